Source: an optimization exercise on an open RTL-to-GDS flow (aim: small area and a short achievable clock period). Production flows keep margins and buffers that such runs may drop.
Where RTL was checked, it was by simulation tests only, not by an equivalence proof against the original.
Order is by start time. A run may have started before the one above it ended, and the first run may already hold edits.
Not every run is shown, and edits may drop behaviour that the tests do not exercise.
No functional check of the RTL was part of runs 2 and 4.
No activity file was given, so power comes from the tool's default toggle rates.

## flow/design.v

```verilog
module acf (
    input  wire        clk,
    input  wire        rst,
    input  wire        bus_wr,
    input  wire [8:0]  bus_addr,
    input  wire [31:0] bus_wdata,
    output reg  [31:0] bus_rdata,    
    input  wire        rx_valid,
    input  wire [7:0]  rx_data,
    input  wire        line_fault,
    output wire        open_req,
    input  wire        open_ok,
    input  wire        open_fail,
    output wire        tx_valid,
    output wire [7:0]  tx_data,
    input  wire        tx_ready,
    input  wire        tick
);
    localparam integer DEPTH       = 256;     
    localparam integer SETTLE_TICKS = 50;     
    localparam integer WR_TICKS    = 2000;    
    localparam integer RD_TICKS    = 2000;    
    localparam [2:0] P_NONE    = 3'd0,
                     P_OPENING = 3'd1,
                     P_SETTLE  = 3'd2,
                     P_SEND    = 3'd3,
                     P_RDWAIT  = 3'd4,    
                     P_RDXFER  = 3'd5;    
    localparam [2:0] CC_OK = 3'd0, CC_CONN = 3'd1, CC_ILLEGAL = 3'd2;
    localparam [2:0] CA_NONE = 3'd0, CA_OPEN = 3'd1, CA_WRITE = 3'd2,
                     CA_READ = 3'd3, CA_NOTOPEN = 3'd4;
    localparam [2:0] V_OK = 3'd1, V_SHORT = 3'd2, V_CRC = 3'd3,
                     V_MARKER = 3'd4, V_COUNT = 3'd5;
    function [7:0] crc8_step(input [7:0] a, input [7:0] b);
        integer i;
        reg [7:0] x;
        begin
            x = a ^ b;
            for (i = 0; i < 8; i = i + 1)
                x = x[0] ? ((x >> 1) ^ 8'h8C) : (x >> 1);
            crc8_step = x;
        end
    endfunction
    reg [7:0]  acc;
    reg        sess;
    reg [2:0]  pend;
    reg [1:0]  txk;           
    reg [7:0]  rd_arg;        
    reg [8:0]  xfer_len;      
    reg [8:0]  xfer_idx;      
    reg [10:0] timer;         
    reg [2:0]  cc, cause;
    reg        rej_busy, aborted, rvalid, ovf, line_err;
    reg [31:0] reading;
    reg [2:0]  vcode;
    reg [7:0]  vrx, vcalc, vobs;
    reg [8:0]  rxlen;
    reg [7:0]  rxbuf [0:DEPTH-1];
    reg [7:0]  fifo  [0:DEPTH-1];
    reg [7:0]  head, tail;
    reg [8:0]  count;
    reg [7:0]  acc_n;
    reg        sess_n;
    reg [2:0]  pend_n;
    reg [1:0]  txk_n;
    reg [7:0]  rd_arg_n;
    reg [8:0]  xfer_len_n, xfer_idx_n;
    reg [10:0] timer_n;
    reg [2:0]  cc_n, cause_n;
    reg        rej_busy_n, aborted_n, rvalid_n, ovf_n, line_err_n;
    reg [31:0] reading_n;
    reg [2:0]  vcode_n;
    reg [7:0]  vrx_n, vcalc_n, vobs_n;
    reg [8:0]  rxlen_n;
    reg        fifo_push, fifo_pop, fifo_clear;
    wire [31:0] w      = bus_wdata;
    wire [7:0]  op     = w[15:8];
    wire [7:0]  arg    = w[7:0];
    wire        cmd_wr = bus_wr && (bus_addr[8:2] == 7'd0);
    wire        legal  = (w[31:16] == 16'd0) &&
                         ((op == 8'h02) || (op == 8'h13) ||
                          (arg == 8'd0 && (op == 8'h01 || op == 8'h10 || op == 8'h11 ||
                                           op == 8'h12 || op == 8'h20)));
    reg [7:0] calc;
    integer   j;
    always @(*) begin
        calc = 8'd0;
        for (j = 0; j < 12; j = j + 1)
            calc = crc8_step(calc, rxbuf[j]);
    end
    wire [15:0] raw = {rxbuf[4], rxbuf[5]};
    wire [8:0] max_len  = {1'b0, rd_arg} + 9'd1;
    wire [8:0] deliver  = (count <= max_len) ? count : max_len;
    always @(*) begin
        acc_n = acc; sess_n = sess; pend_n = pend; txk_n = txk;
        rd_arg_n = rd_arg; xfer_len_n = xfer_len; xfer_idx_n = xfer_idx;
        timer_n = timer; cc_n = cc; cause_n = cause;
        rej_busy_n = rej_busy; aborted_n = aborted; rvalid_n = rvalid;
        ovf_n = ovf; line_err_n = line_err; reading_n = reading;
        vcode_n = vcode; vrx_n = vrx; vcalc_n = vcalc; vobs_n = vobs;
        rxlen_n = rxlen;
        fifo_push = 1'b0; fifo_pop = 1'b0; fifo_clear = 1'b0;
        if (rx_valid && sess) begin
            if (count != DEPTH[8:0]) fifo_push = 1'b1;
            else                ovf_n = 1'b1;
        end
        if (line_fault && sess && pend == P_SEND) begin
            sess_n = 1'b0; fifo_clear = 1'b1; ovf_n = 1'b0; line_err_n = 1'b0;
            pend_n = P_NONE; cc_n = CC_CONN; cause_n = CA_WRITE;
        end else if (line_fault && sess && (pend == P_RDWAIT || pend == P_RDXFER)) begin
            rxlen_n = 9'd0;
            sess_n = 1'b0; fifo_clear = 1'b1; ovf_n = 1'b0; line_err_n = 1'b0;
            pend_n = P_NONE; cc_n = CC_CONN; cause_n = CA_READ;
        end else begin
            if (line_fault && sess)
                line_err_n = 1'b1;
            case (pend)
                P_OPENING:
                    if (open_ok) begin
                        sess_n = 1'b1; pend_n = P_SETTLE; timer_n = 11'd0;
                    end else if (open_fail) begin
                        pend_n = P_NONE; cc_n = CC_CONN; cause_n = CA_OPEN;
                    end
                P_SETTLE:
                    if (tick) begin
                        if (timer == SETTLE_TICKS[10:0] - 11'd1) begin
                            pend_n = P_NONE; cc_n = CC_OK; cause_n = CA_NONE;
                        end else
                            timer_n = timer + 11'd1;
                    end
                P_SEND:
                    if (tx_ready) begin
                        if (txk == 2'd3) begin
                            pend_n = P_NONE; cc_n = CC_OK; cause_n = CA_NONE;
                        end else
                            txk_n = txk + 2'd1;
                    end else if (tick) begin
                        if (timer == WR_TICKS[10:0] - 11'd1) begin
                            sess_n = 1'b0; fifo_clear = 1'b1; ovf_n = 1'b0; line_err_n = 1'b0;
                            pend_n = P_NONE; cc_n = CC_CONN; cause_n = CA_WRITE;
                        end else
                            timer_n = timer + 11'd1;
                    end
                P_RDWAIT:
                    if (count != 9'd0) begin
                        pend_n = P_RDXFER; xfer_len_n = deliver; xfer_idx_n = 9'd0;
                    end else if (tick) begin
                        if (timer == RD_TICKS[10:0] - 11'd1) begin
                            rxlen_n = 9'd0;
                            pend_n = P_NONE; cc_n = CC_OK; cause_n = CA_NONE;
                        end else
                            timer_n = timer + 11'd1;
                    end
                P_RDXFER: begin
                    fifo_pop   = 1'b1;
                    xfer_idx_n = xfer_idx + 9'd1;
                    if (xfer_idx + 9'd1 == xfer_len) begin
                        rxlen_n = xfer_len;
                        pend_n = P_NONE; cc_n = CC_OK; cause_n = CA_NONE;
                    end
                end
                default: ;
            endcase
        end
        if (cmd_wr) begin
            if (pend != P_NONE && w != 32'h0000_1100) begin
                rej_busy_n = 1'b1;                        
            end else begin
                rej_busy_n = 1'b0; aborted_n = 1'b0; cc_n = CC_OK; cause_n = CA_NONE;
                if (!legal) begin
                    cc_n = CC_ILLEGAL;
                end else begin
                    case (op)
                        8'h01: acc_n = 8'd0;
                        8'h02: acc_n = crc8_step(acc, arg);
                        8'h10: begin                       
                            sess_n = 1'b0; fifo_clear = 1'b1; ovf_n = 1'b0; line_err_n = 1'b0;
                            pend_n = P_OPENING;
                        end
                        8'h11: begin                       
                            if (pend_n != P_NONE) begin
                                aborted_n = 1'b1;
                                if (pend_n == P_RDWAIT || pend_n == P_RDXFER) rxlen_n = 9'd0;
                                pend_n = P_NONE;
                            end
                            sess_n = 1'b0; fifo_clear = 1'b1; ovf_n = 1'b0; line_err_n = 1'b0;
                        end
                        8'h12: begin                       
                            if (!sess_n) begin
                                cc_n = CC_CONN; cause_n = CA_NOTOPEN;
                            end else if (line_err_n) begin
                                sess_n = 1'b0; fifo_clear = 1'b1; ovf_n = 1'b0; line_err_n = 1'b0;
                                cc_n = CC_CONN; cause_n = CA_WRITE;
                            end else begin
                                pend_n = P_SEND; txk_n = 2'd0; timer_n = 11'd0;
                            end
                        end
                        8'h13: begin                       
                            if (!sess_n) begin
                                rxlen_n = 9'd0; cc_n = CC_CONN; cause_n = CA_NOTOPEN;
                            end else if (line_err_n) begin
                                rxlen_n = 9'd0;
                                sess_n = 1'b0; fifo_clear = 1'b1; ovf_n = 1'b0; line_err_n = 1'b0;
                                cc_n = CC_CONN; cause_n = CA_READ;
                            end else begin
                                pend_n = P_RDWAIT; rd_arg_n = arg; timer_n = 11'd0;
                            end
                        end
                        8'h20: begin                       
                            if (rxlen < 9'd13) begin
                                vcode_n = V_SHORT; vrx_n = 8'd0; vcalc_n = 8'd0; vobs_n = 8'd0;
                            end else begin
                                vrx_n = rxbuf[12]; vcalc_n = calc; vobs_n = 8'd0;
                                if (calc != rxbuf[12])
                                    vcode_n = V_CRC;
                                else if (rxbuf[2] != 8'h20) begin
                                    vcode_n = V_MARKER; vobs_n = rxbuf[2];
                                end else if (rxbuf[3] != 8'h04) begin
                                    vcode_n = V_COUNT; vobs_n = rxbuf[3];
                                end else begin
                                    vcode_n = V_OK;
                                    reading_n = raw * 32'd100;
                                    rvalid_n = 1'b1;
                                end
                            end
                        end
                        default: ;
                    endcase
                end
            end
        end
    end
    always @(posedge clk) begin
        if (rst) begin
            acc <= 8'd0; sess <= 1'b0; pend <= P_NONE; txk <= 2'd0;
            rd_arg <= 8'd0; xfer_len <= 9'd0; xfer_idx <= 9'd0; timer <= 11'd0;
            cc <= CC_OK; cause <= CA_NONE;
            rej_busy <= 1'b0; aborted <= 1'b0; rvalid <= 1'b0; ovf <= 1'b0; line_err <= 1'b0;
            reading <= 32'd0; vcode <= 3'd0; vrx <= 8'd0; vcalc <= 8'd0; vobs <= 8'd0;
            rxlen <= 9'd0;
            head <= 8'd0; tail <= 8'd0; count <= 9'd0;
        end else begin
            acc <= acc_n; sess <= sess_n; pend <= pend_n; txk <= txk_n;
            rd_arg <= rd_arg_n; xfer_len <= xfer_len_n; xfer_idx <= xfer_idx_n; timer <= timer_n;
            cc <= cc_n; cause <= cause_n;
            rej_busy <= rej_busy_n; aborted <= aborted_n; rvalid <= rvalid_n;
            ovf <= ovf_n; line_err <= line_err_n;
            reading <= reading_n; vcode <= vcode_n; vrx <= vrx_n; vcalc <= vcalc_n; vobs <= vobs_n;
            rxlen <= rxlen_n;
            if (fifo_clear) begin
                head <= 8'd0; tail <= 8'd0; count <= 9'd0;
            end else begin
                if (fifo_push) tail <= tail + 8'd1;
                if (fifo_pop)  head <= head + 8'd1;
                count <= count + {8'd0, fifo_push} - {8'd0, fifo_pop};
            end
        end
    end
    always @(posedge clk) begin
        if (fifo_push) fifo[tail] <= rx_data;
        if (!rst && fifo_pop) rxbuf[xfer_idx[7:0]] <= fifo[head];
    end
    assign open_req = (pend == P_OPENING);
    assign tx_valid = (pend == P_SEND);
    assign tx_data  = !tx_valid     ? 8'h00 :
                      (txk == 2'd0) ? 8'hAA :
                      (txk == 2'd1) ? 8'h02 :
                      (txk == 2'd2) ? 8'h20 : 8'h2E;
    wire [31:0] status = {17'd0, cause, 1'b0, cc, 2'b00,
                          ovf, rvalid, aborted, rej_busy, sess, (pend != P_NONE)};
    wire [6:0] word = bus_addr[8:2];
    reg [31:0] rd_mux;
    always @(*) begin
        case (word)
            7'd1:    rd_mux = status;
            7'd2:    rd_mux = {24'd0, acc};
            7'd3:    rd_mux = {23'd0, rxlen};
            7'd4:    rd_mux = {vobs, vcalc, vrx, 5'd0, vcode};
            7'd5:    rd_mux = reading;
            7'd6:    rd_mux = 32'h2E2002AA;
            7'd7:    rd_mux = 32'h04200D8C;
            7'd8:    rd_mux = {23'd0, count};
            default: rd_mux = 32'd0;
        endcase
        if (word[6])
            rd_mux = {rxbuf[{word[5:0], 2'd3}], rxbuf[{word[5:0], 2'd2}],
                      rxbuf[{word[5:0], 2'd1}], rxbuf[{word[5:0], 2'd0}]};
    end
    always @(posedge clk) begin
        if (rst) bus_rdata <= 32'd0;
        else     bus_rdata <= rd_mux;
    end
endmodule
```

## flow/run.sh

```bash
#!/bin/bash
# synth_recipe.tcl (not shown) runs the flow's synth.tcl, then flattens the netlist and writes it again
# the make line also repeats each setting of config.mk as NAME=value (left out here)
make -C /OpenROAD-flow-scripts/flow DESIGN_CONFIG=/design/flow/config.mk WORK_HOME=/design/flow/orfs CLKGATE_MAP_FILE= SYNTH_SCRIPT=/design/flow/synth_recipe.tcl finish
```

## flow/constraint.sdc

```tcl
create_clock -name core_clock -period 10.0 [get_ports {clk}]
set_input_delay 2.0000 -clock core_clock [delete_from_list [all_inputs] [get_ports {clk}]]
set_output_delay 2.0000 -clock core_clock [all_outputs]
set_load 0.01 [all_outputs]
```

## flow/config.mk

```make
export PLATFORM = sky130hd
export DESIGN_NAME = acf
export DESIGN_NICKNAME = acf
export VERILOG_FILES = /design/flow/design.v
export SDC_FILE = /design/flow/constraint.sdc
export NUM_CORES = 4
export LEC_CHECK = 0
export CAP_MARGIN = 20
export CORE_MARGIN = 2
export CORE_UTILIZATION = 40
export SLEW_MARGIN = 20
```

==> metrics.md, run 1 <==
| Metric | Value |
|---|---|
| Status | `timing/DRC/antenna clean` |
| Largest net degree at the start of global routing | `205` |
| Share of power burned in registers | `0.540` |
| Mapped cell area | `171,000 sq um` |
| Clock tree buffer depth | `4` |
| Port Buffers | `94` |
| Yosys cell types | `74` |
| Max-slew violations | `0` |
| Sequential area share after synthesis | `0.740` |
| IO Count | `100` |
| GR Util All Layers | `0.186` |
| Post-synthesis compound-gate area fraction | `0.0103` |
| Final wirelength | `408 mm` |
| Post-route setup slack | `2.33 ns` |
| Synth cell count leaders | `4,096 x edfxtp_1, 1,352 x mux4_2, 708 x nor2_1` |
| Starting density of the core | `0.401` |
| Core ar. | `427,000 sq um` |
| Relative slew slack | `0.220` |
| Main combinational cell family by area after synthesis | `multiplexers` |
| Total congestion overflow | `0` |
| Post-CTS Setup Bufs | `0` |
| Cell Rows | `240` |
| Fillers | `~35,000` |
| Die ar. | `433,000 sq um` |
| DIE HEIGHT | `658 um` |
| Final setup fails | `0` |
| Xor and xnor area share after synthesis | `0.0234` |
| Post-DP HPWL | `248 mm` |
| Period utilization | `0.767` |
| Pwr dens | `188 nW/um^2` |
| Initial drt markers | `8,468` |
| Switch Pwr | `7.42 mW` |
| Hold wc startpoint | `vcalc[5]` |
| CP max FO | `22` |
| Clk pin slew, worst setup/hold paths | `around 0.070 ns` |
| Crit path required time | `10.80 ns` |
| Post-route ant nets | `0` |
| Gate Count Post-Synth | `7,979` |
| Pre-CTS WS | `approximately 2.4 ns` |
| Num Clock Sinks | `4,280` |
| DR pass1 iterations | `8` |
| Number of synthesized flops with an enable pin | `~4,000` |
| Async set or reset register ratio after synthesis | `0` |
| Clock buffer count from CTS | `424` |
| Max Clk Rate | `130 MHz` |
| Multiplexer share of the synthesized area | `0.181` |
| Nets | `about 8,300` |
| Simple-gate area share of the yosys netlist | `0.0257` |
| Minimum clock period | `7.67 ns` |
| Actual slew at the worst max-slew pin | `between 1 and 1.5 ns` |
| Synth area leader | `edfxtp_1` |
| Vias in the first global route | `a little over 80,000` |
| Placer Congestion | `0.854` |
| Hold endpoint | `vcalc[5]` |
| CTS root buf | `clkbuf_16` |
| Reg2reg end | `reading[20]` |
| Antenna violations before repair | `13` |
| CTS tree | `built` |
| First-pass GRT wire length | `592 mm` |
| Final Hold Vio Count | `0` |
| Critical path class | `flip-flop to flip-flop` |
| DR WL/cell | `28.7 um` |
| FF-to-FF setup slack | `about 2.3 ns` |
| Sw Share | `0.205` |
| Area Overhead vs Synth | `12.5%` |
| Reg area | `about 130,000 sq um` |
| Share of the synthesized area in the top cell type | `0.718` |
| Via Count | `~80,000` |
| DR vias/cell | `5.63` |
| Post-CTS resize count | `0` |
| Hold path depth | `2` |
| # Max-Cap Violations | `0` |
| FF+latch count, synth | `4,280` |
| RSZ-0062 raised after global routing | `false` |
| Combinational Power Share | `0.030` |
| Share of layout cells above drive strength 1 | `0.251` |
| Most common cell in the netlist | `edfxtp_1` |
| Clock power share | `0.430` |
| Hold WC Path Type | `flip-flop to flip-flop` |
| P_int | `between 20 and 30 mW` |
| Crit start category | `flip-flop` |
| Area occupied by multi-input gates | `42,600 sq um` |
| Yosys warnings | `1` |
| Fin Setup TNS | `0 ns` |
| Cts hold-fix bufs | `0` |
| Final core utilization | `0.451` |
| Die width | `658 um` |
| Worst endpoint data arrival time | `8.46 ns` |
| Remaining DRCs | `0` |
| Reg2reg start | `rxbuf[0][2]` |
| Synth area leaders | `edfxtp_1 72%, mux4_2 18%, dfxtp_1 2.2%` |
| Crit end category | `flip-flop` |
| Clk Latency, worst-skew pair | `~0.98 ns` |
| Avg Inst Size Synth | `21.5 sq um` |
| Max IR drop VDD | `around 0.18 mV` |
| Post-synthesis adder-cell area fraction | `0.00805` |
| R2R cell count | `18` |
| Setup Skew | `approximately 0.13 ns` |
| H-Tree Level Count | `5` |
| Leak | `58.4 nW` |
| Top FF cell, synth | `edfxtp_1` |
[area by class of cell]
cell class	count	area share
antenna	7	0.0000909
tap	5687	0.0369
timing repair buffer	213	0.0115
multi-input combinational	3155	0.221
sequential	4280	0.658
inverter	105	0.00205
clock inverter	247	0.0121
clock buffer	530	0.0583
[per-stage QoR]
| step | hold slack [ns] | cell area [sq um] | power (mW) | instances |
|---|---|---|---|---|
| global placement | 0.440 | 179000 | 21.0 | 13400 |
| floorplan | 0.417 | 171000 | 20.5 | 7981 |
| finish | 0.456 | 193000 | 36.2 | 14200 |
| detailed placement | 0.444 | 179000 | 21.0 | 13400 |
| CTS | 0.453 | 192000 | 36.5 | 14200 |
| global route | 0.470 | 193000 | 37.3 | 14200 |
[per-layer routing]
layer  GRT usage  routed length, um
met3      0.0253              23000
met2       0.313             205000
met4      0.0490              10700
met5           0                 13
met1       0.255             169000
[worst max-delay path by stage]
stage,startpoint,to,slack [ns],cells past startpoint
floorplan,rxbuf[0][1],reading[3],3.25,18
global placement,rxbuf[0][5],reading[4],2.54,18
detailed placement,rxbuf[0][1],reading[16],2.42,18
CTS,rxbuf[0][1],reading[20],2.37,18
global route,rxbuf[0][3],reading[21],2.05,18
finish,rxbuf[0][2],reading[20],2.33,18
[registers in the layout (all words and copies together) (netlist names), 9 cells and up, named ones only]
register,cells
reading,21
bus_rdata,32
fifo,2048
rxbuf,2048
rxlen,9
xfer_idx,9
timer,11
count,9
xfer_len,9
[critical path, cell delays in order, from the launching register on]
cell	delay [ns]
edfxtp_1	0.47
xor3_1	0.43
xnor3_1	0.45
xor3_2	0.51
xnor3_2	0.58
xnor3_1	0.41
xnor3_2	0.43
xnor2_1	0.18
xnor3_1	0.49
xnor3_1	0.48
xnor3_1	0.55
xnor3_1	0.53
xnor3_1	0.35
mux2i_1	0.30
o2111ai_2	0.26
nor4_4	0.33
buf_4	0.41
mux2i_1	0.25
nor2_1	0.06
[cell families after synthesis]
family                   after synthesis
XOR/XNOR                             314
adder cells (fa/ha/maj)              103
flip-flops                          4280
AO/OA/AOI/OAI                        281
buffers and inverters                546
other                                  1
multiplexers                        1400
AND/OR/NAND/NOR                     1054
[layout by cell type (no fill, tap or decap), types with 91 or more instances in the layout]
| cell type | instances |
|---|---|
| nor2_1 | 706 |
| xnor2_1 | 147 |
| edfxtp_1 | 4096 |
| a21oi_1 | 120 |
| mux4_2 | 1344 |
| dfxtp_1 | 178 |
| buf_4 | 93 |
| clkbuf_16 | 430 |
| nand2_1 | 134 |
| inv_1 | 104 |
| clkbuf_1 | 91 |
| ha_1 | 91 |
[power by group through the flow]
stage	Clock, mW	Combinational (mW)	Sequential [mW]
after floorplan	0	0.596	19.9
after global placement	0	1.08	19.9
after detailed placement	0	1.10	19.9
after CTS	15.9	1.10	19.5
after global routing	16.6	1.16	19.5
final	15.6	1.09	19.5
==> inputs of run 2 (changes only) <==
==> flow/design.v (replaced) <==
module acf (
    input  wire        clk,
    input  wire        rst,
    input  wire        bus_wr,
    input  wire [8:0]  bus_addr,
    input  wire [31:0] bus_wdata,
    output reg  [31:0] bus_rdata,    
    input  wire        rx_valid,
    input  wire [7:0]  rx_data,
    input  wire        line_fault,
    output wire        open_req,
    input  wire        open_ok,
    input  wire        open_fail,
    output wire        tx_valid,
    output wire [7:0]  tx_data,
    input  wire        tx_ready,
    input  wire        tick
);
    localparam [10:0] SETTLE_LAST = 11'd49;      
    localparam [10:0] WR_LAST     = 11'd1999;    
    localparam [10:0] RD_LAST     = 11'd1999;    
    localparam [2:0] CC_OK = 3'd0, CC_CONN = 3'd1, CC_ILLEGAL = 3'd2;
    localparam [2:0] CA_NONE = 3'd0, CA_OPEN = 3'd1, CA_WRITE = 3'd2,
                     CA_READ = 3'd3, CA_NOTOPEN = 3'd4;
    localparam [2:0] V_OK = 3'd1, V_SHORT = 3'd2, V_CRC = 3'd3,
                     V_MARKER = 3'd4, V_COUNT = 3'd5;
    function [7:0] crc8_step(input [7:0] a, input [7:0] b);
        integer i;
        reg [7:0] x;
        begin
            x = a ^ b;
            for (i = 0; i < 8; i = i + 1)
                x = x[0] ? ((x >> 1) ^ 8'h8C) : (x >> 1);
            crc8_step = x;
        end
    endfunction
    function [7:0] mux4b(input [1:0] s, input [7:0] a, input [7:0] b, input [7:0] c, input [7:0] d);
        case (s)
            2'd0: mux4b = a;
            2'd1: mux4b = b;
            2'd2: mux4b = c;
            default: mux4b = d;
        endcase
    endfunction
    function [31:0] mux4w(input [1:0] s, input [31:0] a, input [31:0] b, input [31:0] c, input [31:0] d);
        case (s)
            2'd0: mux4w = a;
            2'd1: mux4w = b;
            2'd2: mux4w = c;
            default: mux4w = d;
        endcase
    endfunction
    function [7:0] frame_byte(input [1:0] k);
        case (k)
            2'd0: frame_byte = 8'hAA;
            2'd1: frame_byte = 8'h02;
            2'd2: frame_byte = 8'h20;
            default: frame_byte = 8'h2E;
        endcase
    endfunction
    reg [7:0]  acc;
    reg        sess;
    reg        p_open, p_settle, p_send, p_rdwait, p_rdxfer;
    reg [1:0]  txk;
    reg [7:0]  rem;           
    reg [10:0] timer;         
    reg [1:0]  cc;
    reg [2:0]  cause;
    reg        rej_busy, aborted, rvalid, ovf, line_err;
    reg [20:0] reading25;     
    reg [2:0]  vcode;
    reg [7:0]  vrx, vcalc, vobs;
    reg [8:0]  rxlen;
    reg [7:0]  txd;
    reg [8:0]  count;
    reg [7:0]  fp;            
    reg [7:0]  calc;          
    wire busy = p_open | p_settle | p_send | p_rdwait | p_rdxfer;
    wire full = count[8];
    reg          ph;
    reg          sess_i, full_i;
    reg  [7:0]   idx_i;
    reg  [7:0]   rp2;                 
    wire [2047:0] fflat, rflat;       
    wire         pop    = p_rdxfer && !line_fault;
    wire         rxb_we = pop && !rst;
    wire         sh     = rx_valid && sess && !full;           
    wire         shn    = !(rx_valid && !sess_i && full_i);    
    wire [255:0] rsel   = 256'd1 << timer[7:0];
    wire [255:0] rseln  = ~(256'd1 << ~idx_i);
    wire [7:0]   fdat   = rx_data ^ {8{ph}};   
    wire [7:0]   rdat;                         
    genvar gi;
    generate
        for (gi = 0; gi < 256; gi = gi + 1) begin : g_mem
            reg  [7:0] f, r;
            wire [7:0] fin;
            if (gi == 0) begin : g_in
                assign fin = fdat;
            end else begin : g_sh
                assign fin = fflat[(gi-1)*8 +: 8];
            end
            wire rs  = rxb_we && rsel[gi];
            wire rsn = !(rxb_we && !rseln[gi]);
            always @(posedge clk) begin
                f <= ~(({8{sh}} | f) & ({8{shn}} | fin));
                r <= ~(({8{rs}} | r) & ({8{rsn}} | rdat));
            end
            assign fflat[gi*8 +: 8] = f;
            assign rflat[gi*8 +: 8] = r;
        end
    endgenerate
    wire [8*64-1:0] fm1;
    wire [8*16-1:0] fm2;
    wire [8*4-1:0]  fm3;
    wire [7:0]      fnext_raw;
    generate
        for (gi = 0; gi < 64; gi = gi + 1) begin : g_fm1
            assign fm1[gi*8 +: 8] = mux4b(rp2[1:0], fflat[(4*gi)*8 +: 8], fflat[(4*gi+1)*8 +: 8],
                                          fflat[(4*gi+2)*8 +: 8], fflat[(4*gi+3)*8 +: 8]);
        end
        for (gi = 0; gi < 16; gi = gi + 1) begin : g_fm2
            assign fm2[gi*8 +: 8] = mux4b(rp2[3:2], fm1[(4*gi)*8 +: 8], fm1[(4*gi+1)*8 +: 8],
                                          fm1[(4*gi+2)*8 +: 8], fm1[(4*gi+3)*8 +: 8]);
        end
        for (gi = 0; gi < 4; gi = gi + 1) begin : g_fm3
            assign fm3[gi*8 +: 8] = mux4b(rp2[5:4], fm2[(4*gi)*8 +: 8], fm2[(4*gi+1)*8 +: 8],
                                          fm2[(4*gi+2)*8 +: 8], fm2[(4*gi+3)*8 +: 8]);
        end
    endgenerate
    assign fnext_raw = mux4b(rp2[7:6], fm3[0 +: 8], fm3[8 +: 8], fm3[16 +: 8], fm3[24 +: 8]);
    wire [32*16-1:0] rm1;
    wire [32*4-1:0]  rm2;
    wire [31:0]      rxw_raw;
    generate
        for (gi = 0; gi < 16; gi = gi + 1) begin : g_rm1
            assign rm1[gi*32 +: 32] = mux4w(bus_addr[3:2], rflat[(4*gi)*32 +: 32], rflat[(4*gi+1)*32 +: 32],
                                            rflat[(4*gi+2)*32 +: 32], rflat[(4*gi+3)*32 +: 32]);
        end
        for (gi = 0; gi < 4; gi = gi + 1) begin : g_rm2
            assign rm2[gi*32 +: 32] = mux4w(bus_addr[5:4], rm1[(4*gi)*32 +: 32], rm1[(4*gi+1)*32 +: 32],
                                            rm1[(4*gi+2)*32 +: 32], rm1[(4*gi+3)*32 +: 32]);
        end
    endgenerate
    assign rxw_raw = mux4w(bus_addr[7:6], rm2[0 +: 32], rm2[32 +: 32], rm2[64 +: 32], rm2[96 +: 32]);
    integer j;
    reg [7:0]  acc_n;
    reg        sess_n;
    reg        po_n, ps_n, pt_n, pw_n, px_n;
    reg [1:0]  txk_n;
    reg [7:0]  rem_n;
    reg [10:0] timer_n;
    reg [1:0]  cc_n;
    reg [2:0]  cause_n;
    reg        rej_busy_n, aborted_n, rvalid_n, ovf_n, line_err_n;
    reg [20:0] reading25_n;
    reg [2:0]  vcode_n;
    reg [7:0]  vrx_n, vcalc_n, vobs_n;
    reg [8:0]  rxlen_n;
    reg        push, clear;
    wire [31:0] w      = bus_wdata;
    wire [7:0]  op     = w[15:8];
    wire [7:0]  arg    = w[7:0];
    wire        cmd_wr = bus_wr && (bus_addr[8:2] == 7'd0);
    wire        legal  = (w[31:16] == 16'd0) &&
                         ((op == 8'h02) || (op == 8'h13) ||
                          (arg == 8'd0 && (op == 8'h01 || op == 8'h10 || op == 8'h11 ||
                                           op == 8'h12 || op == 8'h20)));
    wire [7:0]  phb  = {8{ph}};
    wire [7:0]  rb2  = rflat[2*8 +: 8] ^ phb;
    wire [7:0]  rb3  = rflat[3*8 +: 8] ^ phb;
    wire [7:0]  rb4  = rflat[4*8 +: 8] ^ phb;
    wire [7:0]  rb5  = rflat[5*8 +: 8] ^ phb;
    wire [7:0]  rb12 = rflat[12*8 +: 8] ^ phb;
    wire       crc_upd = pop && (timer[7:0] < 8'd12);
    wire [7:0] calc_c  = crc8_step((timer[7:0] == 8'd0) ? 8'd0 : calc, fp ^ phb);
    wire [7:0] cm1   = count[7:0] - 8'd1;           
    wire [7:0] first_rem = (!full && cm1 < rem) ? cm1 : rem;
    always @(*) begin
        acc_n = acc; sess_n = sess;
        po_n = p_open; ps_n = p_settle; pt_n = p_send; pw_n = p_rdwait; px_n = p_rdxfer;
        txk_n = txk; rem_n = rem; timer_n = timer; cc_n = cc; cause_n = cause;
        rej_busy_n = rej_busy; aborted_n = aborted; rvalid_n = rvalid;
        ovf_n = ovf; line_err_n = line_err; reading25_n = reading25;
        vcode_n = vcode; vrx_n = vrx; vcalc_n = vcalc; vobs_n = vobs;
        rxlen_n = rxlen;
        push = 1'b0; clear = 1'b0;
        if (rx_valid && sess) begin
            if (!full) push = 1'b1;
            else       ovf_n = 1'b1;
        end
        if (line_fault && sess && p_send) begin
            sess_n = 1'b0; clear = 1'b1; ovf_n = 1'b0; line_err_n = 1'b0;
            pt_n = 1'b0; cc_n = CC_CONN; cause_n = CA_WRITE;
        end else if (line_fault && sess && (p_rdwait || p_rdxfer)) begin
            rxlen_n = 9'd0;
            sess_n = 1'b0; clear = 1'b1; ovf_n = 1'b0; line_err_n = 1'b0;
            pw_n = 1'b0; px_n = 1'b0; cc_n = CC_CONN; cause_n = CA_READ;
        end else begin
            if (line_fault && sess)
                line_err_n = 1'b1;
            if (p_open) begin
                if (open_ok) begin
                    sess_n = 1'b1; po_n = 1'b0; ps_n = 1'b1; timer_n = 11'd0;
                end else if (open_fail) begin
                    po_n = 1'b0; cc_n = CC_CONN; cause_n = CA_OPEN;
                end
            end
            if (p_settle && tick) begin
                if (timer == SETTLE_LAST) begin
                    ps_n = 1'b0; cc_n = CC_OK; cause_n = CA_NONE;
                end else
                    timer_n = timer + 11'd1;
            end
            if (p_send) begin
                if (tx_ready) begin
                    if (txk == 2'd3) begin
                        pt_n = 1'b0; cc_n = CC_OK; cause_n = CA_NONE;
                    end else
                        txk_n = txk + 2'd1;
                end else if (tick) begin
                    if (timer == WR_LAST) begin
                        sess_n = 1'b0; clear = 1'b1; ovf_n = 1'b0; line_err_n = 1'b0;
                        pt_n = 1'b0; cc_n = CC_CONN; cause_n = CA_WRITE;
                    end else
                        timer_n = timer + 11'd1;
                end
            end
            if (p_rdwait) begin
                if (count != 9'd0) begin
                    pw_n = 1'b0; px_n = 1'b1; rem_n = first_rem; timer_n = 11'd0;
                end else if (tick) begin
                    if (timer == RD_LAST) begin
                        rxlen_n = 9'd0;
                        pw_n = 1'b0; cc_n = CC_OK; cause_n = CA_NONE;
                    end else
                        timer_n = timer + 11'd1;
                end
            end
            if (p_rdxfer) begin
                timer_n = timer + 11'd1;
                rem_n = rem - 8'd1;
                if (rem == 8'd0) begin
                    rxlen_n = {1'b0, timer[7:0]} + 9'd1;
                    px_n = 1'b0; cc_n = CC_OK; cause_n = CA_NONE;
                end
            end
        end
        if (cmd_wr) begin
            if (busy && w != 32'h0000_1100) begin
                rej_busy_n = 1'b1;
            end else begin
                rej_busy_n = 1'b0; aborted_n = 1'b0; cc_n = CC_OK; cause_n = CA_NONE;
                if (!legal) begin
                    cc_n = CC_ILLEGAL;
                end else begin
                    case (op)
                        8'h01: acc_n = 8'd0;
                        8'h02: acc_n = crc8_step(acc, arg);
                        8'h10: begin                       
                            sess_n = 1'b0; clear = 1'b1; ovf_n = 1'b0; line_err_n = 1'b0;
                            po_n = 1'b1;
                        end
                        8'h11: begin                       
                            if (po_n || ps_n || pt_n || pw_n || px_n) begin
                                aborted_n = 1'b1;
                                if (pw_n || px_n) rxlen_n = 9'd0;
                                po_n = 1'b0; ps_n = 1'b0; pt_n = 1'b0; pw_n = 1'b0; px_n = 1'b0;
                            end
                            sess_n = 1'b0; clear = 1'b1; ovf_n = 1'b0; line_err_n = 1'b0;
                        end
                        8'h12: begin                       
                            if (!sess_n) begin
                                cc_n = CC_CONN; cause_n = CA_NOTOPEN;
                            end else if (line_err_n) begin
                                sess_n = 1'b0; clear = 1'b1; ovf_n = 1'b0; line_err_n = 1'b0;
                                cc_n = CC_CONN; cause_n = CA_WRITE;
                            end else begin
                                pt_n = 1'b1; txk_n = 2'd0; timer_n = 11'd0;
                            end
                        end
                        8'h13: begin                       
                            if (!sess_n) begin
                                rxlen_n = 9'd0; cc_n = CC_CONN; cause_n = CA_NOTOPEN;
                            end else if (line_err_n) begin
                                rxlen_n = 9'd0;
                                sess_n = 1'b0; clear = 1'b1; ovf_n = 1'b0; line_err_n = 1'b0;
                                cc_n = CC_CONN; cause_n = CA_READ;
                            end else begin
                                pw_n = 1'b1; rem_n = arg; timer_n = 11'd0;
                            end
                        end
                        8'h20: begin                       
                            if (rxlen < 9'd13) begin
                                vcode_n = V_SHORT; vrx_n = 8'd0; vcalc_n = 8'd0; vobs_n = 8'd0;
                            end else begin
                                vrx_n = rb12; vcalc_n = calc; vobs_n = 8'd0;
                                if (calc != rb12)
                                    vcode_n = V_CRC;
                                else if (rb2 != 8'h20) begin
                                    vcode_n = V_MARKER; vobs_n = rb2;
                                end else if (rb3 != 8'h04) begin
                                    vcode_n = V_COUNT; vobs_n = rb3;
                                end else begin
                                    vcode_n = V_OK;
                                    reading25_n = {rb4, rb5} * 21'd25;
                                    rvalid_n = 1'b1;
                                end
                            end
                        end
                        default: ;
                    endcase
                end
            end
        end
    end
    wire [8:0] count_n = clear ? 9'd0 : count + {8'd0, push} - {8'd0, pop};
    assign rdat = fp;
    wire [7:0] fp_n = (count == 9'd0 || (pop && count == 9'd1)) ? ~fdat :
                      pop ? ~fnext_raw : ~fp;
    always @(posedge clk) begin
        fp    <= fp_n;
        if (crc_upd) calc <= calc_c;
        idx_i <= ~timer_n[7:0];
        if (rst) begin
            acc <= 8'd0; sess <= 1'b0;
            p_open <= 1'b0; p_settle <= 1'b0; p_send <= 1'b0; p_rdwait <= 1'b0; p_rdxfer <= 1'b0;
            txk <= 2'd0; rem <= 8'd0; timer <= 11'd0;
            cc <= 2'd0; cause <= CA_NONE;
            rej_busy <= 1'b0; aborted <= 1'b0; rvalid <= 1'b0; ovf <= 1'b0; line_err <= 1'b0;
            reading25 <= 21'd0; vcode <= 3'd0; vrx <= 8'd0; vcalc <= 8'd0; vobs <= 8'd0;
            rxlen <= 9'd0; txd <= 8'd0;
            count <= 9'd0; rp2 <= 8'hFE;
            sess_i <= 1'b1; full_i <= 1'b1; ph <= 1'b0;
        end else begin
            ph <= ~ph;
            sess_i <= ~sess_n;
            full_i <= ~count_n[8];
            acc <= acc_n; sess <= sess_n;
            p_open <= po_n; p_settle <= ps_n; p_send <= pt_n; p_rdwait <= pw_n; p_rdxfer <= px_n;
            txk <= txk_n; rem <= rem_n; timer <= timer_n;
            cc <= cc_n; cause <= cause_n;
            rej_busy <= rej_busy_n; aborted <= aborted_n; rvalid <= rvalid_n;
            ovf <= ovf_n; line_err <= line_err_n;
            reading25 <= reading25_n; vcode <= vcode_n; vrx <= vrx_n; vcalc <= vcalc_n; vobs <= vobs_n;
            rxlen <= rxlen_n;
            txd <= pt_n ? frame_byte(txk_n) : 8'h00;
            count <= count_n;
            rp2   <= count_n[7:0] - 8'd2;
        end
    end
    assign open_req = p_open;
    assign tx_valid = p_send;
    assign tx_data  = txd;
    wire [31:0] status = {17'd0, cause, 2'b00, cc, 2'b00,
                          ovf, rvalid, aborted, rej_busy, sess, busy};
    wire [6:0]  word = bus_addr[8:2];
    reg  [31:0] rd_mux;
    always @(*) begin
        case (word)
            7'd1:    rd_mux = status;
            7'd2:    rd_mux = {24'd0, acc};
            7'd3:    rd_mux = {23'd0, rxlen};
            7'd4:    rd_mux = {vobs, vcalc, vrx, 5'd0, vcode};
            7'd5:    rd_mux = {9'd0, reading25, 2'b00};
            7'd6:    rd_mux = 32'h2E2002AA;
            7'd7:    rd_mux = 32'h04200D8C;
            7'd8:    rd_mux = {23'd0, count};
            default: rd_mux = 32'd0;
        endcase
        if (word[6])
            rd_mux = rxw_raw ^ {32{ph}};
    end
    always @(posedge clk) begin
        if (rst) bus_rdata <= 32'd0;
        else     bus_rdata <= rd_mux;
    end
endmodule
--- a/flow/config.mk
+++ b/flow/config.mk
@@ -8,4 +8,5 @@
 export CAP_MARGIN = 20
 export CORE_MARGIN = 2
 export CORE_UTILIZATION = 40
+export SETUP_SLACK_MARGIN = 5
 export SLEW_MARGIN = 20
==> run 2 against run 1 <==
Still clean. Sequential power fell by 12%. Setup slack improved by 2.6 ns. First-iteration DRC count rose by 26%. Synthesized area fell by 8.5%. Critical endpoint is now bus_rdata[12]. Largest cell class unchanged.
==> metrics.md, run 2 <==
| Metric | Value |
|---|---|
| Period utilization | `0.505` |
| Avg Inst Size Synth | `11.9 sq um` |
| DIE HEIGHT | `630 um` |
| Post-synthesis compound-gate area fraction | `0.192` |
| Minimum clock period | `5.05 ns` |
| Max IR drop VDD | `0.155 mV` |
| Area Overhead vs Synth | `12.7%` |
| Sequential area share after synthesis | `0.547` |
| Initial drt markers | `10,700` |
| Reg2reg start | `rp2[0]` |
| Cell Rows | `229` |
| Mapped cell area | `157,000 sq um` |
| Clk Latency, worst-skew pair | `~1.0 ns` |
| Yosys warnings | `1` |
| Slowest-stage cell, CP | `mux2i_1` |
| Worst endpoint data arrival time | `5.90 ns` |
| Clock tree buffer depth | `4` |
| Num Clock Sinks | `~4,300` |
| DR pass1 iterations | `6` |
| Clock buffer count from CTS | `413` |
| Relative slew slack | `0.116` |
| CP Launch Point | `bus_addr[3]` |
| Setup Skew | `0.0938 ns` |
| Synth area leaders | `dfxtp_1 55%, mux4_2 17%, o22ai_1 16%` |
| Actual slew at the worst max-slew pin | `between 1 and 1.5 ns` |
| Main combinational cell family by area after synthesis | `compound AO/OA/AOI/OAI gates` |
| Remaining DRCs | `0` |
| CTS root buf | `clkbuf_16` |
| Leak | `63.1 nW` |
| Final hold slack | `approximately 0.38 ns` |
| CTS tree | `built` |
| Hold path depth | `1` |
| Top FF cell, synth | `dfxtp_1` |
| Via Count | `approximately 110k` |
| Fin Setup TNS | `0 ns` |
| FF-to-FF setup slack | `approximately 5.3 ns` |
| Crit path largest cell delay | `0.62 ns` |
| Finished Layout Cells | `18,200` |
| Vias in the first global route | `110,000` |
| Nets | `12,800` |
| Cell mode on critical path | `o21ai_0` |
| Die width | `~630 um` |
| Synth area leader | `dfxtp_1` |
| Hold wc startpoint | `g_mem[84].f[1]` |
| Reg2reg end | `fp[6]` |
| IO Count | `100` |
| CP max FO | `slightly above 80` |
| Yosys cell types | `88` |
| Simple-gate area share of the yosys netlist | `0.0362` |
| Clk pin slew, worst setup/hold paths | `about 0.060 ns` |
| Crit end category | `flip-flop` |
| Share of layout cells above drive strength 1 | `0.170` |
| Final core utilization | `0.453` |
| FF+latch count, synth | `4,278` |
| Async set or reset register ratio after synthesis | `0` |
| Hold endpoint | `g_mem[85].f[1]` |
| Crit start category | `input port` |
| Pwr dens | `195 nW/um^2` |
| Synth cell count leaders | `4,270 x dfxtp_1, 4,134 x o22ai_1, 1,165 x mux4_2` |
| Critical path class | `input port to flip-flop` |
| Starting density of the core | `0.402` |
| H-Tree Level Count | `5` |
| R2R cell count | `7` |
| Most frequent cells in the layout | `4,255 x dfxtp_1, 4,134 x o22ai_1, 1,165 x mux4_2` |
| Worst Path Buf+Inv | `2` |
| Post-DP HPWL | `284 mm` |
| Most common cell in the netlist | `dfxtp_1` |
| Status | `timing/DRC/antenna clean` |
| Xor and xnor area share after synthesis | `0.00872` |
| Final setup fails | `0` |
| Commonest non-fill, non-tap cell in the layout | `dfxtp_1` |
| First-pass GRT wire length | `697 mm` |
| DR WL/cell | `roughly 25 um` |
| Antenna violations before repair | `15` |
| Final Hold Vio Count | `0` |
| Fillers | `35,500` |
| DR vias/cell | `6.30` |
| Share of the synthesized area in the top cell type | `0.545` |
| Placer Congestion | `0.868` |
| Post-route ant nets | `0` |
| Gate Count Post-Synth | `13,100` |
| Total congestion overflow | `0` |
| # Max-Cap Violations | `0` |
| Design Power | `34.5 mW` |
| Multiplexer share of the synthesized area | `0.178` |
| Hold WC Path Type | `flip-flop to flip-flop` |
| GR Util All Layers | `0.224` |
| Port Buffers | `94` |
| Top Family by Delay on Critical Path | `multiplexers` |
| Max-slew violations | `0` |
| Number of synthesized flops with an enable pin | `8` |
| Critical path, cell by cell | `buf_8 -> buf_12 -> mux4_2 -> mux2i_1 -> o21ai_0 -> a21oi_1 -> o21ai_0 -> o211ai_1 -> mux2i_1 -> o21ai_0` |
| Core ar. | `390,000 sq um` |
| Post-synthesis adder-cell area fraction | `0.00768` |
| Placed insts | `17,500` |
| Max Clk Rate | `198 MHz` |
| Crit path required time | `10.85 ns` |
| RSZ-0062 raised after global routing | `true` |
| Die ar. | `397,000 sq um` |
| Final wirelength | `465 mm` |
| Largest net degree at the start of global routing | `220` |
==> run 2: cell families (layout without fill, tap and decap cells) <==
family	Yosys count	after routing
buffers and inverters	1228	1140
muxes	1335	1335
other	1	18
DFF	4278	4278
xor gates and xnor gates	156	156
AOI/OAI and AO/OA	4753	4753
and+or+nand+nor	1279	1280
adders and majority gates	89	89
==> run 2: area by class of cell <==
cell class	instances	area [sq um]	area share
Multi-Input combinational cell	7616	66600	0.377
Tap cell	5197	6500	0.0368
Sequential cell	4278	85800	0.485
Antenna cell	15	37.5	0.000212
Timing Repair Buffer	313	3120	0.0176
Inverter	67	251	0.00142
Clock inverter	168	2250	0.0127
Clock buffer	592	12200	0.0688
==> run 2: worst max path at each step <==
stage | endpoint | slack (ns) | cells after the start
2_1_floorplan | rp2[7] | 5.03 | 17
3_3_place_gp | g_mem[102].r[4] | 3.56 | 9
3_5_place_dp | g_mem[101].r[6] | 3.54 | 9
4_1_cts | g_mem[139].r[3] | 4.96 | 9
5_1_grt | bus_rdata[22] | 4.94 | 8
6_report | bus_rdata[12] | 4.95 | 10
==> run 2: through the flow <==
| step | area (sq um) | setup slack, ns |
|---|---|---|
| floorplan | 157000 | 5.03 |
| global placement | 162000 | 3.56 |
| detailed placement | 162000 | 3.54 |
| CTS | 176000 | 4.96 |
| global route | 177000 | 4.94 |
| finish | 177000 | 4.95 |
==> run 2: where the power goes <==
part	internal, mW	total [mW]	switching (mW)	leakage, nW
clock	9.48	16.4	6.91	7.09
combinational	0.323	1.03	0.703	16.9
sequential	17.1	17.1	0.0589	39.1
==> run 2: metal layers <==
layer / vias up / wire length (um) / share of wire / GRT usage
li1: 51900 / - / - / -
met4: 0 / 23200 / 0.050 / 0.111
met1: 58200 / 199000 / 0.43 / 0.305
met2: 3968 / 210000 / 0.45 / 0.345
met5: - / 0 / 0 / 0
met3: 927 / 32300 / 0.069 / 0.0366
==> run 2: timing repair <==
item / 4_1_cts / 5_1_grt
pin swaps: 2 / 2
hold buffers: 0 / 0
setup buffers: 1 / 10
resized for setup: 12 / 37
endpoints found under the setup margin: 268 / 1029
cloned: 1 / 2
==> inputs of run 3 (changes only) <==
==> flow/design.v (replaced) <==
module acf (
    input  wire        clk,
    input  wire        rst,
    input  wire        bus_wr,
    input  wire [8:0]  bus_addr,
    input  wire [31:0] bus_wdata,
    output reg  [31:0] bus_rdata,    
    input  wire        rx_valid,
    input  wire [7:0]  rx_data,
    input  wire        line_fault,
    output wire        open_req,
    input  wire        open_ok,
    input  wire        open_fail,
    output wire        tx_valid,
    output wire [7:0]  tx_data,
    input  wire        tx_ready,
    input  wire        tick
);
    localparam [10:0] SETTLE_LAST = 11'd49;      
    localparam [10:0] WR_LAST     = 11'd1999;    
    localparam [10:0] RD_LAST     = 11'd1999;    
    localparam [2:0] CC_OK = 3'd0, CC_CONN = 3'd1, CC_ILLEGAL = 3'd2;
    localparam [2:0] CA_NONE = 3'd0, CA_OPEN = 3'd1, CA_WRITE = 3'd2,
                     CA_READ = 3'd3, CA_NOTOPEN = 3'd4;
    localparam [2:0] V_OK = 3'd1, V_SHORT = 3'd2, V_CRC = 3'd3,
                     V_MARKER = 3'd4, V_COUNT = 3'd5;
    function [7:0] crc8_step(input [7:0] a, input [7:0] b);
        integer i;
        reg [7:0] x;
        begin
            x = a ^ b;
            for (i = 0; i < 8; i = i + 1)
                x = x[0] ? ((x >> 1) ^ 8'h8C) : (x >> 1);
            crc8_step = x;
        end
    endfunction
    function [7:0] mux4b(input [1:0] s, input [7:0] a, input [7:0] b, input [7:0] c, input [7:0] d);
        case (s)
            2'd0: mux4b = a;
            2'd1: mux4b = b;
            2'd2: mux4b = c;
            default: mux4b = d;
        endcase
    endfunction
    function [31:0] mux4w(input [1:0] s, input [31:0] a, input [31:0] b, input [31:0] c, input [31:0] d);
        case (s)
            2'd0: mux4w = a;
            2'd1: mux4w = b;
            2'd2: mux4w = c;
            default: mux4w = d;
        endcase
    endfunction
    function [7:0] frame_byte(input [1:0] k);
        case (k)
            2'd0: frame_byte = 8'hAA;
            2'd1: frame_byte = 8'h02;
            2'd2: frame_byte = 8'h20;
            default: frame_byte = 8'h2E;
        endcase
    endfunction
    reg [7:0]  acc;
    reg        sess;
    reg        p_open, p_settle, p_send, p_rdwait, p_rdxfer;
    reg [1:0]  txk;
    reg [7:0]  rem;           
    reg [10:0] timer;         
    reg [1:0]  cc;
    reg [2:0]  cause;
    reg        rej_busy, aborted, rvalid, ovf, line_err;
    reg [20:0] reading25;     
    reg [2:0]  vcode;
    reg [7:0]  vrx, vcalc, vobs;
    reg [8:0]  rxlen;
    reg [7:0]  txd;
    reg [8:0]  count;
    reg [7:0]  fp;            
    reg [7:0]  calc;          
    wire busy = p_open | p_settle | p_send | p_rdwait | p_rdxfer;
    wire full = count[8];
    reg          ph;
    reg          sess_i, full_i;
    reg  [7:0]   idx_i;
    reg  [7:0]   rp2;                 
    wire [2047:0] fflat, rflat;       
    wire         pop    = p_rdxfer && !line_fault;
    wire         rxb_we = pop && !rst;
    wire         sh     = rx_valid && sess && !full;           
    wire         shn    = !(rx_valid && !sess_i && full_i);    
    wire [255:0] rsel   = 256'd1 << timer[7:0];
    wire [255:0] rseln  = ~(256'd1 << ~idx_i);
    wire [7:0]   fdat   = rx_data ^ {8{ph}};   
    wire [7:0]   rdat;                         
    genvar gi;
    generate
        for (gi = 0; gi < 256; gi = gi + 1) begin : g_mem
            reg  [7:0] f, r;
            wire [7:0] fin;
            if (gi == 0) begin : g_in
                assign fin = fdat;
            end else begin : g_sh
                assign fin = fflat[(gi-1)*8 +: 8];
            end
            wire rs  = rxb_we && rsel[gi];
            wire rsn = !(rxb_we && !rseln[gi]);
            always @(posedge clk) begin
                f <= ~(({8{sh}} | f) & ({8{shn}} | fin));
                r <= ~(({8{rs}} | r) & ({8{rsn}} | rdat));
            end
            assign fflat[gi*8 +: 8] = f;
            assign rflat[gi*8 +: 8] = r;
        end
    endgenerate
    wire [8*64-1:0] fm1;
    wire [8*16-1:0] fm2;
    wire [8*4-1:0]  fm3;
    wire [7:0]      fnext_raw;
    generate
        for (gi = 0; gi < 64; gi = gi + 1) begin : g_fm1
            assign fm1[gi*8 +: 8] = mux4b(rp2[1:0], fflat[(4*gi)*8 +: 8], fflat[(4*gi+1)*8 +: 8],
                                          fflat[(4*gi+2)*8 +: 8], fflat[(4*gi+3)*8 +: 8]);
        end
        for (gi = 0; gi < 16; gi = gi + 1) begin : g_fm2
            assign fm2[gi*8 +: 8] = mux4b(rp2[3:2], fm1[(4*gi)*8 +: 8], fm1[(4*gi+1)*8 +: 8],
                                          fm1[(4*gi+2)*8 +: 8], fm1[(4*gi+3)*8 +: 8]);
        end
        for (gi = 0; gi < 4; gi = gi + 1) begin : g_fm3
            assign fm3[gi*8 +: 8] = mux4b(rp2[5:4], fm2[(4*gi)*8 +: 8], fm2[(4*gi+1)*8 +: 8],
                                          fm2[(4*gi+2)*8 +: 8], fm2[(4*gi+3)*8 +: 8]);
        end
    endgenerate
    assign fnext_raw = mux4b(rp2[7:6], fm3[0 +: 8], fm3[8 +: 8], fm3[16 +: 8], fm3[24 +: 8]);
    wire [32*16-1:0] rm1;
    wire [32*4-1:0]  rm2;
    wire [31:0]      rxw_raw;
    generate
        for (gi = 0; gi < 16; gi = gi + 1) begin : g_rm1
            assign rm1[gi*32 +: 32] = mux4w(bus_addr[3:2], rflat[(4*gi)*32 +: 32], rflat[(4*gi+1)*32 +: 32],
                                            rflat[(4*gi+2)*32 +: 32], rflat[(4*gi+3)*32 +: 32]);
        end
        for (gi = 0; gi < 4; gi = gi + 1) begin : g_rm2
            assign rm2[gi*32 +: 32] = mux4w(bus_addr[5:4], rm1[(4*gi)*32 +: 32], rm1[(4*gi+1)*32 +: 32],
                                            rm1[(4*gi+2)*32 +: 32], rm1[(4*gi+3)*32 +: 32]);
        end
    endgenerate
    assign rxw_raw = mux4w(bus_addr[7:6], rm2[0 +: 32], rm2[32 +: 32], rm2[64 +: 32], rm2[96 +: 32]);
    wire [31:0] w   = bus_wdata;
    wire [7:0]  arg = w[7:0];
    wire wr0     = bus_wr && (bus_addr[8:2] == 7'd0);
    wire hi0     = (w[31:16] == 16'd0);
    wire a0      = (arg == 8'd0);
    wire m_init  = hi0 && (w[15:8] == 8'h01) && a0;
    wire m_upd   = hi0 && (w[15:8] == 8'h02);
    wire m_open  = hi0 && (w[15:8] == 8'h10) && a0;
    wire m_close = hi0 && (w[15:8] == 8'h11) && a0;
    wire m_send  = hi0 && (w[15:8] == 8'h12) && a0;
    wire m_read  = hi0 && (w[15:8] == 8'h13);
    wire m_val   = hi0 && (w[15:8] == 8'h20) && a0;
    wire m_legal = m_init || m_upd || m_open || m_close || m_send || m_read || m_val;
    wire idle    = !busy;
    wire wi      = wr0 && idle;               
    wire acpt    = wi || (wr0 && m_close);    
    wire c_init  = wi && m_init;
    wire c_upd   = wi && m_upd;
    wire c_open  = wi && m_open;
    wire c_close = wr0 && m_close;
    wire c_send  = wi && m_send;
    wire c_read  = wi && m_read;
    wire c_val   = wi && m_val;
    wire c_ill   = wi && !m_legal;
    wire lf_s    = line_fault && sess;
    wire f_send  = lf_s && p_send;
    wire f_read  = lf_s && (p_rdwait || p_rdxfer);
    wire o_ok    = p_open && open_ok;
    wire o_fail  = p_open && !open_ok && open_fail;
    wire st_tick = p_settle && tick;
    wire st_last = (timer == SETTLE_LAST);
    wire st_done = st_tick && st_last;
    wire sd_byte = p_send && !lf_s && tx_ready;
    wire sd_done = sd_byte && (txk == 2'd3);
    wire sd_tick = p_send && !lf_s && !tx_ready && tick;
    wire wr_last = (timer == WR_LAST);
    wire sd_to   = sd_tick && wr_last;
    wire cnt0    = (count == 9'd0);
    wire rw_start= p_rdwait && !lf_s && !cnt0;
    wire rw_tick = p_rdwait && !lf_s && cnt0 && tick;
    wire rw_to   = rw_tick && wr_last;
    wire x_done  = pop && (rem == 8'd0);
    wire close_ev= f_send || f_read || sd_to;           
    wire e_open   = p_open && !open_ok && !open_fail;
    wire e_settle = (p_settle && !st_done) || o_ok;
    wire e_send   = p_send && !lf_s && !sd_done && !sd_to;
    wire e_rdwait = p_rdwait && !lf_s && !rw_start && !rw_to;
    wire e_rdxfer = (p_rdxfer && !lf_s && !x_done) || rw_start;
    wire e_read   = e_rdwait || e_rdxfer;
    wire e_busy   = e_open || e_settle || e_send || e_read;
    wire lerr_now = line_err || lf_s;
    wire s_ok     = sess && !lerr_now;                  
    wire s_err    = sess && lerr_now;                   
    wire sd_start = c_send && s_ok;
    wire rd_start = c_read && s_ok;
    wire cmd_closes = c_open || c_close || ((c_send || c_read) && s_err);
    wire clear  = close_ev || cmd_closes;
    wire push   = rx_valid && sess && !full;
    wire sess_n = !(cmd_closes || close_ev) && (sess || o_ok);
    wire line_err_n = !(cmd_closes || close_ev) && lerr_now;
    wire ovf_n  = !(cmd_closes || close_ev) && (ovf || (rx_valid && sess && full));
    wire po_n = (e_open && !c_close) || c_open;
    wire ps_n = e_settle && !c_close;
    wire pt_n = (e_send && !c_close) || sd_start;
    wire pw_n = (e_rdwait && !c_close) || rd_start;
    wire px_n = e_rdxfer && !c_close;
    reg  [1:0] cc_n;
    reg  [2:0] cause_n;
    always @(*) begin
        cc_n = cc; cause_n = cause;
        if (f_send || sd_to)                 begin cc_n = CC_CONN[1:0]; cause_n = CA_WRITE; end
        else if (f_read)                     begin cc_n = CC_CONN[1:0]; cause_n = CA_READ; end
        else if (o_fail)                     begin cc_n = CC_CONN[1:0]; cause_n = CA_OPEN; end
        else if (st_done || sd_done || rw_to || x_done)
                                             begin cc_n = CC_OK[1:0]; cause_n = CA_NONE; end
        if (acpt) begin
            if (c_ill)                       begin cc_n = CC_ILLEGAL[1:0]; cause_n = CA_NONE; end
            else if ((c_send || c_read) && !sess)
                                             begin cc_n = CC_CONN[1:0]; cause_n = CA_NOTOPEN; end
            else if (c_send && s_err)        begin cc_n = CC_CONN[1:0]; cause_n = CA_WRITE; end
            else if (c_read && s_err)        begin cc_n = CC_CONN[1:0]; cause_n = CA_READ; end
            else                             begin cc_n = CC_OK[1:0]; cause_n = CA_NONE; end
        end
    end
    wire rej_busy_n = wr0 ? (busy && !m_close) : rej_busy;
    wire aborted_n  = acpt ? (c_close && e_busy) : aborted;
    wire [7:0] acc_n = c_init ? 8'd0 : c_upd ? crc8_step(acc, arg) : acc;
    wire [1:0] txk_n = sd_start ? 2'd0 : (sd_byte && !sd_done) ? txk + 2'd1 : txk;
    reg [10:0] timer_n;
    always @(*) begin
        timer_n = timer;
        if (o_ok || rw_start || sd_start || rd_start)
            timer_n = 11'd0;
        else if ((st_tick && !st_last) || (sd_tick && !wr_last) || (rw_tick && !wr_last) || pop)
            timer_n = timer + 11'd1;
    end
    wire [7:0] cm1       = count[7:0] - 8'd1;           
    wire [7:0] first_rem = (!full && cm1 < rem) ? cm1 : rem;
    wire [7:0] rem_n = rd_start ? arg : rw_start ? first_rem : pop ? rem - 8'd1 : rem;
    reg [8:0] rxlen_n;
    always @(*) begin
        rxlen_n = rxlen;
        if (f_read || rw_to)
            rxlen_n = 9'd0;
        else if (x_done)
            rxlen_n = {1'b0, timer[7:0]} + 9'd1;
        if ((c_close && e_read) || (c_read && !s_ok))
            rxlen_n = 9'd0;
    end
    wire [7:0] rb2  = rflat[2*8 +: 8]  ^ {8{ph}};
    wire [7:0] rb3  = rflat[3*8 +: 8]  ^ {8{ph}};
    wire [7:0] rb4  = rflat[4*8 +: 8]  ^ {8{ph}};
    wire [7:0] rb5  = rflat[5*8 +: 8]  ^ {8{ph}};
    wire [7:0] rb12 = rflat[12*8 +: 8] ^ {8{ph}};
    wire v_short = (rxlen < 9'd13);
    wire v_crc   = (calc != rb12);
    wire v_mark  = (rb2 != 8'h20);
    wire v_cnt   = (rb3 != 8'h04);
    wire v_ok    = !v_short && !v_crc && !v_mark && !v_cnt;
    wire [2:0] vcode_c = v_short ? V_SHORT : v_crc ? V_CRC : v_mark ? V_MARKER :
                         v_cnt ? V_COUNT : V_OK;
    wire [7:0] vobs_c  = (v_short || v_crc) ? 8'd0 : v_mark ? rb2 : v_cnt ? rb3 : 8'd0;
    wire [20:0] prod25 = {rb4, rb5} * 21'd25;
    wire       crc_upd = pop && (timer[7:0] < 8'd12);
    wire [7:0] calc_c  = crc8_step((timer[7:0] == 8'd0) ? 8'd0 : calc, fp ^ {8{ph}});
    wire pinc = push && !pop;
    wire pdec = pop && !push;
    wire [8:0] count_n = clear ? 9'd0 : pinc ? count + 9'd1 : pdec ? count - 9'd1 : count;
    wire [7:0] rp2_n   = clear ? 8'hFE : pinc ? rp2 + 8'd1 : pdec ? rp2 - 8'd1 : rp2;
    assign rdat = fp;
    wire [7:0] fp_n = (cnt0 || (pop && count == 9'd1)) ? ~fdat :
                      pop ? ~fnext_raw : ~fp;
    always @(posedge clk) begin
        fp    <= fp_n;
        if (crc_upd) calc <= calc_c;
        idx_i <= ~timer_n[7:0];
        if (rst) begin
            acc <= 8'd0; sess <= 1'b0;
            p_open <= 1'b0; p_settle <= 1'b0; p_send <= 1'b0; p_rdwait <= 1'b0; p_rdxfer <= 1'b0;
            txk <= 2'd0; rem <= 8'd0; timer <= 11'd0;
            cc <= 2'd0; cause <= CA_NONE;
            rej_busy <= 1'b0; aborted <= 1'b0; rvalid <= 1'b0; ovf <= 1'b0; line_err <= 1'b0;
            reading25 <= 21'd0; vcode <= 3'd0; vrx <= 8'd0; vcalc <= 8'd0; vobs <= 8'd0;
            rxlen <= 9'd0; txd <= 8'd0;
            count <= 9'd0; rp2 <= 8'hFE;
            sess_i <= 1'b1; full_i <= 1'b1; ph <= 1'b0;
        end else begin
            ph <= ~ph;
            sess_i <= ~sess_n;
            full_i <= ~count_n[8];
            acc <= acc_n; sess <= sess_n;
            p_open <= po_n; p_settle <= ps_n; p_send <= pt_n; p_rdwait <= pw_n; p_rdxfer <= px_n;
            txk <= txk_n; rem <= rem_n; timer <= timer_n;
            cc <= cc_n; cause <= cause_n;
            rej_busy <= rej_busy_n; aborted <= aborted_n;
            ovf <= ovf_n; line_err <= line_err_n;
            if (c_val) begin
                vcode <= vcode_c;
                vrx   <= v_short ? 8'd0 : rb12;
                vcalc <= v_short ? 8'd0 : calc;
                vobs  <= vobs_c;
                if (v_ok) begin
                    reading25 <= prod25;
                    rvalid    <= 1'b1;
                end
            end
            rxlen <= rxlen_n;
            txd <= sd_start ? 8'hAA : (e_send && !c_close) ? frame_byte(txk_n) : 8'h00;
            count <= count_n;
            rp2   <= rp2_n;
        end
    end
    assign open_req = p_open;
    assign tx_valid = p_send;
    assign tx_data  = txd;
    wire [31:0] status = {17'd0, cause, 2'b00, cc, 2'b00,
                          ovf, rvalid, aborted, rej_busy, sess, busy};
    wire [6:0]  word = bus_addr[8:2];
    reg  [31:0] rd_mux;
    always @(*) begin
        case (word)
            7'd1:    rd_mux = status;
            7'd2:    rd_mux = {24'd0, acc};
            7'd3:    rd_mux = {23'd0, rxlen};
            7'd4:    rd_mux = {vobs, vcalc, vrx, 5'd0, vcode};
            7'd5:    rd_mux = {9'd0, reading25, 2'b00};
            7'd6:    rd_mux = 32'h2E2002AA;
            7'd7:    rd_mux = 32'h04200D8C;
            7'd8:    rd_mux = {23'd0, count};
            default: rd_mux = 32'd0;
        endcase
        if (word[6])
            rd_mux = rxw_raw ^ {32{ph}};
    end
    always @(posedge clk) begin
        if (rst) bus_rdata <= 32'd0;
        else     bus_rdata <= rd_mux;
    end
endmodule
==> flow/flow/run.sh (new file) <==
#!/bin/bash
set -euo pipefail
bash standard.sh SETUP_SLACK_MARGIN=6.3 finish > flow_make.log 2>&1
==> flow/standard.sh (new file) <==
#!/bin/bash
# synth_recipe.tcl (not shown) runs the flow's synth.tcl, then flattens the netlist and writes it again
# the make line also repeats each setting of config.mk as NAME=value (left out here)
make -C /OpenROAD-flow-scripts/flow DESIGN_CONFIG=/design/flow/config.mk WORK_HOME=/design/flow/orfs CLKGATE_MAP_FILE= SYNTH_SCRIPT=/design/flow/synth_recipe.tcl "${@:-finish}"
--- a/flow/config.mk
+++ b/flow/config.mk
@@ -8,5 +8,4 @@
 export CAP_MARGIN = 20
 export CORE_MARGIN = 2
 export CORE_UTILIZATION = 40
-export SETUP_SLACK_MARGIN = 5
 export SLEW_MARGIN = 20
removed: flow/run.sh
==> run 3 against run 2 <==
Maximum frequency grew 31%. Non-clock buffer count grew 127. Synthesized area grew 0.10%. Largest cell class unchanged. Highest routed layer is now met5. Power shrank 0.55%.
==> metrics.md, run 3 <==
| Metric | Value |
|---|---|
| Status | `timing/DRC/antenna clean` |
| Mapped cell area | `approximately 160,000 sq um` |
| Placer Congestion | `approximately 0.88` |
| Simple-gate area share of the yosys netlist | `0.0385` |
| Yosys warnings | `1` |
| Crit start category | `input port` |
| CP max FO | `10` |
| Share of the synthesized area in the top cell type | `0.545` |
| Die ar. | `approximately 400,000 sq um` |
| First-pass GRT wire length | `between 700 and 800 mm` |
| Port Buffers | `94` |
| Actual slew at the worst max-slew pin | `around 1.2 ns` |
| Core ar. | `391,000 sq um` |
| Synth cell count leaders | `4,271 x dfxtp_1, 4,219 x o22ai_1, 1,053 x mux4_2` |
| Avg Inst Size Synth | `roughly 12 sq um` |
| Synth area leader | `dfxtp_1` |
| H-Tree Level Count | `5` |
| Cell Rows | `between 200 and 250` |
| Fin Setup TNS | `0 ns` |
| Antenna violations before repair | `10` |
| Starting density of the core | `0.401` |
| Sw Share | `0.220` |
| Die width | `around 630 um` |
| Clk Latency, worst-skew pair | `0.94 ns` |
| DIE HEIGHT | `630 um` |
| Area Overhead vs Synth | `15.0%` |
| Period utilization | `0.386` |
| Critical path class | `input port to flip-flop` |
| Crit path largest cell delay | `0.69 ns` |
| P_int | `26.8 mW` |
| DR vias/cell | `6.33` |
| Max Clk Rate | `259 MHz` |
| Gate Count Post-Synth | `about 13,000` |
| # Max-Cap Violations | `0` |
| Pre-CTS WS | `~4.0 ns` |
| Cts hold-fix bufs | `0` |
| Relative slew slack | `0.205` |
| Post-synthesis compound-gate area fraction | `0.196` |
| Yosys cell types | `84` |
| Wire length on met2 | `221 mm` |
| Max IR drop VDD | `0.182 mV` |
| Post-route ant nets | `0` |
| Final core utilization | `0.461` |
| Final setup fails | `0` |
| Commonest non-fill, non-tap cell in the layout | `dfxtp_1` |
| M1 WL | `205 mm` |
| Post-DP HPWL | `280 mm` |
| Top FF cell, synth | `dfxtp_1` |
| DR pass1 iterations | `8` |
| Clock power share | `0.468` |
| IO Count | `100` |
| Combinational Power Share | `0.033` |
| Clock tree buffer depth | `4` |
| Multiplexer share of the synthesized area | `0.171` |
| Number of synthesized flops with an enable pin | `8` |
| Share of layout cells above drive strength 1 | `0.195` |
| Final Hold Vio Count | `0` |
| Main combinational cell family by area after synthesis | `compound AO/OA/AOI/OAI gates` |
| Crit end category | `flip-flop` |
| Vias in the first global route | `roughly 110k` |
| Largest net degree at the start of global routing | `246` |
| Xor and xnor area share after synthesis | `0.00892` |
| Nets | `13,200` |
| Clk pin slew, worst setup/hold paths | `0.06 ns` |
| Num Clock Sinks | `roughly 4,300` |
| Post-route setup slack | `6.14 ns` |
| Hold WC Path Type | `flip-flop to flip-flop` |
| Most common cell in the netlist | `dfxtp_1` |
| Most frequent cells in the layout | `4,237 x dfxtp_1, 4,213 x o22ai_1, 1,053 x mux4_2` |
| Minimum clock period | `3.86 ns` |
| GR Util All Layers | `0.233` |
| Max-slew violations | `0` |
| Initial drt markers | `11,000` |
| Setup Skew | `between 0.05 and 0.06 ns` |
| Reg area | `roughly 86,000 sq um` |
| DR top layer | `met5` |
| Total congestion overflow | `0` |
| Sequential area share after synthesis | `0.546` |
| CTS root buf | `clkbuf_16` |
| DR WL/cell | `26.1 um` |
| Fillers | `35,500` |
| Worst endpoint data arrival time | `approximately 4.6 ns` |
| Remaining DRCs | `0` |
| Post-synthesis adder-cell area fraction | `0.00671` |
| Clock buffer count from CTS | `408` |
| Crit path required time | `10.76 ns` |
| Area occupied by multi-input gates | `68,000 sq um` |
| Post-DP Area | `162,000 sq um` |
| Via Count | `118,000` |
| Final wirelength | `484 mm` |
| Share of power burned in registers | `0.499` |
| Final hold slack | `~0.42 ns` |
| Met3 WL | `between 30 and 40 mm` |
| Switch Pwr | `7.57 mW` |
| Critical path, cell by cell | `clkdlybuf4s15_2 -> nand2b_4 -> nor3_4 -> buf_4 -> nand3_2 -> nor2_2 -> o22ai_1` |
| Synth area leaders | `dfxtp_1 54%, o22ai_1 17%, mux4_2 15%` |
| Placed insts | `17,700` |
| FF+latch count, synth | `4,279` |
| Leak | `65.2 nW` |
| Pwr dens | `190 nW/um^2` |
| Slowest-stage cell, CP | `nor2_2` |
| Finished Layout Cells | `~19,000` |
| CTS tree | `built` |
| RSZ-0062 raised after global routing | `true` |
| Async set or reset register ratio after synthesis | `0` |
| Final instance area | `roughly 180,000 sq um` |
| Design Power | `34.3 mW` |
run 3: changes by cell type after synthesis, moves of 54 or more:
cell	before	now
buf_1	115	61
buf_2	83	157
mux2_2	20	115
mux4_2	1165	1053
nand2_1	438	525
o22ai_1	4134	4219
run 3: path summary, 6_finish.rpt:
path	startpoint	end	slack [ns]	cells after the start
setup / recovery	line_fault	g_mem[68].r[5]	6.14	7
hold / removal	g_mem[231].f[0]	g_mem[232].f[0]	0.42	1
setup reg to reg	timer[2]	g_mem[6].r[5]	6.18	5
hold reg to reg	g_mem[231].f[0]	g_mem[232].f[0]	0.42	1
run 3: layout make-up:
class,count,share of cell area
inverters,62,0.00145
multi-input cells,7832,0.377
flip-flops and latches,4279,0.476
clock buffers,589,0.0667
well taps,5220,0.0362
clock inverters,153,0.0102
diodes,7,0.0000971
repair inverters,4,0.000194
repair buffers,440,0.0324
run 3: critical path: cells and delay by family:
family / cells / cell delay [ns]
compound gates: 1 / 0.16
buf+inv: 2 / 0.48
simple gates: 4 / 1.95
run 3: what timing repair did:
action	CTS	global route
endpoints found under the setup margin	3909	1818
endpoints found under the hold margin	0	0
setup buffers	77	30
gates cloned	38	13
pin swaps	25	24
gates resized for setup	407	163
run 3: cell families (layout without fill, tap and decap cells):
kind of cell | count (synthesis) | after routing
mux | 1344 | 1344
other cells | 1 | 10
simple gates | 1358 | 1361
flops | 4279 | 4279
fa+ha+maj | 77 | 77
xor+xnor | 159 | 159
buf+inv | 1259 | 1248
compound gates | 4888 | 4888
run 3: metal layers:
layer  vias up  track usage
met5         -            0
met4         4        0.109
met3      1076       0.0384
met2      4126        0.365
met1     59600        0.314
li1      52900            -
run 3: power groups by stage:
stage                     clock network, mW  logic, mW  registers (mW)
after floorplan                           0      0.753            17.5
after detailed placement                  0       1.01            17.5
after CTS                              16.2       1.10            17.1
final                                  16.1       1.15            17.1
after global placement                    0       1.00            17.5
after global routing                   16.9       1.18            17.1
==> inputs of run 4 (changes only) <==
--- a/flow/design.v
+++ b/flow/design.v
@@ -110,25 +110,28 @@
             assign rflat[gi*8 +: 8] = r;
         end
     endgenerate
-    wire [8*64-1:0] fm1;
-    wire [8*16-1:0] fm2;
-    wire [8*4-1:0]  fm3;
-    wire [7:0]      fnext_raw;
-    generate
-        for (gi = 0; gi < 64; gi = gi + 1) begin : g_fm1
-            assign fm1[gi*8 +: 8] = mux4b(rp2[1:0], fflat[(4*gi)*8 +: 8], fflat[(4*gi+1)*8 +: 8],
-                                          fflat[(4*gi+2)*8 +: 8], fflat[(4*gi+3)*8 +: 8]);
-        end
-        for (gi = 0; gi < 16; gi = gi + 1) begin : g_fm2
-            assign fm2[gi*8 +: 8] = mux4b(rp2[3:2], fm1[(4*gi)*8 +: 8], fm1[(4*gi+1)*8 +: 8],
-                                          fm1[(4*gi+2)*8 +: 8], fm1[(4*gi+3)*8 +: 8]);
-        end
-        for (gi = 0; gi < 4; gi = gi + 1) begin : g_fm3
-            assign fm3[gi*8 +: 8] = mux4b(rp2[5:4], fm2[(4*gi)*8 +: 8], fm2[(4*gi+1)*8 +: 8],
-                                          fm2[(4*gi+2)*8 +: 8], fm2[(4*gi+3)*8 +: 8]);
-        end
-    endgenerate
-    assign fnext_raw = mux4b(rp2[7:6], fm3[0 +: 8], fm3[8 +: 8], fm3[16 +: 8], fm3[24 +: 8]);
+    wire [7:0] fs1 = 8'd1 << rp2[2:0];
+    wire [7:0] fs2 = 8'd1 << rp2[5:3];
+    wire [3:0] fs3 = 4'd1 << rp2[7:6];
+    reg  [8*32-1:0] fm1;
+    reg  [8*4-1:0]  fm2;
+    reg  [7:0]      fnext_raw;
+    integer j, k;
+    always @(*) begin
+        for (j = 0; j < 32; j = j + 1) begin
+            fm1[j*8 +: 8] = 8'd0;
+            for (k = 0; k < 8; k = k + 1)
+                fm1[j*8 +: 8] = fm1[j*8 +: 8] | (fflat[(8*j+k)*8 +: 8] & {8{fs1[k]}});
+        end
+        for (j = 0; j < 4; j = j + 1) begin
+            fm2[j*8 +: 8] = 8'd0;
+            for (k = 0; k < 8; k = k + 1)
+                fm2[j*8 +: 8] = fm2[j*8 +: 8] | (fm1[(8*j+k)*8 +: 8] & {8{fs2[k]}});
+        end
+        fnext_raw = 8'd0;
+        for (k = 0; k < 4; k = k + 1)
+            fnext_raw = fnext_raw | (fm2[k*8 +: 8] & {8{fs3[k]}});
+    end
     wire [32*16-1:0] rm1;
     wire [32*4-1:0]  rm2;
     wire [31:0]      rxw_raw;
@@ -265,7 +268,7 @@
     wire [2:0] vcode_c = v_short ? V_SHORT : v_crc ? V_CRC : v_mark ? V_MARKER :
                          v_cnt ? V_COUNT : V_OK;
     wire [7:0] vobs_c  = (v_short || v_crc) ? 8'd0 : v_mark ? rb2 : v_cnt ? rb3 : 8'd0;
-    wire [20:0] prod25 = {rb4, rb5} * 21'd25;
+    reg  [20:0] prod25;
     wire       crc_upd = pop && (timer[7:0] < 8'd12);
     wire [7:0] calc_c  = crc8_step((timer[7:0] == 8'd0) ? 8'd0 : calc, fp ^ {8{ph}});
     wire pinc = push && !pop;
@@ -277,6 +280,7 @@
                       pop ? ~fnext_raw : ~fp;
     always @(posedge clk) begin
         fp    <= fp_n;
+        prod25 <= {rb4, rb5} * 21'd25;
         if (crc_upd) calc <= calc_c;
         idx_i <= ~timer_n[7:0];
         if (rst) begin
==> flow/flow/run.sh (replaced) <==
#!/bin/bash
set -euo pipefail
bash standard.sh SETUP_SLACK_MARGIN=6.5 finish > flow_make.log 2>&1
--- a/flow/config.mk
+++ b/flow/config.mk
@@ -8,4 +8,6 @@
 export CAP_MARGIN = 20
 export CORE_MARGIN = 2
 export CORE_UTILIZATION = 40
+export CTS_CLUSTER_DIAMETER = 120
+export CTS_CLUSTER_SIZE = 30
 export SLEW_MARGIN = 20
==> run 4 against run 3 <==
Global-route usage up 2.6 points. Sequential cell count is 21 higher. Power is 21% lower. Setup slack worse by 0.17 ns. Largest cell class unchanged. Synthesized cell count rose by 3.2%. Core utilization decreased by 1.2 points. First-iteration DRC count increased by 30%. Routed wire length up 10%. Die area is 0.87% lower.
==> metrics.md, run 4 <==
| Metric | Value |
|---|---|
| Status | `timing/DRC/antenna clean` |
| DR vias/cell | `6.63` |
| RSZ-0062 raised after global routing | `true` |
| Async set or reset register ratio after synthesis | `0` |
| FF+latch count, synth | `4,300` |
| Clock buffer count from CTS | `around 170` |
| # Max-Cap Violations | `0` |
| Placer Congestion | `0.882` |
| CP max FO | `18` |
| Avg Inst Size Synth | `approximately 11 sq um` |
| Crit start category | `input port` |
| Max-slew violations | `0` |
| DIE HEIGHT | `628 um` |
| Crit path required time | `10.80 ns` |
| Synth area leaders | `dfxtp_1 55%, o22ai_1 17%, mux4_2 11%` |
| Leak | `around 61 nW` |
| Critical path class | `input port to flip-flop` |
| Post-route setup slack | `5.97 ns` |
| Post-route ant nets | `0` |
| Share of layout cells above drive strength 1 | `0.164` |
| Max IR drop VDD | `0.116 mV` |
| Pwr dens | `roughly 160 nW/um^2` |
| DR WL/cell | `28.8 um` |
| Die ar. | `394,000 sq um` |
| Final Hold Vio Count | `0` |
| Nets | `13,500` |
| Clk Latency, worst-skew pair | `0.94 ns` |
| Yosys cell types | `84` |
| Share of the synthesized area in the top cell type | `0.552` |
| Synth cell count leaders | `4,292 x dfxtp_1, 4,154 x o22ai_1, 972 x clkbuf_1` |
| Gate Count Post-Synth | `13,800` |
| CTS tree | `built` |
| Clk pin slew, worst setup/hold paths | `0.11 ns` |
| First-pass GRT wire length | `775 mm` |
| Top FF cell, synth | `dfxtp_1` |
| Mapped cell area | `156,000 sq um` |
| Clock tree buffer depth | `4` |
| Core ar. | `386,000 sq um` |
| Vias in the first global route | `about 110k` |
| Hold endpoint | `g_mem[107].r[6]` |
| Hold wc startpoint | `g_mem[107].r[6]` |
| Final hold slack | `0.436 ns` |
| Via Count | `123,000` |
| Cts hold-fix bufs | `0` |
| Minimum clock period | `between 4 and 5 ns` |
| Design Power | `27.2 mW` |
| Remaining DRCs | `0` |
| Hold WC Path Type | `flip-flop to flip-flop` |
| Synth area leader | `dfxtp_1` |
| Most common cell in the netlist | `dfxtp_1` |
| Area Overhead vs Synth | `11.4%` |
| Relative slew slack | `0.111` |
| Setup Skew | `between 0.06 and 0.07 ns` |
| R2R cell count | `15` |
| Total congestion overflow | `0` |
| Reg2reg start | `ph` |
| Die width | `between 600 and 700 um` |
| Port Buffers | `94` |
| IO Count | `100` |
| Commonest non-fill, non-tap cell in the layout | `dfxtp_1` |
| Hold path depth | `1` |
| Placed insts | `approximately 18,000` |
| Final setup fails | `0` |
| Number of synthesized flops with an enable pin | `8` |
| Actual slew at the worst max-slew pin | `between 1 and 1.5 ns` |
| Finished Layout Cells | `between 15,000 and 20,000` |
| DR pass1 iterations | `10` |
| Max Clk Rate | `248 MHz` |
| Final wirelength | `around 530 mm` |
| H-Tree Level Count | `4` |
| GR Util All Layers | `0.258` |
| Cell Rows | `228` |
| Worst endpoint data arrival time | `slightly below 5 ns` |
| Reg2reg end | `prod25[19]` |
| Most frequent cells in the layout | `4,257 x dfxtp_1, 4,154 x o22ai_1, 740 x mux4_2` |
| Post-DP HPWL | `305 mm` |
| FF-to-FF setup slack | `between 6 and 7 ns` |
| Pre-CTS WS | `3.62 ns` |
| Largest net degree at the start of global routing | `238` |
| Initial drt markers | `between 10,000 and 15,000` |
| Num Clock Sinks | `roughly 4,300` |
| Period utilization | `0.403` |
| Yosys warnings | `1` |
| Antenna violations before repair | `26` |
| Crit end category | `flip-flop` |
| CTS root buf | `clkbuf_16` |
| Fin Setup TNS | `0 ns` |
| Sequential area share after synthesis | `0.554` |
| Starting density of the core | `0.403` |
-- run 4: worst max-delay path by stage --
stage                      startpoint  slack, ns             to
after global placement    bus_addr[8]       3.68   reading25[8]
after floorplan              rx_valid       5.51         rp2[7]
after global routing      bus_addr[2]       6.04  bus_rdata[19]
after CTS                 bus_addr[3]       6.11  bus_rdata[28]
after detailed placement  bus_addr[8]       3.62   reading25[8]
final                     bus_addr[2]       5.97  bus_rdata[22]
-- run 4: layer usage --
layer / part of all wire / wire (um) / global-route usage
met1: 0.42 / 226000 / 0.369
met3: 0.099 / 53200 / 0.0493
met4: 0.042 / 22400 / 0.0957
met5: 0.00014 / 77 / 0
met2: 0.44 / 233000 / 0.387
-- run 4: cell families (layout without fill, tap and decap cells) --
| family | Yosys count | count (layout) | synth area share |
|---|---|---|---|
| XOR/XNOR | 146 | 146 | 0.00822 |
| multiplexers | 1060 | 1060 | 0.129 |
| other | 1 | 11 | 0.0000241 |
| flip-flops | 4300 | 4300 | 0.554 |
| adder cells (fa/ha/maj) | 95 | 95 | 0.00822 |
| buffers and inverters | 1305 | 875 | 0.0336 |
| AO/OA/AOI/OAI | 5435 | 5435 | 0.227 |
| AND/OR/NAND/NOR | 1444 | 1452 | 0.0408 |
-- run 4: layout make-up --
type | instances | area [sq um]
fill | 35900 | 213000
sequential | 4300 | 86200
tap | 5175 | 6470
inverter | 51 | 260
timing repair buffer | 628 | 8270
timing repair inverter | 5 | 43.8
antenna | 8 | 20.0
clock inverter | 10 | 130
multi-input combinational | 8191 | 67500
clock buffer | 181 | 4330
-- run 4: critical path: stages --
cell     delay [ns]
buf_16         0.13
buf_16         0.21
buf_16         0.22
buf_4          0.14
mux4_2         0.50
mux4_2         0.57
mux4_2         0.57
mux2i_4        0.34
o21ai_1        0.14
-- run 4: through the flow --
step / utilization / instance area [sq um]
after CTS: 0.446 / 172000
after detailed placement: 0.420 / 162000
after global routing: 0.449 / 173000
after floorplan: - / 159000
after global placement: 0.420 / 162000
final: 0.449 / 173000
-- run 4: what timing repair did --
action                                   CTS  global route
setup buffers                            178            58
resized for setup                        593           125
endpoints found under the setup margin  3939           806
gates cloned                              75            17
pin swaps                                 68            40
-- run 4: report_power, final --
part	total, mW	switching (mW)	internal [mW]
registers	17.3	0.0842	17.2
clock network	8.54	5.39	3.15
logic	1.37	0.860	0.509
==> inputs of run 5 (changes only) <==
--- a/flow/design.v
+++ b/flow/design.v
@@ -67,7 +67,7 @@
     reg [1:0]  cc;
     reg [2:0]  cause;
     reg        rej_busy, aborted, rvalid, ovf, line_err;
-    reg [20:0] reading25;     
+    reg [15:0] raw16;         
     reg [2:0]  vcode;
     reg [7:0]  vrx, vcalc, vobs;
     reg [8:0]  rxlen;
@@ -79,15 +79,13 @@
     wire full = count[8];
     reg          ph;
     reg          sess_i, full_i;
-    reg  [7:0]   idx_i;
+    reg  [15:0]  ilo, ihi, ilo_i, ihi_i;    
     reg  [7:0]   rp2;                 
     wire [2047:0] fflat, rflat;       
     wire         pop    = p_rdxfer && !line_fault;
     wire         rxb_we = pop && !rst;
     wire         sh     = rx_valid && sess && !full;           
     wire         shn    = !(rx_valid && !sess_i && full_i);    
-    wire [255:0] rsel   = 256'd1 << timer[7:0];
-    wire [255:0] rseln  = ~(256'd1 << ~idx_i);
     wire [7:0]   fdat   = rx_data ^ {8{ph}};   
     wire [7:0]   rdat;                         
     genvar gi;
@@ -100,8 +98,8 @@
             end else begin : g_sh
                 assign fin = fflat[(gi-1)*8 +: 8];
             end
-            wire rs  = rxb_we && rsel[gi];
-            wire rsn = !(rxb_we && !rseln[gi]);
+            wire rs  = rxb_we && ilo[gi % 16] && ihi[gi / 16];
+            wire rsn = !rxb_we || ilo_i[gi % 16] || ihi_i[gi / 16];
             always @(posedge clk) begin
                 f <= ~(({8{sh}} | f) & ({8{shn}} | fin));
                 r <= ~(({8{rs}} | r) & ({8{rsn}} | rdat));
@@ -110,42 +108,59 @@
             assign rflat[gi*8 +: 8] = r;
         end
     endgenerate
-    wire [7:0] fs1 = 8'd1 << rp2[2:0];
-    wire [7:0] fs2 = 8'd1 << rp2[5:3];
-    wire [3:0] fs3 = 4'd1 << rp2[7:6];
-    reg  [8*32-1:0] fm1;
-    reg  [8*4-1:0]  fm2;
-    reg  [7:0]      fnext_raw;
-    integer j, k;
-    always @(*) begin
-        for (j = 0; j < 32; j = j + 1) begin
-            fm1[j*8 +: 8] = 8'd0;
-            for (k = 0; k < 8; k = k + 1)
-                fm1[j*8 +: 8] = fm1[j*8 +: 8] | (fflat[(8*j+k)*8 +: 8] & {8{fs1[k]}});
+    wire [7:0]      fs1 = 8'd1 << rp2[2:0];
+    wire [7:0]      fs2 = 8'd1 << rp2[5:3];
+    wire [3:0]      fs3 = 4'd1 << rp2[7:6];
+    wire [8*32-1:0] fm1;
+    wire [8*4-1:0]  fm2;
+    wire [7:0]      fnext_raw;
+    genvar fg, fb, fk;
+    generate
+        for (fg = 0; fg < 32; fg = fg + 1) begin : g_fm1
+            for (fb = 0; fb < 8; fb = fb + 1) begin : g_bit
+                wire [7:0] d;
+                for (fk = 0; fk < 8; fk = fk + 1) begin : g_k
+                    assign d[fk] = fflat[(8*fg+fk)*8 + fb];
+                end
+                acf_ao8 u_ao (.d(d), .s(fs1), .y(fm1[fg*8 + fb]));
+            end
+        end
+        for (fg = 0; fg < 4; fg = fg + 1) begin : g_fm2
+            for (fb = 0; fb < 8; fb = fb + 1) begin : g_bit
+                wire [7:0] d;
+                for (fk = 0; fk < 8; fk = fk + 1) begin : g_k
+                    assign d[fk] = fm1[(8*fg+fk)*8 + fb];
+                end
+                acf_ao8 u_ao (.d(d), .s(fs2), .y(fm2[fg*8 + fb]));
+            end
         end
-        for (j = 0; j < 4; j = j + 1) begin
-            fm2[j*8 +: 8] = 8'd0;
-            for (k = 0; k < 8; k = k + 1)
-                fm2[j*8 +: 8] = fm2[j*8 +: 8] | (fm1[(8*j+k)*8 +: 8] & {8{fs2[k]}});
+        for (fb = 0; fb < 8; fb = fb + 1) begin : g_fm3
+            assign fnext_raw[fb] = |({fm2[24+fb], fm2[16+fb], fm2[8+fb], fm2[fb]} & fs3);
         end
-        fnext_raw = 8'd0;
-        for (k = 0; k < 4; k = k + 1)
-            fnext_raw = fnext_raw | (fm2[k*8 +: 8] & {8{fs3[k]}});
-    end
-    wire [32*16-1:0] rm1;
-    wire [32*4-1:0]  rm2;
+    endgenerate
+    wire [7:0]       bs1 = 8'd1 << bus_addr[4:2];
+    wire [7:0]       bs2 = 8'd1 << bus_addr[7:5];
+    wire [32*8-1:0]  rm1;
     wire [31:0]      rxw_raw;
+    genvar gm, gb2, gk;
     generate
-        for (gi = 0; gi < 16; gi = gi + 1) begin : g_rm1
-            assign rm1[gi*32 +: 32] = mux4w(bus_addr[3:2], rflat[(4*gi)*32 +: 32], rflat[(4*gi+1)*32 +: 32],
-                                            rflat[(4*gi+2)*32 +: 32], rflat[(4*gi+3)*32 +: 32]);
+        for (gm = 0; gm < 8; gm = gm + 1) begin : g_rm1
+            for (gb2 = 0; gb2 < 32; gb2 = gb2 + 1) begin : g_bit
+                wire [7:0] d;
+                for (gk = 0; gk < 8; gk = gk + 1) begin : g_k
+                    assign d[gk] = rflat[(8*gm+gk)*32 + gb2];
+                end
+                acf_ao8 u_ao (.d(d), .s(bs1), .y(rm1[gm*32 + gb2]));
+            end
         end
-        for (gi = 0; gi < 4; gi = gi + 1) begin : g_rm2
-            assign rm2[gi*32 +: 32] = mux4w(bus_addr[5:4], rm1[(4*gi)*32 +: 32], rm1[(4*gi+1)*32 +: 32],
-                                            rm1[(4*gi+2)*32 +: 32], rm1[(4*gi+3)*32 +: 32]);
+        for (gb2 = 0; gb2 < 32; gb2 = gb2 + 1) begin : g_rm2
+            wire [7:0] d;
+            for (gk = 0; gk < 8; gk = gk + 1) begin : g_k
+                assign d[gk] = rm1[gk*32 + gb2];
+            end
+            acf_ao8 u_ao (.d(d), .s(bs2), .y(rxw_raw[gb2]));
         end
     endgenerate
-    assign rxw_raw = mux4w(bus_addr[7:6], rm2[0 +: 32], rm2[32 +: 32], rm2[64 +: 32], rm2[96 +: 32]);
     wire [31:0] w   = bus_wdata;
     wire [7:0]  arg = w[7:0];
     wire wr0     = bus_wr && (bus_addr[8:2] == 7'd0);
@@ -268,7 +283,6 @@
     wire [2:0] vcode_c = v_short ? V_SHORT : v_crc ? V_CRC : v_mark ? V_MARKER :
                          v_cnt ? V_COUNT : V_OK;
     wire [7:0] vobs_c  = (v_short || v_crc) ? 8'd0 : v_mark ? rb2 : v_cnt ? rb3 : 8'd0;
-    reg  [20:0] prod25;
     wire       crc_upd = pop && (timer[7:0] < 8'd12);
     wire [7:0] calc_c  = crc8_step((timer[7:0] == 8'd0) ? 8'd0 : calc, fp ^ {8{ph}});
     wire pinc = push && !pop;
@@ -280,16 +294,18 @@
                       pop ? ~fnext_raw : ~fp;
     always @(posedge clk) begin
         fp    <= fp_n;
-        prod25 <= {rb4, rb5} * 21'd25;
         if (crc_upd) calc <= calc_c;
-        idx_i <= ~timer_n[7:0];
+        ilo   <= 16'd1 << timer_n[3:0];
+        ihi   <= 16'd1 << timer_n[7:4];
+        ilo_i <= ~(16'd1 << timer_n[3:0]);
+        ihi_i <= ~(16'd1 << timer_n[7:4]);
         if (rst) begin
             acc <= 8'd0; sess <= 1'b0;
             p_open <= 1'b0; p_settle <= 1'b0; p_send <= 1'b0; p_rdwait <= 1'b0; p_rdxfer <= 1'b0;
             txk <= 2'd0; rem <= 8'd0; timer <= 11'd0;
             cc <= 2'd0; cause <= CA_NONE;
             rej_busy <= 1'b0; aborted <= 1'b0; rvalid <= 1'b0; ovf <= 1'b0; line_err <= 1'b0;
-            reading25 <= 21'd0; vcode <= 3'd0; vrx <= 8'd0; vcalc <= 8'd0; vobs <= 8'd0;
+            raw16 <= 16'd0; vcode <= 3'd0; vrx <= 8'd0; vcalc <= 8'd0; vobs <= 8'd0;
             rxlen <= 9'd0; txd <= 8'd0;
             count <= 9'd0; rp2 <= 8'hFE;
             sess_i <= 1'b1; full_i <= 1'b1; ph <= 1'b0;
@@ -309,7 +325,7 @@
                 vcalc <= v_short ? 8'd0 : calc;
                 vobs  <= vobs_c;
                 if (v_ok) begin
-                    reading25 <= prod25;
+                    raw16     <= {rb4, rb5};
                     rvalid    <= 1'b1;
                 end
             end
@@ -325,24 +341,47 @@
     wire [31:0] status = {17'd0, cause, 2'b00, cc, 2'b00,
                           ovf, rvalid, aborted, rej_busy, sess, busy};
     wire [6:0]  word = bus_addr[8:2];
-    reg  [31:0] rd_mux;
+    wire [20:0] reading25 = {5'd0, raw16} * 21'd25;
+    reg  [31:0] regs_rd;
     always @(*) begin
-        case (word)
-            7'd1:    rd_mux = status;
-            7'd2:    rd_mux = {24'd0, acc};
-            7'd3:    rd_mux = {23'd0, rxlen};
-            7'd4:    rd_mux = {vobs, vcalc, vrx, 5'd0, vcode};
-            7'd5:    rd_mux = {9'd0, reading25, 2'b00};
-            7'd6:    rd_mux = 32'h2E2002AA;
-            7'd7:    rd_mux = 32'h04200D8C;
-            7'd8:    rd_mux = {23'd0, count};
-            default: rd_mux = 32'd0;
+        case (word[5:0])
+            6'd1:    regs_rd = status;
+            6'd2:    regs_rd = {24'd0, acc};
+            6'd3:    regs_rd = {23'd0, rxlen};
+            6'd4:    regs_rd = {vobs, vcalc, vrx, 5'd0, vcode};
+            6'd5:    regs_rd = {9'd0, reading25, 2'b00};    
+            6'd6:    regs_rd = 32'h2E2002AA;
+            6'd7:    regs_rd = 32'h04200D8C;
+            6'd8:    regs_rd = {23'd0, count};
+            default: regs_rd = 32'd0;
         endcase
-        if (word[6])
-            rd_mux = rxw_raw ^ {32{ph}};
-    end
-    always @(posedge clk) begin
-        if (rst) bus_rdata <= 32'd0;
-        else     bus_rdata <= rd_mux;
     end
+    wire        sel_rx = word[6] && !rst;
+    wire [31:0] r0     = (word[6] || rst) ? 32'd0 : regs_rd;
+    wire [31:0] d_if1  = sel_rx ? {32{~ph}} : r0;
+    wire [31:0] d_if0  = sel_rx ? {32{ph}}  : r0;
+    wire [31:0] rd_n;
+    genvar gb;
+    generate
+        for (gb = 0; gb < 32; gb = gb + 1) begin : g_rd
+            acf_mx2 u_mx (.s(rxw_raw[gb]), .a(d_if1[gb]), .b(d_if0[gb]), .y(rd_n[gb]));
+        end
+    endgenerate
+    always @(posedge clk)
+        bus_rdata <= rd_n;
+endmodule
+module acf_ao8 (
+    input  wire [7:0] d,
+    input  wire [7:0] s,
+    output wire       y
+);
+    assign y = |(d & s);
+endmodule
+module acf_mx2 (
+    input  wire s,
+    input  wire a,
+    input  wire b,
+    output wire y
+);
+    assign y = s ? a : b;
 endmodule
--- a/flow/config.mk
+++ b/flow/config.mk
@@ -7,7 +7,8 @@
 export LEC_CHECK = 0
 export CAP_MARGIN = 20
 export CORE_MARGIN = 2
-export CORE_UTILIZATION = 40
-export CTS_CLUSTER_DIAMETER = 120
-export CTS_CLUSTER_SIZE = 30
+export CORE_UTILIZATION = 55
+export CTS_CLUSTER_DIAMETER = 90
+export CTS_CLUSTER_SIZE = 20
 export SLEW_MARGIN = 20
+export SYNTH_HIERARCHICAL = 1
==> run 5 against run 4 <==
Synthesized area fell by 3.0%. Sequential share of layout area rose by 2.0 points. Core utilization grew 17 points. Global-route usage rose by 11 points. Critical endpoint is now bus_rdata[16]. Largest cell class unchanged. Highest routed layer unchanged.
==> metrics.md, run 5 <==
| Metric | Value |
|---|---|
| DR WL/cell | `31.0 um` |
| Async set or reset register ratio after synthesis | `0` |
| Clk pin slew, worst setup/hold paths | `approximately 0.090 ns` |
| Cell Rows | `192` |
| Vias in the first global route | `124,000` |
| Antenna violations before repair | `25` |
| Max Clk Rate | `about 240 MHz` |
| Pwr dens | `169 nW/um^2` |
| Status | `timing/DRC/antenna clean` |
| Period utilization | `0.418` |
| Yosys cell types | `87` |
| Sequential area share after synthesis | `0.575` |
| Max IR drop VDD | `roughly 0.15 mV` |
| Most frequent cells in the layout | `4,279 x dfxtp_1, 4,100 x o22ai_1, 2,076 x a22oi_1` |
| Starting density of the core | `0.552` |
| Actual slew at the worst max-slew pin | `1.29 ns` |
| R2R cell count | `14` |
| Initial drt markers | `between 15,000 and 20,000` |
| Multiplexer share of the synthesized area | `0.00647` |
| Gate Count Post-Synth | `14,600` |
| Crit end category | `flip-flop` |
| Simple-gate area share of the yosys netlist | `0.0668` |
| CP Launch Point | `bus_addr[4]` |
| Reg2reg end | `bus_rdata[22]` |
| Commonest non-fill, non-tap cell in the layout | `dfxtp_1` |
| FF+latch count, synth | `between 4,000 and 5,000` |
| DIE HEIGHT | `528 um` |
| Post-route ant nets | `0` |
| GR Util All Layers | `0.368` |
| Leak | `roughly 60 nW` |
| Design Power | `28.3 mW` |
| Final wirelength | `548 mm` |
| Post-DP HPWL | `293 mm` |
| First-pass GRT wire length | `796 mm` |
| Largest net degree at the start of global routing | `about 290` |
| Synth area leader | `dfxtp_1` |
| Xor and xnor area share after synthesis | `0.00818` |
| Relative slew slack | `0.138` |
| DR pass1 iterations | `7` |
| Reg2reg start | `raw16[3]` |
| CTS root buf | `clkbuf_16` |
| Worst endpoint data arrival time | `5.00 ns` |
| Clk Latency, worst-skew pair | `0.96 ns` |
| Area occupied by multi-input gates | `about 60,000 sq um` |
| Hold WC Path Type | `flip-flop to flip-flop` |
| Top FF cell, synth | `dfxtp_1` |
| Most common cell in the netlist | `dfxtp_1` |
| Crit path required time | `between 10 and 15 ns` |
| Clock buffer count from CTS | `approximately 240` |
| Final Hold Vio Count | `0` |
| Placer Congestion | `0.946` |
| Nets | `14,200` |
| FF-to-FF setup slack | `just over 6 ns` |
| Num Clock Sinks | `4,330` |
| Max-slew violations | `0` |
| H-Tree Level Count | `4` |
| Die ar. | `around 280,000 sq um` |
| RSZ-0062 raised after global routing | `true` |
| Crit start category | `input port` |
| Crit path to | `bus_rdata[16]` |
| Port Buffers | `94` |
| Number of synthesized flops with an enable pin | `8` |
| Remaining DRCs | `0` |
| Post-synthesis compound-gate area fraction | `0.298` |
| Minimum clock period | `4.18 ns` |
| Total congestion overflow | `0` |
| Yosys warnings | `7` |
| Share of the synthesized area in the top cell type | `0.573` |
| Core ar. | `between 200,000 and 300,000 sq um` |
| Hold wc startpoint | `g_mem[63].r[5]` |
| Synth cell count leaders | `4,322 x dfxtp_1, 4,100 x o22ai_1, 2,313 x a22oi_1` |
| Via Count | `132,000` |
| Mapped cell area | `roughly 150,000 sq um` |
| Final core utilization | `0.614` |
| IO Count | `100` |
| Area Overhead vs Synth | `11.2%` |
| Reg area | `roughly 87,000 sq um` |
| Share of layout cells above drive strength 1 | `0.105` |
| Main combinational cell family by area after synthesis | `compound AO/OA/AOI/OAI gates` |
| Setup Skew | `0.0343 ns` |
| # Max-Cap Violations | `0` |
| Clock tree buffer depth | `4` |
| CTS tree | `built` |
| Fin Setup TNS | `0 ns` |
| Synth area leaders | `dfxtp_1 57%, o22ai_1 17%, a22oi_1 12%` |
| Critical path class | `input port to flip-flop` |
| Die width | `528 um` |
| Final setup fails | `0` |
| CP max FO | `22` |
| Post-synthesis adder-cell area fraction | `0.00814` |
| Avg Inst Size Synth | `roughly 10 sq um` |
| DR vias/cell | `around 7.5` |
| Fillers | `22,000` |
run 5: layout make-up:
| class | count | area share |
|---|---|---|
| multi-input cells | 8786 | 0.367 |
| repair buffers | 598 | 0.0488 |
| flip-flops and latches | 4330 | 0.518 |
| clock buffers | 256 | 0.0365 |
| diodes | 24 | 0.000358 |
| well taps | 3589 | 0.0268 |
| clock inverters | 12 | 0.000768 |
| repair inverters | 3 | 0.000157 |
| inverters | 79 | 0.00196 |
run 5: routing by layer:
metal  GRT usage  vias to the layer above  share of wire
met4       0.220                        8          0.067
met3      0.0700                     1793          0.099
li1            -                    57600              -
met5           0                        -       0.000099
met1       0.474                    65000           0.39
met2       0.575                     7735           0.45
run 5: logic make-up after synthesis:
kind of cell / Yosys count
DFF: 4330
muxes: 71
adders and majority gates: 91
and+or+nand+nor: 1761
xor gates and xnor gates: 141
AOI/OAI and AO/OA: 6707
buffers and inverters: 1489
other: 1
run 5: worst max-delay path: stages:
cell	delay (ns)
buf_6	0.09
buf_12	0.13
clkinvlp_4	0.14
nor2_4	0.11
buf_8	0.17
buf_16	0.17
a22oi_2	0.21
nand4_1	0.17
a22oi_2	0.46
nand4_1	0.67
mux2_4	0.58
run 5: worst min-delay path by stage:
stage | endpoint | slack [ns] | depth (start not counted)
2_1_floorplan | g_mem[100].r[0] | 0.41 | 1
3_3_place_gp | g_mem[120].r[5] | 0.42 | 1
3_5_place_dp | g_mem[125].r[4] | 0.43 | 1
4_1_cts | g_mem[112].f[5] | 0.44 | 1
5_1_grt | g_mem[239].r[1] | 0.45 | 1
6_report | g_mem[63].r[5] | 0.43 | 1
run 5: Yosys stat by module, one instance, submodules excluded:
module / cells / cell area (sq um) / flops+latches
acf_ao8: 5 / 36.3 / 0
acf_mx2: 1 / 15.0 / 0
acf: 11700 / 130000 / 4330
run 5: report_power, final:
part           internal, mW  switching (mW)
sequential             17.2          0.0938
clock                  4.35            5.63
combinational         0.234           0.751
run 5: what timing repair did:
action | CTS | global route
hold buffers | 0 | 0
gates resized for setup | 880 | 222
cloned | 80 | 18
setup buffers | 147 | 71
pin swaps | 214 | 173
setup endpoints to repair | 4288 | 1982
run 5: stage by stage:
stage,worst slack (ns),cell area [sq um],std cells,hold slack (ns)
2_1_floorplan,1.33,151000,14600,0.412
3_3_place_gp,3.36,153000,17100,0.417
3_5_place_dp,3.25,153000,17100,0.427
4_1_cts,6.13,166000,17600,0.435
5_1_grt,5.99,168000,17700,0.445
6_report,5.82,168000,17700,0.435
==> inputs of run 6 (changes only) <==
--- a/flow/design.v
+++ b/flow/design.v
@@ -138,19 +138,22 @@
             assign fnext_raw[fb] = |({fm2[24+fb], fm2[16+fb], fm2[8+fb], fm2[fb]} & fs3);
         end
     endgenerate
-    wire [7:0]       bs1 = 8'd1 << bus_addr[4:2];
+    wire [8*8-1:0]   bs1;
     wire [7:0]       bs2 = 8'd1 << bus_addr[7:5];
     wire [32*8-1:0]  rm1;
     wire [31:0]      rxw_raw;
     genvar gm, gb2, gk;
     generate
+        for (gk = 0; gk < 8; gk = gk + 1) begin : g_bs1
+            acf_dec3 u_dec (.a(bus_addr[4:2]), .y(bs1[gk*8 +: 8]));
+        end
         for (gm = 0; gm < 8; gm = gm + 1) begin : g_rm1
             for (gb2 = 0; gb2 < 32; gb2 = gb2 + 1) begin : g_bit
                 wire [7:0] d;
                 for (gk = 0; gk < 8; gk = gk + 1) begin : g_k
                     assign d[gk] = rflat[(8*gm+gk)*32 + gb2];
                 end
-                acf_ao8 u_ao (.d(d), .s(bs1), .y(rm1[gm*32 + gb2]));
+                acf_ao8 u_ao (.d(d), .s(bs1[(gb2/4)*8 +: 8]), .y(rm1[gm*32 + gb2]));
             end
         end
         for (gb2 = 0; gb2 < 32; gb2 = gb2 + 1) begin : g_rm2
@@ -385,3 +388,9 @@
 );
     assign y = s ? a : b;
 endmodule
+module acf_dec3 (
+    input  wire [2:0] a,
+    output wire [7:0] y
+);
+    assign y = 8'd1 << a;
+endmodule
==> run 6 against run 5 <==
Non-clock buffer count shrank 155. Clock skew is 0.025 ns higher. Final cell count decreased by 0.53%. Still clean. Largest cell class unchanged. Critical path type unchanged.
==> metrics.md, run 6 <==
| Metric | Value |
|---|---|
| DR vias/cell | `7.47` |
| Post-route ant nets | `0` |
| Post-DP HPWL | `about 300 mm` |
| Yosys warnings | `7` |
| Status | `timing/DRC/antenna clean` |
| Num Clock Sinks | `between 4,000 and 5,000` |
| Sequential area share after synthesis | `0.574` |
| Antenna violations before repair | `32` |
| Area Overhead vs Synth | `9.04%` |
| H-Tree Level Count | `4` |
| Placer Congestion | `0.934` |
| Gate Count Post-Synth | `14,600` |
| Setup Skew | `0.0597 ns` |
| Die ar. | `279,000 sq um` |
| Clock buffer count from CTS | `between 200 and 250` |
| Critical path, cell by cell | `buf_16 -> buf_16 -> buf_4 -> and3b_4 -> a22oi_2 -> nand4_1 -> a22oi_2 -> nand4_1 -> mux2_4` |
| Synth area leader | `dfxtp_1` |
| Sw Share | `0.229` |
| Switch Pwr | `6.48 mW` |
| Nets | `between 10,000 and 15,000` |
| Mapped cell area | `151,000 sq um` |
| Cell Rows | `192` |
| Avg Inst Size Synth | `10.3 sq um` |
| Most frequent cells in the layout | `4,258 x dfxtp_1, 4,101 x o22ai_1, 2,181 x a22oi_1` |
| Yosys cell types | `93` |
| Reg2reg end | `bus_rdata[22]` |
| DR top layer | `met5` |
| Number of synthesized flops with an enable pin | `8` |
| CTS root buf | `clkbuf_16` |
| Share of layout cells above drive strength 1 | `0.0869` |
| Combinational Power Share | `0.034` |
| Leak | `58.8 nW` |
| DIE HEIGHT | `528 um` |
| CTS tree | `built` |
| GR Util All Layers | `0.362` |
| # Max-Cap Violations | `0` |
| Pwr dens | `171 nW/um^2` |
| Relative slew slack | `0.191` |
| Die width | `528 um` |
| Max-slew violations | `0` |
| DR pass1 iterations | `9` |
| CP max FO | `32` |
| Placed insts | `17,100` |
| Finished Layout Cells | `roughly 18,000` |
| Hold endpoint | `g_mem[217].r[1]` |
| Clock power share | `0.351` |
| Crit path largest cell delay | `0.79 ns` |
| Synth cell count leaders | `4,322 x dfxtp_1, 4,102 x o22ai_1, 2,320 x a22oi_1` |
| Total congestion overflow | `0` |
| Top FF cell, synth | `dfxtp_1` |
| FF-to-FF setup slack | `6.34 ns` |
| Largest net degree at the start of global routing | `around 270` |
| Slowest-stage cell, CP | `nand4_1` |
| Max IR drop VDD | `0.174 mV` |
| Hold WC Path Type | `flip-flop to flip-flop` |
| Met3 WL | `53.4 mm` |
| Reg2reg start | `raw16[1]` |
| Crit start category | `input port` |
| Crit path required time | `10.81 ns` |
| Final wirelength | `543 mm` |
| Minimum clock period | `4.26 ns` |
| DR WL/cell | `30.9 um` |
| Most common cell in the netlist | `dfxtp_1` |
| Actual slew at the worst max-slew pin | `1.21 ns` |
| Vias in the first global route | `123,000` |
| Remaining DRCs | `0` |
| First-pass GRT wire length | `just under 800 mm` |
| FF+latch count, synth | `4,330` |
| IO Count | `100` |
| Hold path depth | `1` |
| Max Clk Rate | `about 230 MHz` |
| P_int | `between 20 and 25 mW` |
| Final Hold Vio Count | `0` |
| Clk Latency, worst-skew pair | `0.98 ns` |
| Via Count | `131,000` |
| Initial drt markers | `17,400` |
| R2R cell count | `13` |
| Core ar. | `around 270,000 sq um` |
| Clock tree buffer depth | `4` |
| Share of the synthesized area in the top cell type | `0.572` |
| Async set or reset register ratio after synthesis | `0` |
| Final setup fails | `0` |
| Worst endpoint data arrival time | `5.07 ns` |
| Wire length on met2 | `about 240 mm` |
| RSZ-0062 raised after global routing | `true` |
| Share of power burned in registers | `0.615` |
| Fin Setup TNS | `0 ns` |
| Clk pin slew, worst setup/hold paths | `approximately 0.08 ns` |
| Commonest non-fill, non-tap cell in the layout | `dfxtp_1` |
| Period utilization | `0.426` |
| Port Buffers | `94` |
| Hold wc startpoint | `g_mem[217].r[1]` |
| Synth area leaders | `dfxtp_1 57%, o22ai_1 17%, a22oi_1 12%` |
| Starting density of the core | `0.553` |
| M1 WL | `213 mm` |
| Crit end category | `flip-flop` |
| Critical path class | `input port to flip-flop` |
-- run 6: worst max-delay path: cells and delay by family --
kind / cells / cell delay, ns
mux: 1 / 0.62
buf+inv: 3 / 0.43
compound gates: 2 / 0.59
simple gates: 3 / 1.37
-- run 6: power by group through the flow --
| stage | clock (mW) | combinational (mW) | sequential [mW] |
|---|---|---|---|
| floorplan | 0 | 0.478 | 17.7 |
| global placement | 0 | 0.814 | 17.8 |
| detailed placement | 0 | 0.830 | 17.8 |
| CTS | 10.0 | 0.889 | 17.4 |
| global route | 10.7 | 0.961 | 17.4 |
| finish | 9.93 | 0.963 | 17.4 |
-- run 6: worst max-delay path by stage --
| stage | start | end | slack [ns] | depth (start not counted) |
|---|---|---|---|---|
| 6_report | bus_addr[3] | bus_rdata[22] | 5.74 | 9 |
| 5_1_grt | bus_addr[3] | bus_rdata[19] | 5.95 | 12 |
| 4_1_cts | bus_addr[3] | bus_rdata[26] | 6.06 | 9 |
| 3_5_place_dp | line_fault | g_mem[111].r[5] | 3.70 | 7 |
| 3_3_place_gp | line_fault | g_mem[111].r[5] | 3.74 | 7 |
| 2_1_floorplan | rp2[1] | fp[0] | 3.41 | 10 |
-- run 6: modules after synthesis, one instance, submodules excluded --
| module | flops+latches | cells inside | times used |
|---|---|---|---|
| acf | 4330 | 11700 | 1 |
| acf_dec3 | 0 | 8 | 8 |
| acf_ao8 | 0 | 5 | 576 |
| acf_mx2 | 0 | 1 | 32 |
-- run 6: what timing repair did --
item | in CTS | in global routing
pin swaps | 79 | 109
gates cloned | 42 | 23
endpoints found under the setup margin | 4107 | 1404
setup buffers | 78 | 53
hold buffers | 0 | 0
gates resized for setup | 554 | 187
-- run 6: area by class of cell --
type	instances	area, sq um
diodes	35	87.6
clock buffers	249	6090
clock inverters	6	106
fillers	22500	109000
inverters	94	420
multi-input cells	8832	61400
flip-flops and latches	4330	86900
well taps	3589	4490
repair buffers	443	5420
repair inverters	6	55.1
-- run 6: per-layer routing --
layer,vias up,track usage
li1,57500,-
met1,64600,0.471
met4,4,0.210
met5,-,0
met2,7659,0.563
met3,1559,0.0693
-- run 6: kinds of logic after synthesis --
logic type / synth area share
AOI/OAI and AO/OA: 0.297
xor gates and xnor gates: 0.00792
adders and majority gates: 0.00812
buffers and inverters: 0.0376
DFF: 0.574
muxes: 0.00570
other: 0.0000248
and+or+nand+nor: 0.0697
-- run 6: stage by stage --
stage | hold slack (ns) | power, mW | util | setup slack (ns) | cell area (sq um)
floorplan | 0.412 | 18.2 | - | 3.41 | 152000
global placement | 0.418 | 18.6 | 0.564 | 3.74 | 154000
CTS | 0.439 | 28.3 | 0.597 | 6.06 | 163000
global route | 0.446 | 29.0 | 0.603 | 5.95 | 165000
finish | 0.437 | 28.3 | 0.603 | 5.74 | 165000
detailed placement | 0.427 | 18.6 | 0.564 | 3.70 | 154000
==> inputs of run 7 (changes only) <==
--- a/flow/design.v
+++ b/flow/design.v
@@ -138,22 +138,19 @@
             assign fnext_raw[fb] = |({fm2[24+fb], fm2[16+fb], fm2[8+fb], fm2[fb]} & fs3);
         end
     endgenerate
-    wire [8*8-1:0]   bs1;
+    wire [7:0]       bs1 = 8'd1 << bus_addr[4:2];
     wire [7:0]       bs2 = 8'd1 << bus_addr[7:5];
     wire [32*8-1:0]  rm1;
     wire [31:0]      rxw_raw;
     genvar gm, gb2, gk;
     generate
-        for (gk = 0; gk < 8; gk = gk + 1) begin : g_bs1
-            acf_dec3 u_dec (.a(bus_addr[4:2]), .y(bs1[gk*8 +: 8]));
-        end
         for (gm = 0; gm < 8; gm = gm + 1) begin : g_rm1
             for (gb2 = 0; gb2 < 32; gb2 = gb2 + 1) begin : g_bit
                 wire [7:0] d;
                 for (gk = 0; gk < 8; gk = gk + 1) begin : g_k
                     assign d[gk] = rflat[(8*gm+gk)*32 + gb2];
                 end
-                acf_ao8 u_ao (.d(d), .s(bs1[(gb2/4)*8 +: 8]), .y(rm1[gm*32 + gb2]));
+                acf_ao8 u_ao (.d(d), .s(bs1), .y(rm1[gm*32 + gb2]));
             end
         end
         for (gb2 = 0; gb2 < 32; gb2 = gb2 + 1) begin : g_rm2
@@ -388,9 +385,3 @@
 );
     assign y = s ? a : b;
 endmodule
-module acf_dec3 (
-    input  wire [2:0] a,
-    output wire [7:0] y
-);
-    assign y = 8'd1 << a;
-endmodule
--- a/flow/config.mk
+++ b/flow/config.mk
@@ -7,7 +7,7 @@
 export LEC_CHECK = 0
 export CAP_MARGIN = 20
 export CORE_MARGIN = 2
-export CORE_UTILIZATION = 55
+export CORE_UTILIZATION = 40
 export CTS_CLUSTER_DIAMETER = 90
 export CTS_CLUSTER_SIZE = 20
 export SLEW_MARGIN = 20
==> run 7 against run 6 <==
Still clean on timing, DRC and antenna. Worst hold slack worse by 0.022 ns. Synthesized area down 0.25%. Global-route usage down 9.5 points. Power up 1.4%. Sequential share of layout area decreased by 1.6 points. Count of clock-buffer cells in the layout is 11 higher. Die area up 37%. Cell area rose by 3.2%. Routed wire length increased by 0.73%. Final cell count up 8.5%. Setup slack better by 0.054 ns. Largest cell class unchanged. Largest power group unchanged.
==> metrics.md, run 7 <==
| Metric | Value |
|---|---|
| Status | `timing/DRC/antenna clean` |
| Period utilization | `0.421` |
| Relative slew slack | `0.143` |
| Most frequent cells in the layout | `4,274 x dfxtp_1, 4,100 x o22ai_1, 2,007 x a22oi_1` |
| Xor and xnor area share after synthesis | `0.00818` |
| DR pass1 iterations | `9` |
| Antenna violations before repair | `38` |
| Multiplexer share of the synthesized area | `0.00647` |
| Switch Pwr | `6.63 mW` |
| Num Clock Sinks | `4,330` |
| CTS root buf | `clkbuf_16` |
| Pre-CTS WS | `3.39 ns` |
| Clock tree buffer depth | `4` |
| Clock buffer count from CTS | `241` |
| Clk pin slew, worst setup/hold paths | `0.08 ns` |
| Nets | `14,200` |
| Area Overhead vs Synth | `12.8%` |
| Post-synthesis compound-gate area fraction | `0.298` |
| Yosys warnings | `7` |
| Crit start category | `input port` |
| Port Buffers | `94` |
| Most common cell in the netlist | `dfxtp_1` |
| DIE HEIGHT | `around 620 um` |
| Share of power burned in registers | `0.605` |
| Remaining DRCs | `0` |
| Post-DP Area | `155,000 sq um` |
| Yosys cell types | `between 80 and 90` |
| Main combinational cell family by area after synthesis | `compound AO/OA/AOI/OAI gates` |
| Via Count | `130,000` |
| Synth cell count leaders | `4,322 x dfxtp_1, 4,100 x o22ai_1, 2,313 x a22oi_1` |
| Final Hold Vio Count | `0` |
| FF+latch count, synth | `4,330` |
| Combinational Power Share | `0.036` |
| Commonest non-fill, non-tap cell in the layout | `dfxtp_1` |
| Final hold slack | `0.415 ns` |
| Placer Congestion | `0.869` |
| Simple-gate area share of the yosys netlist | `0.0668` |
| Total congestion overflow | `0` |
| Clk Latency, worst-skew pair | `a little over 1 ns` |
| Sw Share | `0.231` |
| Actual slew at the worst max-slew pin | `about 1.3 ns` |
| Gate Count Post-Synth | `14,600` |
| CTS tree | `built` |
| Synth area leaders | `dfxtp_1 57%, o22ai_1 17%, a22oi_1 12%` |
| P_int | `22.0 mW` |
| # Max-Cap Violations | `0` |
| Final instance area | `170,000 sq um` |
| Setup Skew | `0.0770 ns` |
| Vias in the first global route | `121,000` |
| Final wirelength | `547 mm` |
| H-Tree Level Count | `4` |
| Clock power share | `0.359` |
| Leak | `60.0 nW` |
| Post-synthesis adder-cell area fraction | `0.00814` |
| GR Util All Layers | `0.268` |
| Mapped cell area | `151,000 sq um` |
| Hold WC Path Type | `flip-flop to flip-flop` |
| Largest net degree at the start of global routing | `roughly 260` |
| Worst endpoint data arrival time | `roughly 5.1 ns` |
| Die width | `a little over 600 um` |
| Max Clk Rate | `about 240 MHz` |
| Final core utilization | `0.453` |
| Die ar. | `382,000 sq um` |
| CP max FO | `slightly above 100` |
| Max-slew violations | `0` |
| Synth area leader | `dfxtp_1` |
| Fillers | `around 35,000` |
| Async set or reset register ratio after synthesis | `0` |
| Post-DP HPWL | `280 mm` |
| Final setup fails | `0` |
| DR vias/cell | `between 6 and 7` |
| Post-route ant nets | `0` |
| Core ar. | `376,000 sq um` |
| Crit end category | `flip-flop` |
| RSZ-0062 raised after global routing | `true` |
| Max IR drop VDD | `0.175 mV` |
| Pwr dens | `roughly 170 nW/um^2` |
| Critical path class | `input port to flip-flop` |
| Fin Setup TNS | `0 ns` |
| Crit path required time | `~11 ns` |
| IO Count | `100` |
| Number of synthesized flops with an enable pin | `8` |
| Sequential area share after synthesis | `0.575` |
| Top FF cell, synth | `dfxtp_1` |
| Share of layout cells above drive strength 1 | `0.105` |
| Initial drt markers | `15,900` |
| Starting density of the core | `0.402` |
| Cell Rows | `225` |
| Share of the synthesized area in the top cell type | `0.573` |
| DR WL/cell | `roughly 29 um` |
| First-pass GRT wire length | `roughly 800 mm` |
| Minimum clock period | `4.21 ns` |
| Avg Inst Size Synth | `around 10 sq um` |
| Post-route setup slack | `5.79 ns` |
[run 7: logic make-up (layout without fill, tap and decap cells)]
family                   count (synthesis)  after routing
AND/OR/NAND/NOR                       1761           1775
flip-flops                            4330           4330
XOR/XNOR                               141            141
other                                    1             29
multiplexers                            71             71
buffers and inverters                 1489            943
adder cells (fa/ha/maj)                 91             91
AO/OA/AOI/OAI                         6707           6709
[run 7: area by class of cell]
class	instances	area (sq um)	share of cell area
antenna	26	65.1	0.000382
clock inverter	14	244	0.00143
clock buffer	260	6270	0.0368
inverter	79	337	0.00198
multi-input combinational	8790	61500	0.361
timing repair inverter	3	26.3	0.000154
sequential	4330	86900	0.510
timing repair buffer	587	8680	0.0510
tap	4994	6250	0.0367
[run 7: power by group through the flow]
stage | Combinational (mW) | Clock (mW) | Sequential (mW)
floorplan | 0.447 | 0 | 17.7
global placement | 0.768 | 0 | 17.7
detailed placement | 0.769 | 0 | 17.7
CTS | 0.966 | 10.4 | 17.3
global route | 1.05 | 11.0 | 17.3
finish | 1.04 | 10.3 | 17.3
[run 7: per-module statistics from Yosys, one instance, submodules excluded]
module,cells inside,flops+latches,area (sq um)
acf,11700,4330,130000
acf_ao8,5,0,36.3
acf_mx2,1,0,15.0
[run 7: worst max-delay path, stage by stage]
cell	delay (ns)
buf_6	0.07
buf_12	0.10
buf_4	0.11
buf_12	0.12
nor2_4	0.06
buf_12	0.18
a22oi_2	0.37
nand4_1	0.15
a22oi_2	0.47
nand4_1	0.62
mux2_4	0.49
[run 7: timing repair]
| item | CTS | global route |
|---|---|---|
| setup buffers | 146 | 47 |
| resized for setup | 825 | 244 |
| pin swaps | 240 | 184 |
| hold buffers | 0 | 0 |
| gates cloned | 106 | 18 |
| setup endpoints to repair | 4221 | 602 |
| endpoints found under the hold margin | 0 | 0 |
[run 7: stage by stage]
stage / std cells / power, mW
5_1_grt: 19100 / 29.4
3_3_place_gp: 18500 / 18.5
3_5_place_dp: 18500 / 18.5
6_report: 19100 / 28.6
2_1_floorplan: 14600 / 18.1
4_1_cts: 19000 / 28.7
[run 7: worst paths after layout]
| path | startpoint | end | slack (ns) | cells after the start |
|---|---|---|---|---|
| setup / recovery | bus_addr[4] | bus_rdata[31] | 5.79 | 11 |
| hold / removal | g_mem[252].f[4] | g_mem[253].f[4] | 0.42 | 1 |
| setup reg to reg | raw16[3] | bus_rdata[14] | 6.27 | 14 |
| hold reg to reg | g_mem[252].f[4] | g_mem[253].f[4] | 0.42 | 1 |
[run 7: metal layers]
layer | routed length (um) | part of all wire | track usage
met5 | 27 | 0.000049 | 0
met4 | 30000 | 0.055 | 0.129
met3 | 54000 | 0.099 | 0.0490
met2 | 235000 | 0.43 | 0.402
met1 | 228000 | 0.42 | 0.370

## what the ideal ports hide
In the flow no input, the clock included, has a driving cell. The finished layouts below were timed again as built, in two steps. Step 1 assumes that a clkbuf_16 drives the clock port and a buf_2 every other input. Step 2, shift: input delay + t, output delay - t, t = (earliest + latest rising clock arrival at the registers) / 2. This alone moves slack from input paths to output paths. Three values: ideal ports, drivers, drivers and shift; two values: the first two.
run	t, ns	slack for setup (ns)	latest minus earliest clock arrival (ns)	slew at the worst register clock pin (ns)	cell pins on the clock port's net
run 1	1.018	2.333 / 2.333 / 2.333	0.140 / 0.140	0.07 / 0.07	1
run 2	1.085	4.951 / 4.964 / 3.880	0.098 / 0.097	0.07 / 0.07	1
run 3	1.026	6.139 / 6.040 / 5.014	0.059 / 0.060	0.07 / 0.07	1
run 4	1.010	5.973 / 5.840 / 4.829	0.065 / 0.065	0.12 / 0.12	1
run 5	1.046	5.821 / 5.888 / 4.843	0.040 / 0.041	0.09 / 0.09	1
run 6	1.046	5.740 / 5.629 / 4.583	0.064 / 0.064	0.09 / 0.09	1
run 7	1.067	5.794 / 5.855 / 4.788	0.082 / 0.082	0.09 / 0.09	1
After both steps setup and hold are still met in every run listed. The setup slack of run 6, which loses most, moves by -0.111 ns with the drivers and by -1.157 ns with both steps.
